Source: an optimization exercise on an open RTL-to-GDS flow (aim: a short achievable clock period and few clock cycles). Production flows keep margins and buffers that such runs may drop.
RTL that was checked went through simulation tests only; none was proved equivalent to the original.
The runs stand in the order in which they began. Some may have run side by side, so a run need not build on the results above it, and the first need not be the original design.
Not every run is shown, and edits may drop behaviour that the tests do not exercise.
The RTL of run 2 was laid out without a check of its function.
Power and IR drop assume default switching activity.

**flow/design.v**
```verilog
module fml_engine (
    input  wire        clk,
    input  wire        rst,           
    input  wire        start,         
    input  wire [15:0] prog_len,      
    output wire        busy,
    output wire        imem_req,
    output wire [12:0] imem_addr,     
    input  wire        imem_ack,
    input  wire [63:0] imem_rdata,    
    output wire [63:0] reg_a,
    output wire [63:0] reg_b,
    output wire [63:0] reg_c,
    output wire [63:0] reg_d,
    output wire [15:0] pc,
    output wire [2:0]  fault_code,
    output wire [15:0] fault_pos,
    output wire [31:0] result,
    output wire        result_oor
);
    localparam [2:0] F_NONE      = 3'd0,
                     F_TRUNC_IN  = 3'd1,   
                     F_UNK_OP    = 3'd2,   
                     F_ADDR_MODE = 3'd3,   
                     F_TRUNC_IMM = 3'd4,   
                     F_OVERFLOW  = 3'd5,   
                     F_SUB_OP    = 3'd6,   
                     F_BAD_REG   = 3'd7;   
    localparam [2:0] S_IDLE   = 3'd0,
                     S_PREFIX = 3'd1,
                     S_OPCODE = 3'd2,
                     S_MODRM  = 3'd3,
                     S_IMM    = 3'd4,
                     S_EXEC   = 3'd5;
    reg [2:0]  state;
    reg [15:0] len;          
    reg [15:0] pc_q;         
    reg [15:0] cur;          
    reg        wide;
    reg [7:0]  op;
    reg [7:0]  modrm;
    reg [63:0] imm;
    reg [3:0]  imm_idx;      
    reg [3:0]  imm_len;      
    reg [15:0] imm_off;      
    reg [2:0]  fcode;
    reg [15:0] fpos;
    reg [63:0] x [0:3];
    reg        line_valid;
    reg [12:0] line_tag;
    reg [63:0] line_data;
    reg        pending;
    wire       at_end   = (cur >= len);
    wire       need_byte = ((state == S_PREFIX) || (state == S_OPCODE) ||
                            (state == S_MODRM)  || (state == S_IMM)) && !at_end;
    wire       line_hit = line_valid && (line_tag == cur[15:3]);
    wire [7:0] cur_byte = line_data[cur[2:0]*8 +: 8];
    assign imem_req  = need_byte && !line_hit && !pending;
    assign imem_addr = cur[15:3];
    function is_prefix(input [7:0] b);
        is_prefix = (b[7:4] == 4'h4);
    endfunction
    function is_known(input [7:0] b);
        case (b)
            8'hB8, 8'hB9, 8'hBA, 8'hBB, 8'h89, 8'h8B, 8'h01, 8'h29,
            8'h81, 8'h05, 8'h2D, 8'hC7, 8'h31: is_known = 1'b1;
            default:                           is_known = 1'b0;
        endcase
    endfunction
    function has_modrm(input [7:0] b);
        case (b)
            8'h89, 8'h8B, 8'h01, 8'h29, 8'h31, 8'h81, 8'hC7: has_modrm = 1'b1;
            default:                                         has_modrm = 1'b0;
        endcase
    endfunction
    function has_imm(input [7:0] b);
        case (b)
            8'hB8, 8'hB9, 8'hBA, 8'hBB, 8'h81, 8'hC7, 8'h05, 8'h2D: has_imm = 1'b1;
            default:                                                has_imm = 1'b0;
        endcase
    endfunction
    function is_loadi(input [7:0] b);
        is_loadi = (b[7:2] == 6'b101110);
    endfunction
    wire [2:0]  f_reg = modrm[5:3];
    wire [2:0]  f_rm  = modrm[2:0];
    wire [63:0] sext_imm = {{32{imm[31]}}, imm[31:0]};
    wire [63:0] v_reg = x[f_reg[1:0]];
    wire [63:0] v_rm  = x[f_rm[1:0]];
    wire [63:0] v_a   = x[0];
    reg         ex_fault;
    reg  [2:0]  ex_code;
    reg         ex_we;
    reg  [1:0]  ex_dst;
    reg  [63:0] ex_val;
    reg         alu_sub;
    reg  [63:0] alu_a, alu_b;
    wire [63:0] alu_sum = alu_sub ? (alu_a - alu_b) : (alu_a + alu_b);
    wire        alu_ovf = alu_sub ?
                          ((alu_a[63] != alu_b[63]) && (alu_sum[63] != alu_a[63])) :
                          ((alu_a[63] == alu_b[63]) && (alu_sum[63] != alu_a[63]));
    always @(*) begin
        ex_fault = 1'b0;
        ex_code  = F_NONE;
        ex_we    = 1'b0;
        ex_dst   = 2'd0;
        ex_val   = 64'd0;
        alu_sub  = 1'b0;
        alu_a    = 64'd0;
        alu_b    = 64'd0;
        case (op)
            8'hB8, 8'hB9, 8'hBA, 8'hBB: begin
                ex_we  = 1'b1;
                ex_dst = op[1:0];
                ex_val = wide ? imm : sext_imm;
            end
            8'h89: begin
                if (f_reg[2] || f_rm[2]) begin
                    ex_fault = 1'b1; ex_code = F_BAD_REG;
                end else begin
                    ex_we = 1'b1; ex_dst = f_rm[1:0]; ex_val = v_reg;
                end
            end
            8'h8B: begin
                if (f_reg[2] || f_rm[2]) begin
                    ex_fault = 1'b1; ex_code = F_BAD_REG;
                end else begin
                    ex_we = 1'b1; ex_dst = f_reg[1:0]; ex_val = v_rm;
                end
            end
            8'h31: begin
                if (f_reg[2] || f_rm[2]) begin
                    ex_fault = 1'b1; ex_code = F_BAD_REG;
                end else begin
                    ex_we = 1'b1; ex_dst = f_rm[1:0]; ex_val = v_rm ^ v_reg;
                end
            end
            8'h01, 8'h29: begin
                alu_sub = (op == 8'h29);
                alu_a   = v_rm;
                alu_b   = v_reg;
                if (f_reg[2] || f_rm[2]) begin
                    ex_fault = 1'b1; ex_code = F_BAD_REG;
                end else if (alu_ovf) begin
                    ex_fault = 1'b1; ex_code = F_OVERFLOW;
                end else begin
                    ex_we = 1'b1; ex_dst = f_rm[1:0]; ex_val = alu_sum;
                end
            end
            8'h81: begin
                alu_sub = (f_reg == 3'd5);
                alu_a   = v_rm;
                alu_b   = sext_imm;
                if (f_reg != 3'd0 && f_reg != 3'd5) begin
                    ex_fault = 1'b1; ex_code = F_SUB_OP;
                end else if (f_rm[2]) begin
                    ex_fault = 1'b1; ex_code = F_BAD_REG;
                end else if (alu_ovf) begin
                    ex_fault = 1'b1; ex_code = F_OVERFLOW;
                end else begin
                    ex_we = 1'b1; ex_dst = f_rm[1:0]; ex_val = alu_sum;
                end
            end
            8'h05, 8'h2D: begin
                alu_sub = (op == 8'h2D);
                alu_a   = v_a;
                alu_b   = sext_imm;
                if (alu_ovf) begin
                    ex_fault = 1'b1; ex_code = F_OVERFLOW;
                end else begin
                    ex_we = 1'b1; ex_dst = 2'd0; ex_val = alu_sum;
                end
            end
            8'hC7: begin
                if (f_reg != 3'd0) begin
                    ex_fault = 1'b1; ex_code = F_SUB_OP;
                end else if (f_rm[2]) begin
                    ex_fault = 1'b1; ex_code = F_BAD_REG;
                end else begin
                    ex_we = 1'b1; ex_dst = f_rm[1:0]; ex_val = sext_imm;
                end
            end
            default: ;   
        endcase
    end
    integer i;
    task take_opcode(input w);   
        begin
            if (!is_known(cur_byte)) begin
                fcode <= F_UNK_OP;
                fpos  <= cur;
                state <= S_IDLE;
            end else begin
                op  <= cur_byte;
                cur <= cur + 16'd1;
                if (has_modrm(cur_byte)) begin
                    state <= S_MODRM;
                end else begin
                    imm_off <= cur + 16'd1;
                    imm_idx <= 4'd0;
                    imm_len <= (is_loadi(cur_byte) && w) ? 4'd8 : 4'd4;
                    state   <= S_IMM;
                end
            end
        end
    endtask
    always @(posedge clk) begin
        if (rst) begin
            state      <= S_IDLE;
            len        <= 16'd0;
            pc_q       <= 16'd0;
            cur        <= 16'd0;
            wide       <= 1'b0;
            op         <= 8'd0;
            modrm      <= 8'd0;
            imm        <= 64'd0;
            imm_idx    <= 4'd0;
            imm_len    <= 4'd0;
            imm_off    <= 16'd0;
            fcode      <= F_NONE;
            fpos       <= 16'd0;
            line_valid <= 1'b0;
            line_tag   <= 13'd0;
            line_data  <= 64'd0;
            pending    <= 1'b0;
            for (i = 0; i < 4; i = i + 1)
                x[i] <= 64'd0;
        end else begin
            if (imem_req)
                pending <= 1'b1;
            if (imem_ack) begin
                pending    <= 1'b0;
                line_valid <= 1'b1;
                line_tag   <= cur[15:3];
                line_data  <= imem_rdata;
            end
            case (state)
                S_IDLE: begin
                    if (start) begin
                        len        <= prog_len;
                        pc_q       <= 16'd0;
                        cur        <= 16'd0;
                        fcode      <= F_NONE;
                        fpos       <= 16'd0;
                        line_valid <= 1'b0;
                        for (i = 0; i < 4; i = i + 1)
                            x[i] <= 64'd0;
                        state      <= S_PREFIX;
                    end
                end
                S_PREFIX: begin
                    wide <= 1'b0;
                    if (at_end) begin
                        state <= S_IDLE;            
                    end else if (line_hit) begin
                        if (is_prefix(cur_byte)) begin
                            wide  <= 1'b1;
                            cur   <= cur + 16'd1;
                            state <= S_OPCODE;
                        end else begin
                            take_opcode(1'b0);
                        end
                    end
                end
                S_OPCODE: begin
                    if (at_end) begin
                        fcode <= F_TRUNC_IN;
                        fpos  <= cur;
                        state <= S_IDLE;
                    end else if (line_hit) begin
                        take_opcode(1'b1);
                    end
                end
                S_MODRM: begin
                    if (at_end) begin
                        fcode <= F_TRUNC_IN;
                        fpos  <= cur;
                        state <= S_IDLE;
                    end else if (line_hit) begin
                        if (cur_byte[7:6] != 2'b11) begin
                            fcode <= F_ADDR_MODE;
                            fpos  <= cur;
                            state <= S_IDLE;
                        end else begin
                            modrm <= cur_byte;
                            cur   <= cur + 16'd1;
                            if (has_imm(op)) begin
                                imm_off <= cur + 16'd1;
                                imm_idx <= 4'd0;
                                imm_len <= 4'd4;
                                state   <= S_IMM;
                            end else begin
                                state <= S_EXEC;
                            end
                        end
                    end
                end
                S_IMM: begin
                    if (at_end) begin
                        fcode <= F_TRUNC_IMM;
                        fpos  <= imm_off;
                        state <= S_IDLE;
                    end else if (line_hit) begin
                        imm[imm_idx[2:0]*8 +: 8] <= cur_byte;
                        imm_idx <= imm_idx + 4'd1;
                        cur     <= cur + 16'd1;
                        if (imm_idx + 4'd1 == imm_len)
                            state <= S_EXEC;
                    end
                end
                S_EXEC: begin
                    if (ex_fault) begin
                        fcode <= ex_code;
                        fpos  <= pc_q;
                        state <= S_IDLE;
                    end else begin
                        if (ex_we)
                            x[ex_dst] <= ex_val;
                        pc_q  <= cur;
                        state <= S_PREFIX;
                    end
                end
                default: state <= S_IDLE;
            endcase
        end
    end
    assign busy       = (state != S_IDLE);
    assign reg_a      = x[0];
    assign reg_c      = x[1];
    assign reg_d      = x[2];
    assign reg_b      = x[3];
    assign pc         = pc_q;
    assign fault_code = fcode;
    assign fault_pos  = fpos;
    wire a_fits = (x[0][63:31] == {33{x[0][31]}});
    assign result     = a_fits ? x[0][31:0] : 32'd0;
    assign result_oor = !a_fits;
endmodule
```
**flow/run.sh**
```bash
#!/bin/bash
# synth_recipe.tcl (not shown) runs the flow's synth.tcl, then flattens the netlist and writes it again
# the make line also repeats each setting of config.mk as NAME=value (left out here)
make -C /OpenROAD-flow-scripts/flow DESIGN_CONFIG=/design/flow/config.mk WORK_HOME=/design/flow/orfs CLKGATE_MAP_FILE= SYNTH_SCRIPT=/design/flow/synth_recipe.tcl finish
```
**flow/config.mk**
```make
export PLATFORM = sky130hd
export DESIGN_NAME = fml_engine
export DESIGN_NICKNAME = fml_engine
export VERILOG_FILES = /design/flow/design.v
export SDC_FILE = /design/flow/constraint.sdc
export NUM_CORES = 4
export LEC_CHECK = 0
export CAP_MARGIN = 20
export CORE_MARGIN = 2
export CORE_UTILIZATION = 40
export SLEW_MARGIN = 20
```
**flow/constraint.sdc**
```tcl
create_clock -name core_clock -period 14.0 [get_ports {clk}]
set_input_delay 2.8000 -clock core_clock [delete_from_list [all_inputs] [get_ports {clk}]]
set_output_delay 2.8000 -clock core_clock [all_outputs]
set_load 0.01 [all_outputs]
```
==> results of run 1 <==
[layout make-up]
class | instances | area [um2] | area share [%]
Multi-Input combinational cell | 2704 | 19600 | 48.4
Sequential cell | 510 | 12800 | 31.7
Timing Repair Buffer | 465 | 4590 | 11.4
Clock buffer | 79 | 1600 | 3.96
Tap cell | 1080 | 1350 | 3.35
Clock inverter | 25 | 289 | 0.716
Inverter | 53 | 199 | 0.493
[power by group through the flow]
stage	combinational, mW	clock [mW]	sequential [mW]
after global routing	0.578	1.63	1.72
after global placement	0.533	0	1.74
after CTS	0.535	1.58	1.71
after floorplan	0.275	0	1.74
final	0.540	1.54	1.71
after detailed placement	0.532	0	1.74
[cells by family (layout without fill, tap and decap cells)]
group | after synthesis | after routing | synth area share (%)
mux | 267 | 267 | 13.4
compound gates | 1019 | 1019 | 19.6
flops | 510 | 510 | 38.0
buf+inv | 335 | 622 | 4.18
simple gates | 1197 | 1197 | 18.0
xor+xnor | 133 | 133 | 3.47
fa+ha+maj | 88 | 88 | 3.30
[registers in the layout, indices dropped and copies added (netlist names), 8 cells and up, named ones only]
name	count
pc_q	16
x	256
op	8
imm	64
line_tag	13
line_data	64
cur	16
imm_off	16
fpos	16
len	16
[per-stage QoR]
step                      cell area (um2)  total power, mW
after floorplan                     33600             2.01
final                               40400             3.79
after detailed placement            38400             2.28
after global routing                40400             3.93
after global placement              38400             2.28
after CTS                           40300             3.82
[worst reg2reg max path, cell delays in order (launching register included)]
cell and delay, ns:
dfxtp_4 0.78, mux4_2 0.68, or4_4 0.59, o22ai_2 0.19, o21ai_0 0.19, or3_1 0.49
and4b_1 0.41, nor3b_1 0.87, and3_1 0.34, nor2_1 0.09, nand2_1 0.09, o21ai_0 0.07
a21oi_1 0.18, ha_1 0.32, a21oi_1 0.29, o21ai_0 0.15, a221o_1 0.37, a21oi_1 0.20
o21a_1 0.16, and4_1 0.27, nor3_2 0.08, nor3_1 0.52, o21a_1 0.78, o41ai_4 0.27
nor3_4 0.16, buf_4 0.63, nand2b_4 0.55, buf_16 0.31
[worst max path at each step]
stage | from | end | slack (ns) | depth (start not counted)
after floorplan | op[5] | x[2][0] | 4.70 | 32
after global placement | register | x[2][44] | 3.74 | 26
after detailed placement | register | x[2][45] | 3.48 | 26
after CTS | register | x[2][52] | 3.43 | 26
after global routing | register | x[2][13] | 2.98 | 27
final | register | x[2][13] | 3.52 | 27
[placed cells by master, fill, tap and decap left out, types with 134 or more instances in the layout]
cell,synthesis,routed
clkdlybuf4s50_1,0,420
nor2_1,300,298
o21ai_0,295,295
nand2_1,271,269
edfxtp_1,256,256
dfxtp_1,254,249
a21oi_1,228,228
and2_1,151,151
mux4_2,144,144
nor2b_1,134,134
[metal layers]
layer / routed length (um) / share of wire (%)
met3: 9410 / 7.7
met4: 3100 / 2.5
met2: 58200 / 48
met1: 51400 / 42
met5: 0 / 0
==> flow_summary.ini, run 1 <==
[floorplan]
initial_utilization_pct = 40.3
core_area_um2 = 83400
dieArea_um2 = 86300
row_count = 106
fp.dieW_um = 294
ios = 423
chipHeight_um = 294

[timing]
finalSetupTns_ns = 0
finalCriticalPeriod_ns = 10.48
maxSlewHeadroom_pct = 25.1
holdWs_ns = 0.454
fin_worst_skew_ns = 0.0263
fin_ws_ns = 3.52
clock.fmax_mhz = 95.4
drv_slew = 0
finalCritPeriodShare_pct = 74.9
hold_viol = 0
rsz0062_at_grt = false
finalSetupViolCount = 0
worst_pin_slew_ns = 1.12

[logic_synthesis]
synth_edf_count = 256
avgSynthCellArea_um2 = 9.46
synth_flop_cell = edfxtp_1
synthesis.area_um2 = 33600
ys_warn_count = 1
yosys_register_bits = 510
yosysMostFrequentCell = nor2_1
synth-async-reset-ratio_pct = 0
syn_nets = 3721
yosysUniqueCellTypes = 88
synth_area_leaders = edfxtp_1, dfxtp_1, mux4_2
synth_top_area_cell = edfxtp_1
netlist.area_leader.share_pct = 22.9
synth_commonest_cells = nor2_1, o21ai_0, nand2_1
synth_cells = 3549
synth_seq_area_share_pct = 38.0

[clock_network]
cts_buffers = 57
post_cts_buffers = 0
clkTransAtPathRegs_ns = 0.06
max-clock-path-buffers = 3
postCtsHoldBufs = 0
ctsResizeCount = 0
cts.sinks = 510
clk_latency_ns = 0.63
cts_tree = done
cts_htree_levels = 2
clock-root-buffer = clkbuf_16

[critical_path]
worst-r2r-cell-count = 27
critical-path-top-delay-family = simple AND/OR/NAND/NOR gates
end_kind = register
slowest_delay_ns = 0.87
worst_ep_arrival_time_ns = 10.77
critPathMaxFanout = 62
worstSetupStartpointType = register
critPathRequiredTime_ns = 14.28
r2r_end = x[2][13]
path_class = reg -> reg
timing.critical_path.buf_inv = 2
ff2ff_setup_slack_ns = 3.52
crit_slowest_cell = nor3b_1

[finish]
post-route-util_pct = 48.4
area_growth_pct = 20.2
finalNonFillerCells = 4916
diodes = 0
drive_above_1_share_pct = 8.86
nNetsFinal = 3963
n_fill_cell = 7906

[place]
port_buffers = 422
dp.cells = 4810
place.gp.congestion = 0.952
pre_cts_ws_ns = 3.48
dpl.hpwl_um = 86000

[grt]
met1_usage_pct = 37.2
grt_most_used_layer = met2
grt_max_degree = 92
antenna_found_initial = 2
met3_usage_pct = 4.11
grt_pass1_vias = 28600
overflow = 0
met2_usage_pct = 46.0
grt_use_total_pct = 27.6
grt_pass1_wl_um = 184000

[drt]
postRouteAntennaNets = 0
drc_errors = 0
wirelength_um = 122000
wl_per_cell_um = 24.8
drtPass1Iterations = 6
drt_iter0_drc = 2736
vias_per_cell = 6.14
vias = 30200

[worst_hold_path]
hold_path.class = reg -> reg
min_to = len[1]
min-delay-start = len[1]
min_path_cells = 2

[power_and_ir_drop]
intPower_mw = 2.78
p_per_area_nw_per_um2 = 94.0
comb_power_share_pct = 14.2
leakagePower_nw = 14.5
clkPwrFrac_pct = 40.6
p_seq_share_pct = 45.1
peakVddDrop_uv = 83.6
netSwitchingFraction_pct = 26.7
switching_power_mw = 1.01

[status]
status = no timing/DRC/antenna violations

[flow_run]
timing.max_cap.violations = 0
Testbench counts, summed over its fixed seeds: cycles 191,189.
==> run 2: changes to the inputs <==
==> flow/design.v (replaced) <==
module fml_engine (
    input  wire        clk,
    input  wire        rst,           
    input  wire        start,         
    input  wire [15:0] prog_len,      
    output wire        busy,
    output wire        imem_req,
    output wire [12:0] imem_addr,     
    input  wire        imem_ack,
    input  wire [63:0] imem_rdata,    
    output wire [63:0] reg_a,
    output wire [63:0] reg_b,
    output wire [63:0] reg_c,
    output wire [63:0] reg_d,
    output wire [15:0] pc,
    output wire [2:0]  fault_code,
    output wire [15:0] fault_pos,
    output wire [31:0] result,
    output wire        result_oor
);
    localparam [2:0] F_OVERFLOW = 3'd5;
    localparam integer NK = 18;       
    reg        busy_q;        
    reg        init_q;        
    reg        rest_q;        
    reg [15:0] len_q;         
    reg [63:0] xr [0:3];      
    reg [15:0] pc_q;
    reg [2:0]  fcode_q;
    reg [15:0] fpos_q;
    reg [31:0] res_q;
    reg        oor_q;
    reg        req_q;         
    reg        outst_q;       
    reg        disc_q;        
    reg        fact_q;        
    reg [12:0] faddr_q;       
    reg [63:0] ww [0:3];
    reg [2:0]  cnt_q;         
    reg        dact_q;
    reg [4:0]  p_q;           
    reg [15:0] rem_q;         
    reg        xv_q;
    reg        xflt_q;        
    reg [2:0]  xfcode_q;
    reg [1:0]  xfoff_q;       
    reg        xlast_q;
    reg [3:0]  xlen_q;
    reg        xk_add_q, xk_xor_q;    
    reg [1:0]  xdst_q;
    reg [63:0] opa_q;         
    reg [63:0] opb_q;         
    reg        cin_q;         
    reg [63:0] bk_q;
    reg [1:0]  bkdst_q;
    wire        running = busy_q & ~init_q & ~rest_q;
    wire        xact    = xv_q & running;
    wire [64:0] sum65 = {opa_q, 1'b1} + {opb_q, cin_q};
    wire [63:0] sum   = sum65[64:1];
    wire        ovf   = (opa_q[63] == opb_q[63]) & (sum[63] != opa_q[63]);
    wire [63:0] res   = xk_add_q ? sum : xk_xor_q ? (opa_q ^ opb_q) : opb_q;
    wire xwr     = xact & ~xflt_q;               
    wire xovf    = xwr & xk_add_q & ovf;
    wire end_run = rest_q | (init_q & (len_q == 16'd0)) |
                   (xact & (xflt_q | (xlast_q & ~(xk_add_q & ovf))));
    wire x_ending = rest_q | (xact & (xflt_q | xlast_q));
    function fits32(input [63:0] v);
        fits32 = (v[63:31] == {33{v[31]}});
    endfunction
    wire [32:0] hx   = opa_q[63:31] ^ opb_q[63:31];
    wire [32:0] hor  = opa_q[63:31] | opb_q[63:31];
    wire [32:0] hand = opa_q[63:31] & opb_q[63:31];
    wire        z_up = &(hx[32:1] ~^ hor[31:0]);
    wire        m_up = &((~hx[32:1]) ~^ hand[31:0]);
    wire        c31  = sum[31] ^ hx[0];
    wire        fits_add = c31 ? ((z_up & hx[0]) | (m_up & ~hx[0]))
                               : ((z_up & ~hx[0]) | (m_up & hx[0]));
    reg [63:0] a_next;
    reg        a_fits;
    always @(*) begin
        if (rest_q && bkdst_q == 2'd0) begin
            a_next = bk_q;   a_fits = fits32(bk_q);
        end else if (init_q) begin
            a_next = 64'd0;  a_fits = 1'b1;
        end else if (xwr && xdst_q == 2'd0) begin
            a_next = res;
            a_fits = xk_add_q ? fits_add : xk_xor_q ? fits32(opa_q ^ opb_q) : fits32(opb_q);
        end else begin
            a_next = xr[0];  a_fits = fits32(xr[0]);
        end
    end
    wire [255:0] win = {ww[3], ww[2], ww[1], ww[0]};
    wire [1:0]   sh  = p_q[4:3];      
    wire         rem_small = (rem_q[15:4] == 12'd0);
    wire [10:1]  rem_lt, rem_eq;
    wire [15:0]  rem_m [1:10];
    genvar x;
    generate
        for (x = 1; x <= 10; x = x + 1) begin : g_rem
            assign rem_lt[x] = rem_small & (rem_q[3:0] < x);
            assign rem_eq[x] = rem_small & (rem_q[3:0] == x);
            assign rem_m[x]  = rem_q - x;
        end
    endgenerate
    wire [NK-1:0] k_ok, k_flt, k_stop, k_add, k_xor, k_sub, k_uimm;
    wire [10:1]   k_lh   [0:NK-1];
    wire [3:0]    k_len  [0:NK-1];
    wire [2:0]    k_fcode[0:NK-1];
    wire [1:0]    k_foff [0:NK-1];
    wire [1:0]    k_dst  [0:NK-1];
    wire [1:0]    k_src  [0:NK-1];
    wire [63:0]   k_imm  [0:NK-1];
    wire [4:0]    k_np   [0:NK-1];    
    wire [NK-1:0] k_last;
    genvar k;
    generate
        for (k = 0; k < NK; k = k + 1) begin : g_dec
            wire [5:0]  avail = ({cnt_q, 3'b000} > k) ? ({cnt_q, 3'b000} - k) : 6'd0;
            wire [10:1] le_av;
            for (x = 1; x <= 10; x = x + 1) begin : g_av
                assign le_av[x] = (avail >= x);
            end
            wire rem_ok = (rem_q <= {10'd0, avail});
            wire [10:1] lh;
            wire        k_ldi, k_mov;
            fml_dec u_dec (
                .bytes  (win[8*k +: 80]),
                .rem_lt (rem_lt),
                .rem_eq (rem_eq),
                .lh     (lh),
                .len    (k_len[k]),
                .flt    (k_flt[k]),
                .fcode  (k_fcode[k]),
                .foff   (k_foff[k]),
                .last   (k_last[k]),
                .k_ldi  (k_ldi),
                .k_mov  (k_mov),
                .k_xor  (k_xor[k]),
                .k_add  (k_add[k]),
                .sub    (k_sub[k]),
                .uimm   (k_uimm[k]),
                .dst    (k_dst[k]),
                .src    (k_src[k]),
                .imm    (k_imm[k])
            );
            assign k_lh[k]   = lh;
            assign k_ok[k]   = rem_ok | (|(lh & le_av));
            assign k_stop[k] = k_flt[k] | k_last[k];
            wire [4:0] np_or [0:10];
            assign np_or[0] = 5'd0;
            for (x = 1; x <= 10; x = x + 1) begin : g_np
                localparam integer E = (k % 8) + x;
                assign np_or[x] = np_or[x-1] | (lh[x] ? E[4:0] : 5'd0);
            end
            assign k_np[k] = np_or[10];
        end
    endgenerate
    wire        emit  = dact_q & k_ok[p_q];
    wire [10:1] d_lh  = k_lh[p_q];
    wire [1:0]  d_dst = k_dst[p_q];
    wire [1:0]  d_src = k_src[p_q];
    wire        d_sub = k_sub[p_q];
    wire        d_uimm = k_uimm[p_q];
    reg [15:0] rem_next;
    integer xi;
    always @(*) begin
        rem_next = 16'd0;
        for (xi = 1; xi <= 10; xi = xi + 1)
            if (d_lh[xi]) rem_next = rem_next | rem_m[xi];
    end
    wire        fwd_a = xwr & (xdst_q == d_dst);
    wire        fwd_b = xwr & (xdst_q == d_src);
    wire [63:0] va_n  = fwd_a ? res : xr[d_dst];
    wire [63:0] vs_n  = fwd_b ? res : xr[d_src];
    wire [63:0] vb_n  = d_uimm ? k_imm[p_q] : vs_n;
    wire       arrive   = imem_ack & ~disc_q;
    wire [2:0] cnt_sh   = cnt_q - {1'b0, sh};
    wire [2:0] cnt_d    = cnt_sh + {2'b00, arrive};
    wire       wait_ack = outst_q & ~imem_ack;
    wire       more     = ({faddr_q, 3'b000} < len_q);
    wire       req_run  = fact_q & ~req_q & ~wait_ack & more & (cnt_d != 3'd4) & ~x_ending;
    wire       req_d    = start ? ((prog_len != 16'd0) & ~wait_ack) : req_run;
    assign imem_req  = req_q;
    assign imem_addr = faddr_q;
    integer i;
    always @(posedge clk) begin
        if (rst) begin
            req_q   <= 1'b0;
            outst_q <= 1'b0;
            disc_q  <= 1'b0;
            fact_q  <= 1'b0;
            faddr_q <= 13'd0;
        end else begin
            req_q   <= req_d;
            outst_q <= wait_ack | req_q;
            if (end_run)
                disc_q <= wait_ack | req_q;
            else if (imem_ack)
                disc_q <= 1'b0;
            if (start)
                fact_q <= 1'b1;
            else if (end_run)
                fact_q <= 1'b0;
            if (!busy_q)
                faddr_q <= 13'd0;
            else if (req_q)
                faddr_q <= faddr_q + 13'd1;
        end
    end
    always @(posedge clk) begin
        for (i = 0; i < 4; i = i + 1) begin
            if (outst_q && cnt_sh == i)
                ww[i] <= imem_rdata;
            else if (sh == 2'd1)
                ww[i] <= (i < 3) ? ww[(i + 1) % 4] : ww[i];
            else if (sh == 2'd2)
                ww[i] <= (i < 2) ? ww[(i + 2) % 4] : ww[i];
        end
    end
    always @(posedge clk) begin
        if (rst) begin
            dact_q <= 1'b0;
            p_q    <= 5'd0;
            rem_q  <= 16'd0;
            cnt_q  <= 3'd0;
            xv_q   <= 1'b0;
        end else if (init_q) begin
            dact_q <= (len_q != 16'd0);
            p_q    <= 5'd0;
            rem_q  <= len_q;
            cnt_q  <= 3'd0;
            xv_q   <= 1'b0;
        end else begin
            xv_q  <= emit;
            cnt_q <= cnt_d;
            if (end_run)
                dact_q <= 1'b0;
            if (emit) begin
                if (k_stop[p_q])
                    dact_q <= 1'b0;
                p_q   <= k_np[p_q];
                rem_q <= rem_next;
            end else begin
                p_q   <= {2'b00, p_q[2:0]};
            end
        end
        xflt_q   <= k_flt[p_q];
        xfcode_q <= k_fcode[p_q];
        xfoff_q  <= k_foff[p_q];
        xlast_q  <= k_last[p_q];
        xlen_q   <= k_len[p_q];
        xk_add_q <= k_add[p_q];
        xk_xor_q <= k_xor[p_q];
        xdst_q   <= d_dst;
        opa_q    <= va_n;
        opb_q    <= d_sub ? ~vb_n : vb_n;
        cin_q    <= d_sub;
    end
    always @(posedge clk) begin
        bk_q    <= opa_q;
        bkdst_q <= xdst_q;
        if (rst) begin
            busy_q  <= 1'b0;
            init_q  <= 1'b0;
            rest_q  <= 1'b0;
            len_q   <= 16'd0;
            pc_q    <= 16'd0;
            fcode_q <= 3'd0;
            fpos_q  <= 16'd0;
            res_q   <= 32'd0;
            oor_q   <= 1'b0;
            for (i = 0; i < 4; i = i + 1)
                xr[i] <= 64'd0;
        end else begin
            init_q <= start;
            rest_q <= xovf;
            if (start) begin
                busy_q <= 1'b1;
                len_q  <= prog_len;
            end else if (end_run) begin
                busy_q <= 1'b0;
            end
            for (i = 0; i < 4; i = i + 1) begin
                if (rest_q && bkdst_q == i)
                    xr[i] <= bk_q;
                else if (init_q)
                    xr[i] <= 64'd0;
                else if (xwr && xdst_q == i)
                    xr[i] <= res;
            end
            res_q <= a_fits ? a_next[31:0] : 32'd0;
            oor_q <= ~a_fits;
            if (init_q) begin
                pc_q    <= 16'd0;
                fcode_q <= 3'd0;
                fpos_q  <= 16'd0;
            end else if (xact) begin
                if (xflt_q) begin
                    fcode_q <= xfcode_q;
                    fpos_q  <= pc_q + {14'd0, xfoff_q};
                end else if (xk_add_q && ovf) begin
                    fcode_q <= F_OVERFLOW;
                    fpos_q  <= pc_q;
                end else begin
                    pc_q <= pc_q + {12'd0, xlen_q};
                end
            end
        end
    end
    assign busy       = busy_q;
    assign reg_a      = xr[0];
    assign reg_c      = xr[1];
    assign reg_d      = xr[2];
    assign reg_b      = xr[3];
    assign pc         = pc_q;
    assign fault_code = fcode_q;
    assign fault_pos  = fpos_q;
    assign result     = res_q;
    assign result_oor = oor_q;
endmodule
module fml_dec (
    input  wire [79:0] bytes,
    input  wire [10:1] rem_lt,
    input  wire [10:1] rem_eq,
    output wire [10:1] lh,        
    output wire [3:0]  len,
    output reg         flt,
    output reg  [2:0]  fcode,
    output reg  [1:0]  foff,
    output wire        last,
    output wire        k_ldi,
    output wire        k_mov,
    output wire        k_xor,
    output wire        k_add,
    output wire        sub,
    output wire        uimm,
    output wire [1:0]  dst,
    output wire [1:0]  src,
    output wire [63:0] imm
);
    wire [7:0] b0 = bytes[7:0];
    wire [7:0] b1 = bytes[15:8];
    wire       pf = (b0[7:4] == 4'h4);
    wire [7:0] op = pf ? b1 : b0;
    wire [7:0] m  = pf ? bytes[23:16] : b1;
    wire [2:0] f_reg = m[5:3];
    wire [2:0] f_rm  = m[2:0];
    function [3:0] cls(input [7:0] b);    
        cls = {b[7:2] == 6'b101110,
               b == 8'h89 || b == 8'h8B || b == 8'h01 || b == 8'h29 || b == 8'h31,
               b == 8'h81 || b == 8'hC7,
               b == 8'h05 || b == 8'h2D};
    endfunction
    wire [3:0] c0 = cls(b0);
    wire [3:0] c1 = cls(b1);
    wire [3:0] c  = pf ? c1 : c0;
    wire c_ld = c[3], c_m2 = c[2], c_mi = c[1], c_i4 = c[0];
    wire unk  = ~(c_ld | c_m2 | c_mi | c_i4);
    assign lh[1]  = ~pf & ~c0[3] & ~c0[2] & ~c0[1] & ~c0[0];
    assign lh[2]  = pf ? (~c1[3] & ~c1[2] & ~c1[1] & ~c1[0]) : c0[2];
    assign lh[3]  = pf & c1[2];
    assign lh[4]  = 1'b0;
    assign lh[5]  = ~pf & (c0[0] | c0[3]);
    assign lh[6]  = pf ? c1[0] : c0[1];
    assign lh[7]  = pf & c1[1];
    assign lh[8]  = 1'b0;
    assign lh[9]  = 1'b0;
    assign lh[10] = pf & c1[3];
    assign len = {lh[10] | lh[9] | lh[8],
                  lh[7] | lh[6] | lh[5] | lh[4],
                  lh[10] | lh[7] | lh[6] | lh[3] | lh[2],
                  lh[9] | lh[7] | lh[5] | lh[3] | lh[1]};
    wire hm    = c_m2 | c_mi;
    wire hi    = c_ld | c_mi | c_i4;
    wire wide  = pf & c_ld;
    wire trunc = |(lh & rem_lt);
    assign last = |(lh & rem_eq);
    wire o_81 = (op == 8'h81);
    wire o_c7 = (op == 8'hC7);
    wire o_8b = (op == 8'h8B);
    wire o_31 = (op == 8'h31);
    wire o_29 = (op == 8'h29);
    wire o_2d = (op == 8'h2D);
    wire bad_sub = (o_81 & (f_reg != 3'd0) & (f_reg != 3'd5)) | (o_c7 & (f_reg != 3'd0));
    wire bad_reg = (c_m2 & (f_reg[2] | f_rm[2])) | (c_mi & f_rm[2]);
    always @(*) begin
        flt = 1'b1; fcode = 3'd0; foff = 2'd0;
        if (pf && rem_eq[1]) begin
            fcode = 3'd1; foff = 2'd1;
        end else if (unk) begin
            fcode = 3'd2; foff = {1'b0, pf};
        end else if (hm && (pf ? rem_eq[2] : rem_eq[1])) begin
            fcode = 3'd1; foff = pf ? 2'd2 : 2'd1;
        end else if (hm && m[7:6] != 2'b11) begin
            fcode = 3'd3; foff = pf ? 2'd2 : 2'd1;
        end else if (hi && trunc) begin
            fcode = 3'd4; foff = {1'b0, pf} + 2'd1 + {1'b0, hm};
        end else if (bad_sub) begin
            fcode = 3'd6;
        end else if (bad_reg) begin
            fcode = 3'd7;
        end else begin
            flt = 1'b0;
        end
    end
    assign k_ldi = c_ld | o_c7;
    assign k_mov = c_m2 & (op[7:4] == 4'h8);       
    assign k_xor = o_31;
    assign k_add = (c_m2 & ~op[7] & ~o_31) | o_81 | c_i4;    
    assign sub   = o_29 | o_2d | (o_81 & f_reg[0]);
    assign uimm  = o_81 | c_i4 | c_ld | o_c7;      
    assign dst   = c_ld ? op[1:0] : c_i4 ? 2'd0 : o_8b ? f_reg[1:0] : f_rm[1:0];
    assign src   = o_8b ? f_rm[1:0] : f_reg[1:0];
    wire [7:0] ib [0:9];
    genvar j;
    generate
        for (j = 0; j < 10; j = j + 1) begin : g_b
            assign ib[j] = bytes[8*j +: 8];
        end
    endgenerate
    wire [1:0]  ioff = {1'b0, pf} + 2'd1 + {1'b0, hm};      
    wire [31:0] i32 = (ioff == 2'd1) ? {ib[4], ib[3], ib[2], ib[1]} :
                      (ioff == 2'd2) ? {ib[5], ib[4], ib[3], ib[2]} :
                                       {ib[6], ib[5], ib[4], ib[3]};
    assign imm = wide ? {ib[9], ib[8], ib[7], ib[6], ib[5], ib[4], ib[3], ib[2]}
                      : {{32{i32[31]}}, i32};
endmodule
==> flow/flow/run.sh (new file) <==
#!/bin/bash
set -o pipefail
export SETUP_SLACK_MARGIN=${MARGIN:-9.8}
cp standard.sh standard_sh_copy.log
bash standard.sh > standard.log 2>&1
==> flow/standard.sh (new file) <==
#!/bin/bash
# synth_recipe.tcl (not shown) runs the flow's synth.tcl, then flattens the netlist and writes it again
# the make line also repeats each setting of config.mk as NAME=value (left out here)
make -C /OpenROAD-flow-scripts/flow DESIGN_CONFIG=/design/flow/config.mk WORK_HOME=/design/flow/orfs CLKGATE_MAP_FILE= SYNTH_SCRIPT=/design/flow/synth_recipe.tcl "${@:-finish}"
removed: flow/run.sh
==> run 2 against run 1 <==
  * The run now fails in global routing (5_1_grt)
  * Synthesized cell count increased to 3.6 times the previous value
  * Area after synthesis increased to 2.7 times the previous value
==> flow_summary.ini, run 2 <==
[grt]
grt_use_total_pct = 74.3
grt_pass1_wl_um = 1200000
overflow = 13
grt_pass1_vias = 137000
grt_max_degree = 153

[logic_synthesis]
avgSynthCellArea_um2 = 7.13
synth_edf_count = 256
synth-async-reset-ratio_pct = 0
yosysUniqueCellTypes = 98
yosysMostFrequentCell = clkbuf_1
synthesis.area_um2 = 89900
synth_top_area_cell = dfxtp_1
yosys_register_bits = 851
synth_flop_cell = dfxtp_1
synth_commonest_cells = clkbuf_1, a21oi_1, o21ai_0
ys_warn_count = 6
synth_seq_area_share_pct = 21.8
synth_cells = 12600
netlist.area_leader.share_pct = 13.3
syn_nets = 12900
synth_area_leaders = dfxtp_1, edfxtp_1, a21oi_1

[floorplan]
chipHeight_um = 478
ios = 423
fp.dieW_um = 478
initial_utilization_pct = 40.1
row_count = 174

[place]
place.gp.congestion = 1.29
pre_cts_ws_ns = 6.00
placedInstanceArea_um2 = 97900
dpl.hpwl_um = 553000
port_buffers = 422

[clock_network]
cts_buffers = 96
cts.sinks = 851
max-clock-path-buffers = 3
postCtsHoldBufs = 0
cts_htree_levels = 3
clock-root-buffer = clkbuf_16

[status]
error_line = [ERROR GRT-0116] Global routing finished with congestion. Check the congestion regions in the DRC Viewer.
stop_stage = global routing (5_1_grt)
status = did not finish
run 2: repair_timing:
action                     4_1_cts
setup endpoints to repair      879
gates cloned                    93
setup buffers                  683
resized for setup             3511
pin swaps                      336
run 2: power groups by stage:
stage / Sequential [mW] / Clock, mW / Combinational (mW)
after floorplan: 2.94 / 0 / 1.99
after global placement: 3.12 / 0 / 3.25
after detailed placement: 3.13 / 0 / 3.28
after CTS: 3.04 / 2.85 / 3.96
run 2: metal layers:
layer	overflow	GRT usage (%)
met5	0	41.9
met1	0	76.8
met4	11	66.3
met2	2	86.7
met3	0	62.8
run 2: cells by family after synthesis:
logic type	after synthesis	share of synthesized area [%]
multiplexers	749	8.76
adder cells (fa/ha/maj)	217	3.31
XOR/XNOR	227	2.21
AO/OA/AOI/OAI	4425	32.0
AND/OR/NAND/NOR	4293	24.0
flip-flops	851	21.8
buffers and inverters	1848	7.85
run 2: how the worst max path moves through the flow:
| stage | start | endpoint | slack [ns] |
|---|---|---|---|
| 2_1_floorplan | ww[1][46] | opb_q[53] | 9.80 |
| 3_3_place_gp | ww[0][20] | opa_q[61] | 5.93 |
| 3_5_place_dp | ww[0][20] | opa_q[34] | 6.00 |
| 4_1_cts | ww[0][36] | opb_q[26] | 9.05 |
run 2: metrics by stage:
step | instances | util, % | hold slack, ns | power (mW)
after floorplan | 12600 | - | 0.329 | 4.93
after global placement | 15200 | 43.7 | 0.356 | 6.38
after detailed placement | 15200 | 43.7 | 0.358 | 6.41
after CTS | 16100 | 52.7 | 0.351 | 9.85
==> run 3: changes to the inputs <==
==> flow/design.v (replaced) <==
module fml_engine (
    input  wire        clk,
    input  wire        rst,           
    input  wire        start,         
    input  wire [15:0] prog_len,      
    output wire        busy,
    output wire        imem_req,
    output wire [12:0] imem_addr,     
    input  wire        imem_ack,
    input  wire [63:0] imem_rdata,    
    output wire [63:0] reg_a,
    output wire [63:0] reg_b,
    output wire [63:0] reg_c,
    output wire [63:0] reg_d,
    output wire [15:0] pc,
    output wire [2:0]  fault_code,
    output wire [15:0] fault_pos,
    output wire [31:0] result,
    output wire        result_oor
);
    localparam [2:0] F_OVERFLOW = 3'd5;
    localparam integer NK = 18;       
    reg        busy_q;        
    reg        init_q;        
    reg        rest_q;        
    reg [15:0] len_q;         
    reg [63:0] xr [0:3];      
    reg [15:0] pc_q;
    reg [2:0]  fcode_q;
    reg [15:0] fpos_q;
    reg [31:0] res_q;
    reg        oor_q;
    reg        req_q;         
    reg        outst_q;       
    reg        disc_q;        
    reg        fact_q;        
    reg [13:0] faddr_q;       
    reg [63:0] ww [0:3];
    reg [2:0]  cnt_q;         
    reg        dact_q;        
    reg [NK-1:0] p_q;         
    reg [4:0]  pb_q;          
    reg [15:0] rem_q;         
    reg        rv_q;
    reg [6:0]  rflt_q;
    reg        rpf_q, rhm_q, rlast_q, radd_q, rxor_q, rsub_q, ruimm_q;
    reg [10:1] rlh_q;
    reg [1:0]  rdst_q, rsrc_q;
    reg [79:8] rbytes_q;      
    reg        rwide_q;
    reg        xv_q;
    reg [6:0]  xflt_q;        
    reg        xpf_q, xhm_q;   
    reg        xlast_q;
    reg [10:1] xlh_q;         
    reg        xk_add_q, xk_xor_q;    
    reg [1:0]  xdst_q;
    reg [63:0] opa_q;         
    reg [63:0] opb_q;         
    reg        cin_q;         
    reg [63:0] bk_q;
    reg [1:0]  bkdst_q;
    reg [15:0] bkpc_q;
    wire        running = busy_q & ~init_q & ~rest_q;
    wire        xact    = xv_q & running;
    wire [64:0] sum65 = {opa_q, 1'b1} + {opb_q, cin_q};
    wire [63:0] sum   = sum65[64:1];
    wire        ovf   = (opa_q[63] == opb_q[63]) & (sum[63] != opa_q[63]);
    wire [63:0] res   = xk_add_q ? sum : xk_xor_q ? (opa_q ^ opb_q) : opb_q;
    wire xflt    = |xflt_q;
    wire xwr     = xact & ~xflt;                 
    reg [2:0] xfcode;
    reg [1:0] xfoff;
    always @(*) begin
        if (xflt_q[0])      begin xfcode = 3'd1; xfoff = 2'd1; end
        else if (xflt_q[1]) begin xfcode = 3'd2; xfoff = {1'b0, xpf_q}; end
        else if (xflt_q[2]) begin xfcode = 3'd1; xfoff = xpf_q ? 2'd2 : 2'd1; end
        else if (xflt_q[3]) begin xfcode = 3'd3; xfoff = xpf_q ? 2'd2 : 2'd1; end
        else if (xflt_q[4]) begin xfcode = 3'd4; xfoff = {1'b0, xpf_q} + {1'b0, xhm_q} + 2'd1; end
        else if (xflt_q[5]) begin xfcode = 3'd6; xfoff = 2'd0; end
        else                begin xfcode = 3'd7; xfoff = 2'd0; end
    end
    wire [3:0] xlen = {xlh_q[10] | xlh_q[9] | xlh_q[8],
                       xlh_q[7] | xlh_q[6] | xlh_q[5] | xlh_q[4],
                       xlh_q[10] | xlh_q[7] | xlh_q[6] | xlh_q[3] | xlh_q[2],
                       xlh_q[9] | xlh_q[7] | xlh_q[5] | xlh_q[3] | xlh_q[1]};
    wire xovf    = xwr & xk_add_q & ovf;
    wire end_run = rest_q | (init_q & (len_q == 16'd0)) |
                   (xact & (xflt | (xlast_q & ~(xk_add_q & ovf))));
    wire x_ending = rest_q | (xact & (xflt | xlast_q));
    function fits32(input [63:0] v);
        fits32 = (v[63:31] == {33{v[31]}});
    endfunction
    wire [32:0] hx   = opa_q[63:31] ^ opb_q[63:31];
    wire [32:0] hor  = opa_q[63:31] | opb_q[63:31];
    wire [32:0] hand = opa_q[63:31] & opb_q[63:31];
    wire        z_up = &(hx[32:1] ~^ hor[31:0]);
    wire        m_up = &((~hx[32:1]) ~^ hand[31:0]);
    wire        c31  = sum[31] ^ hx[0];
    wire        fits_add = c31 ? ((z_up & hx[0]) | (m_up & ~hx[0]))
                               : ((z_up & ~hx[0]) | (m_up & hx[0]));
    reg [63:0] a_next;
    reg        a_fits;
    always @(*) begin
        if (rest_q && bkdst_q == 2'd0) begin
            a_next = bk_q;   a_fits = fits32(bk_q);
        end else if (init_q) begin
            a_next = 64'd0;  a_fits = 1'b1;
        end else if (xwr && xdst_q == 2'd0) begin
            a_next = res;
            a_fits = xk_add_q ? fits_add : xk_xor_q ? fits32(opa_q ^ opb_q) : fits32(opb_q);
        end else begin
            a_next = xr[0];  a_fits = fits32(xr[0]);
        end
    end
    wire [255:0] win = {ww[3], ww[2], ww[1], ww[0]};
    wire         sh1 = |p_q[15:8];    
    wire         sh2 = |p_q[17:16];   
    wire [1:0]   sh  = {sh2, sh1};
    wire         rem_small = (rem_q[15:4] == 12'd0);
    wire [10:1]  rem_lt, rem_eq;
    wire [15:0]  rem_m [1:10];
    genvar x;
    generate
        for (x = 1; x <= 10; x = x + 1) begin : g_rem
            assign rem_lt[x] = rem_small & (rem_q[3:0] < x);
            assign rem_eq[x] = rem_small & (rem_q[3:0] == x);
            assign rem_m[x]  = rem_q - x;
        end
    endgenerate
    localparam integer RW = 29;
    wire [RW-1:0] k_rec [0:NK-1];
    wire [NK-1:0] k_ok;
    wire [NK-1:0] k_np [0:NK-1];
    wire [NK-1:0] k_next [0:NK-1];    
    wire [4:0]    k_nextb [0:NK-1];   
    genvar k;
    generate
        for (k = 0; k < NK; k = k + 1) begin : g_dec
            wire [10:1] le_av;
            for (x = 1; x <= 10; x = x + 1) begin : g_av
                assign le_av[x] = (cnt_q >= ((k + x + 7) / 8));
            end
            wire [4:1] rem_le;
            for (x = 1; x <= 4; x = x + 1) begin : g_rl
                if (8 * x > k)
                    assign rem_le[x] = (cnt_q == x) & (rem_q <= (8 * x - k));
                else
                    assign rem_le[x] = 1'b0;
            end
            wire rem_ok = |rem_le;
            wire [10:1] lh;
            wire [6:0]  flt;
            wire        pf, hm, last, add, xr_, sub, uimm;
            wire [1:0]  dst, src;
            wire        wide;
            fml_dec u_dec (
                .bytes  (win[8*k +: 80]),
                .rem_lt (rem_lt),
                .rem_eq (rem_eq),
                .lh     (lh),
                .flt    (flt),
                .pf     (pf),
                .hm     (hm),
                .last   (last),
                .k_add  (add),
                .k_xor  (xr_),
                .sub    (sub),
                .uimm   (uimm),
                .dst    (dst),
                .src    (src),
                .wide   (wide)
            );
            assign k_rec[k]  = {lh, flt, pf, hm, last, add, xr_, sub, uimm, dst, src, wide};
            assign k_ok[k]   = rem_ok | (|(lh & le_av));
            wire [4:0] npb_or [0:10];
            assign npb_or[0] = 5'd0;
            for (x = 0; x < NK; x = x + 1) begin : g_np
                if (x >= (k % 8) + 1 && x <= (k % 8) + 10)
                    assign k_np[k][x] = lh[x - (k % 8)];
                else
                    assign k_np[k][x] = 1'b0;
            end
            for (x = 1; x <= 10; x = x + 1) begin : g_npb
                localparam integer E = (k % 8) + x;
                assign npb_or[x] = npb_or[x-1] | (lh[x] ? E[4:0] : 5'd0);
            end
            localparam integer KM = k % 8;
            assign k_next[k]  = k_ok[k] ? k_np[k] : ({{(NK-1){1'b0}}, 1'b1} << KM);
            assign k_nextb[k] = k_ok[k] ? npb_or[10] : KM[4:0];
        end
    endgenerate
    reg [RW-1:0] d_rec;
    reg [NK-1:0] p_next;
    reg [4:0]    pb_next;
    integer kk;
    always @(*) begin
        d_rec   = {RW{1'b0}};
        p_next  = {NK{1'b0}};
        pb_next = 5'd0;
        for (kk = 0; kk < NK; kk = kk + 1) begin
            d_rec   = d_rec   | ({RW{p_q[kk]}} & k_rec[kk]);
            p_next  = p_next  | ({NK{p_q[kk]}} & k_next[kk]);
            pb_next = pb_next | ({5{p_q[kk]}}  & k_nextb[kk]);
        end
    end
    wire [255:0] win_sh  = win >> {pb_q, 3'b000};
    wire [79:0]  d_bytes = win_sh[79:0];
    wire        emit   = dact_q & (|(p_q & k_ok));
    wire [10:1] d_lh   = d_rec[28:19];
    wire [6:0]  d_flt  = d_rec[18:12];
    wire        d_pf   = d_rec[11];
    wire        d_hm   = d_rec[10];
    wire        d_last = d_rec[9];
    wire        d_add  = d_rec[8];
    wire        d_xor  = d_rec[7];
    wire        d_sub  = d_rec[6];
    wire        d_uimm = d_rec[5];
    wire [1:0]  d_dst  = d_rec[4:3];
    wire [1:0]  d_src  = d_rec[2:1];
    wire        d_wide = d_rec[0];
    reg [15:0] rem_next;
    integer xi;
    always @(*) begin
        rem_next = 16'd0;
        for (xi = 1; xi <= 10; xi = xi + 1)
            if (d_lh[xi]) rem_next = rem_next | rem_m[xi];
    end
    wire        fwd_a = xwr & (xdst_q == rdst_q);
    wire        fwd_b = xwr & (xdst_q == rsrc_q);
    wire [63:0] va_n  = fwd_a ? res : xr[rdst_q];
    wire [63:0] vs_n  = fwd_b ? res : xr[rsrc_q];
    wire [31:0] r_i32 = (rpf_q & rhm_q) ? rbytes_q[55:24] :
                        (rpf_q | rhm_q) ? rbytes_q[47:16] : rbytes_q[39:8];
    wire [63:0] r_imm = rwide_q ? rbytes_q[79:16] : {{32{r_i32[31]}}, r_i32};
    wire [63:0] vb_n  = ruimm_q ? r_imm : vs_n;
    wire       arrive   = imem_ack & ~disc_q;
    wire [2:0] cnt_sh   = cnt_q - {1'b0, sh};
    wire [2:0] cnt_d    = cnt_sh + {2'b00, arrive};
    wire       wait_ack = outst_q & ~imem_ack;
    wire       more     = ({faddr_q, 3'b000} < {1'b0, len_q});
    wire       req_run  = fact_q & ~req_q & ~wait_ack & more & (cnt_d != 3'd4) & ~x_ending;
    wire       req_d    = start ? ((prog_len != 16'd0) & ~wait_ack) : req_run;
    assign imem_req  = req_q;
    assign imem_addr = faddr_q[12:0];
    integer i;
    always @(posedge clk) begin
        if (rst) begin
            req_q   <= 1'b0;
            outst_q <= 1'b0;
            disc_q  <= 1'b0;
            fact_q  <= 1'b0;
            faddr_q <= 14'd0;
        end else begin
            req_q   <= req_d;
            outst_q <= wait_ack | req_q;
            if (end_run)
                disc_q <= wait_ack | req_q;
            else if (imem_ack)
                disc_q <= 1'b0;
            if (start)
                fact_q <= 1'b1;
            else if (end_run)
                fact_q <= 1'b0;
            if (!busy_q)
                faddr_q <= 14'd0;
            else if (req_q)
                faddr_q <= faddr_q + 14'd1;
        end
    end
    always @(posedge clk) begin
        for (i = 0; i < 4; i = i + 1) begin
            if (outst_q && cnt_sh == i)
                ww[i] <= imem_rdata;
            else if (sh == 2'd1)
                ww[i] <= (i < 3) ? ww[(i + 1) % 4] : ww[i];
            else if (sh == 2'd2)
                ww[i] <= (i < 2) ? ww[(i + 2) % 4] : ww[i];
        end
    end
    always @(posedge clk) begin
        if (rst) begin
            dact_q <= 1'b0;
            p_q    <= {{(NK-1){1'b0}}, 1'b1};
            pb_q   <= 5'd0;
            rem_q  <= 16'd0;
            cnt_q  <= 3'd0;
            rv_q   <= 1'b0;
            xv_q   <= 1'b0;
        end else if (init_q) begin
            dact_q <= (len_q != 16'd0);
            p_q    <= {{(NK-1){1'b0}}, 1'b1};
            pb_q   <= 5'd0;
            rem_q  <= len_q;
            cnt_q  <= 3'd0;
            rv_q   <= 1'b0;
            xv_q   <= 1'b0;
        end else begin
            rv_q  <= emit;
            xv_q  <= rv_q;
            cnt_q <= cnt_d;
            if (end_run)
                dact_q <= 1'b0;
            p_q  <= p_next;
            pb_q <= pb_next;
            if (emit)
                rem_q <= rem_next;
        end
        rflt_q   <= d_flt;
        rpf_q    <= d_pf;
        rhm_q    <= d_hm;
        rlast_q  <= d_last;
        rlh_q    <= d_lh;
        radd_q   <= d_add;
        rxor_q   <= d_xor;
        rsub_q   <= d_sub;
        ruimm_q  <= d_uimm;
        rdst_q   <= d_dst;
        rsrc_q   <= d_src;
        rbytes_q <= d_bytes[79:8];
        rwide_q  <= d_wide;
        xflt_q   <= rflt_q;
        xpf_q    <= rpf_q;
        xhm_q    <= rhm_q;
        xlast_q  <= rlast_q;
        xlh_q    <= rlh_q;
        xk_add_q <= radd_q;
        xk_xor_q <= rxor_q;
        xdst_q   <= rdst_q;
        opa_q    <= va_n;
        opb_q    <= rsub_q ? ~vb_n : vb_n;
        cin_q    <= rsub_q;
    end
    always @(posedge clk) begin
        bk_q    <= opa_q;
        bkdst_q <= xdst_q;
        bkpc_q  <= pc_q;
        if (rst) begin
            busy_q  <= 1'b0;
            init_q  <= 1'b0;
            rest_q  <= 1'b0;
            len_q   <= 16'd0;
            pc_q    <= 16'd0;
            fcode_q <= 3'd0;
            fpos_q  <= 16'd0;
            res_q   <= 32'd0;
            oor_q   <= 1'b0;
            for (i = 0; i < 4; i = i + 1)
                xr[i] <= 64'd0;
        end else begin
            init_q <= start;
            rest_q <= xovf;
            if (start) begin
                busy_q <= 1'b1;
                len_q  <= prog_len;
            end else if (end_run) begin
                busy_q <= 1'b0;
            end
            for (i = 0; i < 4; i = i + 1) begin
                if (rest_q && bkdst_q == i)
                    xr[i] <= bk_q;
                else if (init_q)
                    xr[i] <= 64'd0;
                else if (xwr && xdst_q == i)
                    xr[i] <= res;
            end
            res_q <= a_fits ? a_next[31:0] : 32'd0;
            oor_q <= ~a_fits;
            if (init_q) begin
                pc_q    <= 16'd0;
                fcode_q <= 3'd0;
                fpos_q  <= 16'd0;
            end else if (rest_q) begin
                pc_q    <= bkpc_q;
                fcode_q <= F_OVERFLOW;
                fpos_q  <= bkpc_q;
            end else if (xact) begin
                if (xflt) begin
                    fcode_q <= xfcode;
                    fpos_q  <= pc_q + {14'd0, xfoff};
                end else begin
                    pc_q <= pc_q + {12'd0, xlen};
                end
            end
        end
    end
    assign busy       = busy_q;
    assign reg_a      = xr[0];
    assign reg_c      = xr[1];
    assign reg_d      = xr[2];
    assign reg_b      = xr[3];
    assign pc         = pc_q;
    assign fault_code = fcode_q;
    assign fault_pos  = fpos_q;
    assign result     = res_q;
    assign result_oor = oor_q;
endmodule
module fml_dec (
    input  wire [79:0] bytes,
    input  wire [10:1] rem_lt,
    input  wire [10:1] rem_eq,
    output wire [10:1] lh,        
    output wire [6:0]  flt,       
    output wire        pf,
    output wire        hm,
    output wire        last,
    output wire        k_add,
    output wire        k_xor,
    output wire        sub,
    output wire        uimm,
    output wire [1:0]  dst,
    output wire [1:0]  src,
    output wire        wide       
);
    wire [7:0] b0 = bytes[7:0];
    wire [7:0] b1 = bytes[15:8];
    assign     pf = (b0[7:4] == 4'h4);
    wire [7:0] op = pf ? b1 : b0;
    wire [7:0] m  = pf ? bytes[23:16] : b1;
    wire [2:0] f_reg = m[5:3];
    wire [2:0] f_rm  = m[2:0];
    function [3:0] cls(input [7:0] b);    
        cls = {b[7:2] == 6'b101110,
               b == 8'h89 || b == 8'h8B || b == 8'h01 || b == 8'h29 || b == 8'h31,
               b == 8'h81 || b == 8'hC7,
               b == 8'h05 || b == 8'h2D};
    endfunction
    wire [3:0] c0 = cls(b0);
    wire [3:0] c1 = cls(b1);
    wire [3:0] c  = pf ? c1 : c0;
    wire c_ld = c[3], c_m2 = c[2], c_mi = c[1], c_i4 = c[0];
    wire unk  = ~(c_ld | c_m2 | c_mi | c_i4);
    assign lh[1]  = ~pf & ~c0[3] & ~c0[2] & ~c0[1] & ~c0[0];
    assign lh[2]  = pf ? (~c1[3] & ~c1[2] & ~c1[1] & ~c1[0]) : c0[2];
    assign lh[3]  = pf & c1[2];
    assign lh[4]  = 1'b0;
    assign lh[5]  = ~pf & (c0[0] | c0[3]);
    assign lh[6]  = pf ? c1[0] : c0[1];
    assign lh[7]  = pf & c1[1];
    assign lh[8]  = 1'b0;
    assign lh[9]  = 1'b0;
    assign lh[10] = pf & c1[3];
    assign hm  = c_m2 | c_mi;
    wire   hi  = c_ld | c_mi | c_i4;
    assign last = |(lh & rem_eq);
    wire o_81 = (op == 8'h81);
    wire o_c7 = (op == 8'hC7);
    wire o_8b = (op == 8'h8B);
    wire o_31 = (op == 8'h31);
    wire o_29 = (op == 8'h29);
    wire o_2d = (op == 8'h2D);
    assign flt[0] = pf & rem_eq[1];
    assign flt[1] = unk;
    assign flt[2] = hm & (pf ? rem_eq[2] : rem_eq[1]);
    assign flt[3] = hm & (m[7:6] != 2'b11);
    assign flt[4] = hi & (|(lh & rem_lt));
    assign flt[5] = (o_81 & (f_reg != 3'd0) & (f_reg != 3'd5)) | (o_c7 & (f_reg != 3'd0));
    assign flt[6] = (c_m2 & (f_reg[2] | f_rm[2])) | (c_mi & f_rm[2]);
    assign k_xor = o_31;
    assign k_add = (c_m2 & ~op[7] & ~o_31) | o_81 | c_i4;    
    assign sub   = o_29 | o_2d | (o_81 & f_reg[0]);
    assign uimm  = o_81 | c_i4 | c_ld | o_c7;      
    assign dst   = c_ld ? op[1:0] : c_i4 ? 2'd0 : o_8b ? f_reg[1:0] : f_rm[1:0];
    assign src   = o_8b ? f_rm[1:0] : f_reg[1:0];
    assign wide  = pf & c_ld;
endmodule
==> flow/flow/run.sh (replaced) <==
#!/bin/bash
set -o pipefail
export SETUP_SLACK_MARGIN=${MARGIN:-10.2}
cp standard.sh standard_sh_copy.log
bash standard.sh > standard.log 2>&1
==> run 3 against run 2 <==
  * The layout now fails its checks (capacitance limit, slew limit)
  * Synthesized cell count is 23% lower
  * Area after synthesis is 12% lower
==> flow_summary.ini, run 3 <==
[logic_synthesis]
ys_warn_count = 4
synthesis.area_um2 = 79000
synth_edf_count = 256
synth_top_area_cell = dfxtp_1
synth_area_leaders = dfxtp_1, edfxtp_1, mux4_2
synth_commonest_cells = nand2_1, nor2_1, clkbuf_1
yosysUniqueCellTypes = 104
syn_nets = 9999
netlist.area_leader.share_pct = 18.6
synth_seq_area_share_pct = 28.4
synth-async-reset-ratio_pct = 0
synth_flop_cell = dfxtp_1
avgSynthCellArea_um2 = 8.10
synth_cells = 9748
yosysMostFrequentCell = nand2_1
yosys_register_bits = 991

[timing]
hold_viol = 0
finalSetupTns_ns = 0
drv_slew = 6
fin_worst_skew_ns = 0.0772
worst_pin_slew_ns = 1.60
finalCritPeriodShare_pct = 31.3
maxSlewHeadroom_pct = -7.75
rsz0062_at_grt = true
finalSetupViolCount = 0
finalCriticalPeriod_ns = 4.38
clock.fmax_mhz = 228

[clock_network]
clock-root-buffer = clkbuf_16
cts_htree_levels = 3
clk_latency_ns = 0.86
cts_buffers = 116
cts_tree = done
max-clock-path-buffers = 3
cts.sinks = 991
clkTransAtPathRegs_ns = 0.06
postCtsHoldBufs = 0

[power_and_ir_drop]
leakagePower_nw = 37.9
peakVddDrop_uv = 121
p_per_area_nw_per_um2 = 88.9
total_power_mw = 9.12

[floorplan]
chipHeight_um = 448
row_count = 163
dieArea_um2 = 201000
initial_utilization_pct = 40.1
fp.dieW_um = 448
ios = 423
core_area_um2 = 197000

[drt]
vias = 96000
drtPass1Iterations = 10
postRouteAntennaNets = 0
vias_per_cell = 7.21
wl_per_cell_um = 42.2
wirelength_um = 562000
drc_errors = 0
drt_iter0_drc = 17200

[place]
port_buffers = 422
place.gp.congestion = 1.17
dpl.hpwl_um = 399000

[grt]
grt_pass1_vias = 86200
overflow = 0
grt_max_degree = 142
grt_use_total_pct = 53.4
antenna_found_initial = 64
grt_pass1_wl_um = 744000

[critical_path]
crit_slowest_cell = nor4_1
critPathRequiredTime_ns = 14.74
worstSetupStartpointType = register
critical-path-top-delay-family = simple AND/OR/NAND/NOR gates
timing.critical_path.buf_inv = 2
path_cells = buf_4 -> nand2b_1 -> nor4_1 -> nor2_2 -> and3_1 -> a211o_4 -> nand2_2 -> or4b_4 -> o21a_4 -> buf_12 -> or4b_1 -> o221ai_1
worst_ep_arrival_time_ns = 5.13
end_kind = register
slowest_delay_ns = 0.53
critPathMaxFanout = 8
path_class = reg -> reg

[finish]
final_common_cell = buf_4
largest_registers = ww (256), xr (256), rbytes_q (72)
nNetsFinal = 10800
post-route-util_pct = 52.1
area_growth_pct = 29.9
drive_above_1_share_pct = 30.9
layout_common_cells = buf_4, nand2_1, nor2_1

[status]
so.violations = capacitance limit, slew limit
status = finished with violations

[flow_run]
timing.max_cap.violations = 1

[worst_hold_path]
hold_path.class = reg -> reg
==> run 3: cell types whose count changed after synthesis, sizes merged, moves of 127 or more <==
| cell | change |
|---|---|
| dfxtp | +140 |
| nor3 | -597 |
| mux4 | +253 |
| nand4 | -232 |
| o221ai | -547 |
| inv | -162 |
| o21ai | -535 |
| mux2i | -127 |
| a21oi | -438 |
| clkbuf | -465 |
==> run 3: logic make-up (layout without fill, tap and decap cells) <==
group / after synthesis / count (layout) / synth area share [%]
muxes: 952 / 952 / 16.7
adders and majority gates: 167 / 167 / 2.98
and+or+nand+nor: 3485 / 3487 / 21.1
DFF: 991 / 991 / 28.4
buffers and inverters: 1137 / 1998 / 5.52
AOI/OAI and AO/OA: 2800 / 2800 / 22.9
other: 0 / 56 / 0
xor gates and xnor gates: 216 / 216 / 2.40
==> run 3: metal layers <==
| layer | vias up | global-route usage, % | share of wire [%] |
|---|---|---|---|
| met4 | 46 | 46.8 | 12 |
| met3 | 2453 | 23.5 | 15 |
| met2 | 8631 | 72.8 | 39 |
| met1 | 46600 | 63.0 | 35 |
| li1 | 38300 | - | - |
| met5 | - | 1.64 | 0.15 |
==> run 3: final timing paths <==
kind             start        end  slack (ns)  cells after the start
max          ww[1][62]   rem_q[9]        9.62                     12
min          rflt_q[4]  xflt_q[4]        0.31                      0
max reg2reg  ww[1][62]   rem_q[9]        9.62                     12
min reg2reg  rflt_q[4]  xflt_q[4]        0.31                      0
==> run 3: worst register-to-register path, cell delays in order, from the launching register on <==
cell      delay (ns)
edfxtp_1        0.51
buf_4           0.22
nand2b_1        0.19
nor4_1          0.53
nor2_2          0.36
and3_1          0.43
a211o_4         0.45
nand2_2         0.17
or4b_4          0.49
o21a_4          0.25
buf_12          0.16
or4b_1          0.47
o221ai_1        0.08
==> run 3: where the power goes <==
group          switching, mW  internal, mW
clock network           1.46          1.86
logic                   1.61         0.882
registers              0.236          3.07
total                   3.30          5.82
==> run 3: final cells by class <==
| class | instances | area (um2) |
|---|---|---|
| flip-flops and latches | 991 | 23400 |
| clock buffers | 149 | 3190 |
| repair buffers | 1570 | 14400 |
| clock inverters | 71 | 867 |
| well taps | 2640 | 3300 |
| diodes | 56 | 140 |
| fillers | 18400 | 94200 |
| multi-input cells | 7622 | 56500 |
| inverters | 207 | 823 |
| repair inverters | 1 | 7.51 |
==> run 3: repair_timing <==
action | 4_1_cts | 5_1_grt
setup buffers | 571 | 188
gates cloned | 15 | 10
resized for setup | 2995 | 457
endpoints found under the hold margin | 0 | 0
pin swaps | 116 | 132
setup endpoints to repair | 1298 | 670
==> run 3: through the flow <==
stage / setup slack, ns / cell area, um2 / hold slack, ns / std cells
after detailed placement: 8.24 / 86200 / 0.313 / 12200
after global routing: 9.64 / 103000 / 0.317 / 13300
final: 9.62 / 103000 / 0.307 / 13300
after CTS: 9.67 / 98800 / 0.304 / 13000
after floorplan: 10.10 / 79100 / 0.310 / 9748
after global placement: 8.18 / 86200 / 0.311 / 12200
Testbench counts for the RTL of run 3, summed over its fixed seeds: cycles 39,335.
==> run 4: changes to the inputs <==
--- a/flow/config.mk
+++ b/flow/config.mk
@@ -7,5 +7,5 @@
 export LEC_CHECK = 0
 export CAP_MARGIN = 20
 export CORE_MARGIN = 2
-export CORE_UTILIZATION = 40
+export CORE_UTILIZATION = 45
 export SLEW_MARGIN = 20
==> run 4 against run 3 <==
  * The flow now stops in global routing (5_1_grt)
  * Synthesized cell count unchanged
  * Area after synthesis unchanged
==> flow_summary.ini, run 4 <==
[status]
status = did not finish
stop_stage = global routing (5_1_grt)
error_line = [ERROR GRT-0232] Routing congestion too high. Check the congestion heatmap in the GUI.

[place]
port_buffers = 422
place.gp.congestion = 1.17
dpl.hpwl_um = 390000

[logic_synthesis]
synth_top_area_cell = dfxtp_1
synth_seq_area_share_pct = 28.4
ys_warn_count = 4
yosysMostFrequentCell = nand2_1
yosys_register_bits = 991
yosysUniqueCellTypes = 104
synthesis.area_um2 = 79000
synth_flop_cell = dfxtp_1
avgSynthCellArea_um2 = 8.10
synth_edf_count = 256
syn_nets = 9999
synth_commonest_cells = nand2_1, nor2_1, clkbuf_1
netlist.area_leader.share_pct = 18.6
synth-async-reset-ratio_pct = 0
synth_cells = 9748
synth_area_leaders = dfxtp_1, edfxtp_1, mux4_2

[grt]
grt_max_degree = 147
grt_use_total_pct = 70.4
overflow = 291

[clock_network]
postCtsHoldBufs = 0
max-clock-path-buffers = 3
clock-root-buffer = clkbuf_16
cts_htree_levels = 3
cts.sinks = 991
cts_buffers = 112

[floorplan]
row_count = 153
ios = 423
initial_utilization_pct = 45.4
fp.dieW_um = 423
chipHeight_um = 423

[timing]
endpoint_type = sequential cell input
grt-worst-endpoint = rem_q[3]$_SDFFE_PP0P_/D
==> run 4: cell counts after synthesis <==
Identical to the previous run, type by type.
==> run 4: routing by layer <==
layer	track usage, %	overflow
met3	49.2	32
met2	86.8	106
met4	72.2	96
met5	23.1	11
met1	73.6	46
==> run 4: worst max path at each step <==
stage	start	to	slack (ns)	depth (start not counted)
global placement	ww[1][13]	rem_q[10]	8.19	14
floorplan	p_q[14]	ww[3][0]	10.10	9
detailed placement	ww[1][13]	rem_q[10]	8.26	14
CTS	ww[1][54]	rem_q[3]	9.73	15
==> run 4: cells by family after synthesis <==
logic type	Yosys count	share of synthesized area, %
multiplexers	952	16.7
XOR/XNOR	216	2.40
buffers and inverters	1137	5.52
adder cells (fa/ha/maj)	167	2.98
flip-flops	991	28.4
AND/OR/NAND/NOR	3485	21.1
AO/OA/AOI/OAI	2800	22.9
==> run 4: repair_timing <==
item | CTS
pin swaps | 131
resized for setup | 3110
setup endpoints to repair | 1205
setup buffers | 564
cloned | 13
==> run 4: metrics by stage <==
stage               instances  instance area, um2  utilization (%)  total power, mW  worst slack, ns
detailed placement      11900               85900             49.4             5.39             8.26
floorplan                9748               79100                -             4.51            10.10
CTS                     12700               98900             56.9             8.71             9.73
global placement        11900               85900             49.3             5.36             8.19
==> run 4: power groups by stage <==
stage	logic [mW]	clock network [mW]	registers, mW
after floorplan	1.25	0	3.25
after global placement	1.99	0	3.37
after detailed placement	2.01	0	3.39
after CTS	2.23	3.20	3.29
==> run 5: changes to the inputs <==
==> flow/design.v: back to that of run 1 <==
==> flow/run.sh (new file) <==
#!/bin/bash
# synth_recipe.tcl (not shown) runs the flow's synth.tcl, then flattens the netlist and writes it again
# the make line also repeats each setting of config.mk as NAME=value (left out here)
make -C /OpenROAD-flow-scripts/flow DESIGN_CONFIG=/design/flow/config.mk WORK_HOME=/design/flow/orfs CLKGATE_MAP_FILE= SYNTH_SCRIPT=/design/flow/synth_recipe.tcl finish
--- a/flow/config.mk
+++ b/flow/config.mk
@@ -7,5 +7,6 @@
 export LEC_CHECK = 0
 export CAP_MARGIN = 20
 export CORE_MARGIN = 2
-export CORE_UTILIZATION = 45
+export CORE_UTILIZATION = 40
+export SETUP_SLACK_MARGIN = 5
 export SLEW_MARGIN = 20
removed: flow/flow/run.sh
removed: flow/standard.sh
==> run 5 against run 4 <==
  * The run now finishes clean
  * Area after synthesis shrank 57%
  * Synthesized cell count shrank 64%
==> flow_summary.ini, run 5 <==
[status]
status = no timing/DRC/antenna violations

[flow_run]
timing.max_cap.violations = 0

[power_and_ir_drop]
total_power_mw = 3.84
p_per_area_nw_per_um2 = 93.6
peakVddDrop_uv = 98.3
leakagePower_nw = 14.7

[timing]
worst_pin_slew_ns = 1.08
finalSetupViolCount = 0
finalSetupTns_ns = 0
hold_viol = 0
fin_ws_ns = 5.36
drv_slew = 0
finalCriticalPeriod_ns = 8.64
fin_worst_skew_ns = 0.0298
clock.fmax_mhz = 116
rsz0062_at_grt = false
finalCritPeriodShare_pct = 61.7
maxSlewHeadroom_pct = 27.9

[critical_path]
slowest_delay_ns = 0.66
critPathRequiredTime_ns = 14.30
worst_ep_arrival_time_ns = 8.94
critical-path-top-delay-family = simple AND/OR/NAND/NOR gates
path_class = reg -> reg
timing.rr.start = op[1]
crit_top_cell = a21o_1
worstSetupStartpointType = register
timing.critical_path.buf_inv = 3
r2r_end = x[2][17]
worst-r2r-cell-count = 28
ff2ff_setup_slack_ns = 5.36
critPathMaxFanout = 40
end_kind = register
crit_slowest_cell = or4b_1

[logic_synthesis]
synth_commonest_cells = nor2_1, o21ai_0, nand2_1
yosysUniqueCellTypes = 88
synth_seq_area_share_pct = 38.0
ys_warn_count = 1
synth-async-reset-ratio_pct = 0
yosysMostFrequentCell = nor2_1
synth_flop_cell = edfxtp_1
synth_area_leaders = edfxtp_1, dfxtp_1, mux4_2
syn_nets = 3721
synth_cells = 3549
yosys_register_bits = 510
avgSynthCellArea_um2 = 9.46
netlist.area_leader.share_pct = 22.9
synth_edf_count = 256
synthesis.area_um2 = 33600
synth_top_area_cell = edfxtp_1

[drt]
postRouteAntennaNets = 0
wirelength_um = 126000
drc_errors = 0
met3_length_um = 10900
drt_iter0_drc = 3060
route.met2.wl_um = 58900
dr.max_layer_used = met4
met1_length_um = 51900
drtPass1Iterations = 6
vias_per_cell = 6.11
wl_per_cell_um = 25.4
vias = 30300

[finish]
nNetsFinal = 3998
area_growth_pct = 22.1
largest_registers = x (256), imm (64), line_data (64)
largest_reg_flops = 256
layout_common_cells = clkdlybuf4s50_1, nor2_1, o21ai_0
regMostFlops = x
drive_above_1_share_pct = 9.75
final_common_cell = clkdlybuf4s50_1

[grt]
grt_pass1_vias = 28500
overflow = 0
antenna_found_initial = 1
grt_pass1_wl_um = 186000
grt_use_total_pct = 28.2
grt_max_degree = 89

[floorplan]
core_area_um2 = 83400
dieArea_um2 = 86300
row_count = 106
ios = 423
fp.dieW_um = 294
initial_utilization_pct = 40.3
chipHeight_um = 294

[place]
place.gp.congestion = 0.946
port_buffers = 422
pre_cts_ws_ns = 4.26
dpl.hpwl_um = 84900

[clock_network]
postCtsHoldBufs = 0
clock-root-buffer = clkbuf_16
cts.sinks = 510
cts_buffers = 59
max-clock-path-buffers = 3
clk_latency_ns = 0.65
cts_htree_levels = 2
cts_tree = done
clkTransAtPathRegs_ns = 0.06

[worst_hold_path]
min_to = len[14]
hold_path.class = reg -> reg
min-delay-start = len[14]
min_path_cells = 2
[run 5: cell type report]
cell class,instances,area [um2]
antenna,2,5.00
clock buffer,77,1630
clock inverter,34,302
fill,7817,42400
inverter,53,199
multi-input combinational,2714,19700
sequential,510,12800
tap,1080,1350
timing repair buffer,488,5030
[run 5: through the flow]
step / std cells / instance area [um2] / utilization, % / hold slack (ns)
CTS: 4943 / 40700 / 48.8 / 0.455
global placement: 4810 / 38400 / 46.0 / 0.436
global route: 4956 / 41000 / 49.1 / 0.473
detailed placement: 4811 / 38400 / 46.1 / 0.447
floorplan: 3549 / 33600 / - / 0.425
finish: 4958 / 41000 / 49.2 / 0.454
[run 5: cell families (layout without fill, tap and decap cells)]
family / count (synthesis) / count (layout) / synth area share (%)
and+or+nand+nor: 1197 / 1206 / 18.0
adders and majority gates: 88 / 88 / 3.30
xor gates and xnor gates: 133 / 133 / 3.47
muxes: 267 / 267 / 13.4
buffers and inverters: 335 / 652 / 4.18
AOI/OAI and AO/OA: 1019 / 1020 / 19.6
DFF: 510 / 510 / 38.0
other: 0 / 2 / 0
[run 5: worst reg2reg max path, delay by kind of cell, from the launching register on]
kind | cells | cell delay [ns]
simple gates | 13 | 4.65
compound gates | 10 | 2.01
fa+ha+maj | 2 | 0.65
buf+inv | 3 | 0.57
flops | 1 | 0.38
[run 5: worst max path at each step]
stage,from,end,cells past startpoint
2_1_floorplan,op[5],x[2][0],32
3_3_place_gp,register,x[2][36],24
3_5_place_dp,register,x[2][36],24
4_1_cts,register,x[2][16],25
5_1_grt,op[1],x[3][42],31
6_report,op[1],x[2][17],28
[run 5: repair_timing]
action / 4_1_cts / 5_1_grt
setup endpoints to repair: 506 / 506
setup buffers: 14 / 10
pin swaps: 0 / 2
cloned: 7 / 3
resized for setup: 8 / 23
[run 5: layer usage]
layer / vias up / GRT usage [%]
met2: 1431 / 45.7
li1: 13900 / -
met3: 206 / 4.70
met4: 0 / 9.76
met1: 14800 / 38.1
met5: - / 0
[run 5: report_power, final]
part / internal (mW) / switching, mW
Clock: 0.890 / 0.659
Combinational: 0.254 / 0.321
Sequential: 1.64 / 0.0728
Testbench counts for the RTL of run 5, summed over its fixed seeds: cycles 191,189.
==> run 6: changes to the inputs <==
==> flow/flow/run.sh (new file) <==
#!/bin/bash
set -o pipefail
export SETUP_SLACK_MARGIN=${MARGIN:-8.5}
cp standard.sh standard_sh_copy.log
bash standard.sh > standard.log 2>&1
==> flow/standard.sh (new file) <==
#!/bin/bash
# synth_recipe.tcl (not shown) runs the flow's synth.tcl, then flattens the netlist and writes it again
# the make line also repeats each setting of config.mk as NAME=value (left out here)
make -C /OpenROAD-flow-scripts/flow DESIGN_CONFIG=/design/flow/config.mk WORK_HOME=/design/flow/orfs CLKGATE_MAP_FILE= SYNTH_SCRIPT=/design/flow/synth_recipe.tcl "${@:-finish}"
--- a/flow/config.mk
+++ b/flow/config.mk
@@ -8,5 +8,4 @@
 export CAP_MARGIN = 20
 export CORE_MARGIN = 2
 export CORE_UTILIZATION = 40
-export SETUP_SLACK_MARGIN = 5
 export SLEW_MARGIN = 20
removed: flow/run.sh
==> run 6 against run 5 <==
  * Highest routed layer is now met5
  * Maximum frequency is 18% higher
  * Area after synthesis stayed put
  * Core utilization is 4.6 points higher
  * First-iteration DRC count is 18% higher
  * Total power is 1.4% higher
  * Global-route usage is 3.3 points higher
  * Critical endpoint is now x[3][62]
==> flow_summary.ini, run 6 <==
[clock_network]
cts_buffers = 56
clock-root-buffer = clkbuf_16
cts_htree_levels = 2
cts_tree = done
postCtsHoldBufs = 0
clk_latency_ns = 0.65
cts.sinks = 510
max-clock-path-buffers = 3
clkTransAtPathRegs_ns = 0.06

[critical_path]
worst_ep_arrival_time_ns = 7.65
worstSetupStartpointType = register
crit_start = op[1]
path_class = reg -> reg
crit_slowest_cell = or4b_4
critical-path-top-delay-family = compound AO/OA/AOI/OAI gates
critPathRequiredTime_ns = 14.30
slowest_delay_ns = 0.57
cp-endpoint = x[3][62]
worst-path-stages = 29
timing.rr.start = op[1]
r2r_end = x[3][62]
timing.critical_path.buf_inv = 6
ff2ff_setup_slack_ns = 6.66
worst-r2r-cell-count = 29
end_kind = register
critPathMaxFanout = 34
crit_top_cell = buf_4

[power_and_ir_drop]
comb_power_share_pct = 16.6
intPower_mw = 2.80
netSwitchingFraction_pct = 28.0
switching_power_mw = 1.09
clkPwrFrac_pct = 39.4
p_seq_share_pct = 44.0
leakagePower_nw = 16.4
peakVddDrop_uv = 97.6
p_per_area_nw_per_um2 = 86.7

[place]
port_buffers = 422
dpl.hpwl_um = 85700
place.gp.congestion = 0.977

[grt]
grt_max_degree = 91
grt_pass1_vias = 29800
overflow = 0
antenna_found_initial = 3
grt_use_total_pct = 31.5
grt_pass1_wl_um = 203000

[logic_synthesis]
synthesis.area_um2 = 33600
syn_nets = 3721
synth_flop_cell = edfxtp_1
netlist.area_leader.share_pct = 22.9
synth_edf_count = 256
synth_area_leaders = edfxtp_1, dfxtp_1, mux4_2
synth-async-reset-ratio_pct = 0
yosysUniqueCellTypes = 88
yosysMostFrequentCell = nor2_1
ys_warn_count = 1
synth_seq_area_share_pct = 38.0
avgSynthCellArea_um2 = 9.46
synth_cells = 3549
synth_top_area_cell = edfxtp_1
synth_commonest_cells = nor2_1, o21ai_0, nand2_1
yosys_register_bits = 510

[floorplan]
ios = 423
row_count = 106
initial_utilization_pct = 40.3
chipHeight_um = 294
fp.dieW_um = 294
dieArea_um2 = 86300
core_area_um2 = 83400

[worst_hold_path]
min_path_cells = 2
hold_path.class = reg -> reg
min-delay-start = len[12]

[timing]
hold_viol = 0
holdWs_ns = 0.455
drv_slew = 0
worst_pin_slew_ns = 1.14
maxSlewHeadroom_pct = 23.6
finalCritPeriodShare_pct = 52.4
finalCriticalPeriod_ns = 7.34
finalSetupViolCount = 0
clock.fmax_mhz = 136
rsz0062_at_grt = true
fin_worst_skew_ns = 0.0259
finalSetupTns_ns = 0

[finish]
largest_registers = x (256), imm (64), line_data (64)
layout_common_cells = clkdlybuf4s50_1, nor2_1, o21ai_0
final_common_cell = clkdlybuf4s50_1
drive_above_1_share_pct = 20.2
largest_reg_flops = 256
area_growth_pct = 33.6
nNetsFinal = 4193
regMostFlops = x

[drt]
postRouteAntennaNets = 0
drtPass1Iterations = 8
drt_iter0_drc = 3599
wirelength_um = 143000
drc_errors = 0
wl_per_cell_um = 27.8
vias = 32300
vias_per_cell = 6.28

[status]
status = no timing/DRC/antenna violations

[flow_run]
timing.max_cap.violations = 0
run 6: cell counts after synthesis:
No cell type changed its count.
run 6: worst min-delay path by stage:
stage                          to
final                     len[12]
after CTS                 len[12]
after detailed placement  imm[43]
after global placement    imm[40]
after global routing       len[4]
after floorplan           imm[52]
run 6: routing by layer:
layer | track usage (%) | share of wire (%) | vias to the layer above | wire length (um)
met2 | 49.9 | 46 | 1906 | 65500
li1 | - | - | 14300 | -
met4 | 14.7 | 5.0 | 2 | 7120
met3 | 5.93 | 9.7 | 345 | 13900
met5 | 0 | 0.0091 | - | 13
met1 | 41.6 | 40 | 15800 | 56700
run 6: kinds of logic (layout without fill, tap and decap cells):
family,after synthesis,count (layout),share of synthesized area (%)
AO/OA/AOI/OAI,1019,1026,19.6
multiplexers,267,267,13.4
XOR/XNOR,133,133,3.47
other,0,6,0
buffers and inverters,335,831,4.18
flip-flops,510,510,38.0
AND/OR/NAND/NOR,1197,1212,18.0
adder cells (fa/ha/maj),88,88,3.30
run 6: area by class of cell:
cell class	instances	area, um2
Multi-Input combinational cell	2726	21100
Sequential cell	510	12800
Fill cell	7411	38600
Inverter	53	201
Timing Repair Buffer	674	7520
Clock inverter	31	294
Tap cell	1080	1350
Antenna cell	6	15.0
Clock buffer	73	1580
run 6: what timing repair did:
item,4_1_cts,5_1_grt
resized for setup,347,218
setup endpoints to repair,582,581
gates cloned,41,13
pin swaps,57,48
setup buffers,130,49
run 6: worst reg2reg max path, delay by kind of cell (launching register included):
family / cells / cell delay [ns]
buffers and inverters: 6 / 1.22
and+or+nand+nor: 9 / 2.54
AOI/OAI and AO/OA: 13 / 2.58
adders and majority gates: 1 / 0.29
DFF: 1 / 0.37
run 6: power groups by stage:
stage | combinational, mW | clock, mW | sequential, mW
2_1_floorplan | 0.280 | 0 | 1.73
3_3_place_gp | 0.533 | 0 | 1.74
4_1_cts | 0.612 | 1.55 | 1.71
6_report | 0.648 | 1.53 | 1.71
3_5_place_dp | 0.532 | 0 | 1.74
5_1_grt | 0.681 | 1.61 | 1.72
run 6: metrics by stage:
step	setup WS [ns]	area [um2]	total power [mW]	utilization, %	cells
after detailed placement	4.39	38500	2.28	46.2	4809
final	6.66	44900	3.89	53.8	5153
after floorplan	6.74	34000	2.02	-	3549
after global routing	6.49	44900	4.00	53.8	5148
after CTS	6.82	43400	3.87	52.1	5084
after global placement	4.72	38500	2.28	46.2	4809

==> afterwards: timing with drivers on the ports <==
The results above use ideal ports. As a check the final layouts listed here were re-extracted and re-timed, cells and wires unchanged. Step 1 sets driving cells, clkbuf_16 on the clock port and buf_2 on the other inputs (assumed; they add their load-dependent delay and slew). Step 2 times the ports against the registers' clock, not the clock port: input delays grow and output delays shrink by t, the midpoint of the rising clock arrivals with the driver on. Slacks: ideal / step 1 / step 2; pairs: ideal / step 1.
run	t, ns	setup WS [ns]	latest minus earliest clock arrival (ns)
run 1	0.694	3.517 / 3.517 / 3.517	0.027 / 0.026
run 3	0.929	9.618 / 9.565 / 9.155	0.078 / 0.078
run 5	0.701	5.360 / 5.360 / 5.360	0.030 / 0.029
run 6	0.706	6.659 / 6.659 / 6.659	0.026 / 0.026
For run 3, which loses most, drivers alone change the setup slack by -0.053 ns; drivers and shift together by -0.463 ns.
